From an optimization exercise on the open Yosys and OpenROAD flow, aimed at a short achievable clock period and few clock cycles; shortcuts taken in it are not production practice. The RTL was checked by simulation tests, not by an equivalence proof against the original design. Order is by start time. A run may have started before the one above it ended, and the first run may already hold edits. Not every run is shown, and edits may drop behaviour that the tests do not exercise. Power and IR drop assume default switching activity.

==> design.v <==
module xge_rescale (
    input  wire        clk,
    input  wire        rst,
    input  wire        start,      
    input  wire        is_joy,     
    input  wire [31:0] v,
    input  wire [31:0] in_min,
    input  wire [31:0] in_max,
    output reg         done,       
    output reg  [15:0] result      
);
    localparam DW = 48;            
    wire signed [31:0] sv   = v;
    wire signed [31:0] smin = in_min;
    wire signed [31:0] smax = in_max;
    wire [15:0] out_min   = is_joy ? 16'h8000 : 16'h0000;
    wire [15:0] out_max   = is_joy ? 16'h7fff : 16'h00ff;
    wire [15:0] out_span  = is_joy ? 16'hffff : 16'h00ff;
    wire clamp_lo = (sv <= smin);
    wire clamp_hi = (sv >= smax);
    wire identity = is_joy ? (smin == -32768 && smax == 32767)
                           : (smin == 0 && smax == 255);
    wire [31:0]   diff     = v - in_min;           
    wire [31:0]   span     = in_max - in_min;      
    wire [DW-1:0] dividend = diff * out_span;
    reg           busy;
    reg  [5:0]    count;
    reg  [32:0]   rem;
    reg  [DW-1:0] quo;             
    reg  [31:0]   divisor;
    reg  [15:0]   base;
    wire [32:0]   rem_sh  = {rem[31:0], quo[DW-1]};
    wire          ge      = (rem_sh >= {1'b0, divisor});
    wire [32:0]   rem_sub = rem_sh - {1'b0, divisor};
    always @(posedge clk) begin
        if (rst) begin
            busy  <= 1'b0;
            done  <= 1'b0;
            count <= 6'd0;
        end else begin
            done <= 1'b0;
            if (start) begin
                if (clamp_lo) begin
                    result <= out_min;
                    done   <= 1'b1;
                end else if (clamp_hi) begin
                    result <= out_max;
                    done   <= 1'b1;
                end else if (identity) begin
                    result <= v[15:0];
                    done   <= 1'b1;
                end else begin
                    busy    <= 1'b1;
                    count   <= 6'd0;
                    rem     <= 33'd0;
                    quo     <= dividend;
                    divisor <= span;
                    base    <= out_min;
                end
            end else if (busy) begin
                rem   <= ge ? rem_sub : rem_sh;
                quo   <= {quo[DW-2:0], ge};
                count <= count + 6'd1;
                if (count == DW - 1) begin
                    busy   <= 1'b0;
                    done   <= 1'b1;
                    result <= base + {quo[14:0], ge};
                end
            end
        end
    end
endmodule
module xge (
    input  wire         clk,
    input  wire         rst,             
    input  wire         cmd_valid,
    output wire         cmd_ready,
    input  wire [95:0]  cmd,
    input  wire         tp_connected,    
    input  wire         rx_avail,        
    output reg          resp_valid,
    output reg  [31:0]  resp,
    output reg          tx_valid,
    input  wire         tx_ready,
    output wire [159:0] tx_data,         
    input  wire [31:0]  tx_status,       
    output reg          rx_req,
    input  wire         rx_ack,
    input  wire [3:0]   rx_len,          
    input  wire [63:0]  rx_data,         
    output reg          fb_valid,
    output reg  [7:0]   fb_tag
);
    localparam [7:0] TAG_OUT = 8'h00;
    localparam [7:0] LEN_OUT = 8'h14;
    localparam [7:0] OP_SETBTN    = 8'h01, OP_SETDPAD  = 8'h02, OP_SETDPAD4 = 8'h03,
                     OP_SETTRIG   = 8'h04, OP_SETJOY   = 8'h05, OP_SETJOYD  = 8'h06,
                     OP_SETJOYX   = 8'h07, OP_SETJOYY  = 8'h08, OP_SETJOYDIG= 8'h09,
                     OP_RELALL    = 8'h0A, OP_RESET    = 8'h0B, OP_SETRANGE = 8'h0C,
                     OP_SETAUTO   = 8'h0D, OP_SETCB    = 8'h0E, OP_SEND     = 8'h0F,
                     OP_RECV      = 8'h10, OP_RDRPT    = 8'h11, OP_RDFB     = 8'h12,
                     OP_RDSTAT    = 8'h13, OP_RDRANGE  = 8'h14;
    localparam [3:0] S_IDLE = 4'd0, S_EXEC = 4'd1, S_RSX = 4'd2, S_RSY = 4'd3,
                     S_APPLY = 4'd4, S_TX = 4'd5, S_RX = 4'd6, S_RESP = 4'd7;
    reg  [7:0]  rpt2, rpt3, trig_l, trig_r;
    reg  [15:0] jlx, jly, jrx, jry;
    reg  [31:0] rmin [0:3];
    reg  [31:0] rmax [0:3];
    reg  [2:0]  player;
    reg  [7:0]  rumble_l, rumble_s;
    reg  [3:0]  ledpat;
    reg         dirty, autosend, cb_en;
    reg  [3:0]  st;
    reg  [95:0] c;
    reg         conn_r, avail_r;
    reg  [15:0] xo, yo;          
    assign cmd_ready = (st == S_IDLE);
    assign tx_data = {48'd0, jry, jrx, jly, jlx, trig_r, trig_l, rpt3, rpt2, LEN_OUT, TAG_OUT};
    wire [7:0]  op   = c[31:24];
    wire [7:0]  ctrl = c[23:16];
    wire        p    = c[0];
    wire        f_up = c[0], f_dn = c[1], f_lt = c[2], f_rt = c[3], f_socd = c[4];
    wire [31:0] opa  = c[63:32];
    wire [31:0] opb  = c[95:64];
    reg        btn_ok, btn_byte;
    reg  [7:0] btn_mask;
    always @(*) begin
        btn_ok = 1'b1; btn_byte = 1'b0; btn_mask = 8'h00;
        case (ctrl)
            8'd0:  begin btn_byte = 1'b1; btn_mask = 8'h10; end
            8'd1:  begin btn_byte = 1'b1; btn_mask = 8'h20; end
            8'd2:  begin btn_byte = 1'b1; btn_mask = 8'h40; end
            8'd3:  begin btn_byte = 1'b1; btn_mask = 8'h80; end
            8'd4:  begin btn_byte = 1'b1; btn_mask = 8'h01; end
            8'd5:  begin btn_byte = 1'b1; btn_mask = 8'h02; end
            8'd6:  btn_mask = 8'h20;
            8'd7:  btn_mask = 8'h10;
            8'd8:  btn_mask = 8'h40;
            8'd9:  btn_mask = 8'h80;
            8'd10: begin btn_byte = 1'b1; btn_mask = 8'h04; end
            8'd11: btn_mask = 8'h01;
            8'd12: btn_mask = 8'h02;
            8'd13: btn_mask = 8'h04;
            8'd14: btn_mask = 8'h08;
            8'd17: btn_mask = 8'h40;
            8'd18: btn_mask = 8'h80;
            default: btn_ok = 1'b0;
        endcase
    end
    wire        is_trig = (ctrl == 8'd15) || (ctrl == 8'd16);
    wire        is_joy  = (ctrl == 8'd17) || (ctrl == 8'd18);
    wire        is_rng  = is_trig || is_joy;
    wire [1:0]  rk      = ctrl[1:0] + 2'd1;         
    wire [31:0] cur_min = rmin[rk];
    wire [31:0] cur_max = rmax[rk];
    wire        is_dpad = (ctrl >= 8'd11) && (ctrl <= 8'd14);
    wire [7:0]  btn_old  = btn_byte ? rpt3 : rpt2;
    wire        btn_cur  = (btn_old & btn_mask) != 8'h00;
    wire [7:0]  btn_new  = btn_old ^ btn_mask;
    wire        dc_up = f_up;
    wire        dc_dn = f_socd ? (f_dn & ~f_up) : f_dn;
    wire        dc_lt = f_socd ? (f_lt & ~f_rt) : f_lt;
    wire        dc_rt = f_socd ? (f_rt & ~f_lt) : f_rt;
    wire [7:0]  dpad4_new = {rpt2[7:4], dc_rt, dc_lt, dc_dn, dc_up};
    wire [15:0] dig_x = (f_lt == f_rt) ? 16'h0000 : (f_rt ? 16'h7fff : 16'h8000);
    wire [15:0] dig_y = (f_up == f_dn) ? 16'h0000 : (f_up ? 16'h7fff : 16'h8000);
    wire        jsel   = (ctrl == 8'd18);
    wire [15:0] cur_x  = jsel ? jrx : jlx;
    wire [15:0] cur_y  = jsel ? jry : jly;
    wire [7:0]  cur_tr = (ctrl == 8'd16) ? trig_r : trig_l;
    reg         rs_start;
    reg  [31:0] rs_v;
    wire        rs_done;
    wire [15:0] rs_result;
    xge_rescale u_rescale (
        .clk(clk), .rst(rst), .start(rs_start), .is_joy(is_joy),
        .v(rs_v), .in_min(cur_min), .in_max(cur_max),
        .done(rs_done), .result(rs_result)
    );
    wire        wr_x    = (op != OP_SETJOYY);
    wire        wr_y    = (op != OP_SETJOYX);
    wire        inv     = ((op == OP_SETJOYX) || (op == OP_SETJOYY)) && p;
    wire [15:0] new_x   = inv ? ~xo : xo;
    wire [15:0] new_y   = inv ? ~yo : yo;
    wire        chg_x   = wr_x && (new_x != cur_x);
    wire        chg_y   = wr_y && (new_y != cur_y);
    wire        chg_tr  = (rs_result[7:0] != cur_tr);
    reg  [7:0]  rd_byte;
    always @(*) begin
        case (c[4:0])
            5'd0:  rd_byte = TAG_OUT;
            5'd1:  rd_byte = LEN_OUT;
            5'd2:  rd_byte = rpt2;
            5'd3:  rd_byte = rpt3;
            5'd4:  rd_byte = trig_l;
            5'd5:  rd_byte = trig_r;
            5'd6:  rd_byte = jlx[7:0];
            5'd7:  rd_byte = jlx[15:8];
            5'd8:  rd_byte = jly[7:0];
            5'd9:  rd_byte = jly[15:8];
            5'd10: rd_byte = jrx[7:0];
            5'd11: rd_byte = jrx[15:8];
            5'd12: rd_byte = jry[7:0];
            5'd13: rd_byte = jry[15:8];
            default: rd_byte = 8'h00;
        endcase
    end
    wire [7:0]  rx0 = rx_data[7:0];
    wire [7:0]  rx2 = rx_data[23:16];    
    wire [7:0]  rx3 = rx_data[31:24];    
    wire [7:0]  rx4 = rx_data[39:32];    
    task reset_state;
        begin
            rpt2 <= 8'h00; rpt3 <= 8'h00; trig_l <= 8'h00; trig_r <= 8'h00;
            jlx <= 16'h0000; jly <= 16'h0000; jrx <= 16'h0000; jry <= 16'h0000;
            rmin[0] <= 32'd0;          rmax[0] <= 32'd255;
            rmin[1] <= 32'd0;          rmax[1] <= 32'd255;
            rmin[2] <= 32'hffff8000;   rmax[2] <= 32'd32767;
            rmin[3] <= 32'hffff8000;   rmax[3] <= 32'd32767;
            player <= 3'd0; rumble_l <= 8'h00; rumble_s <= 8'h00; ledpat <= 4'h0;
            dirty <= 1'b1; autosend <= 1'b1; cb_en <= 1'b0;
        end
    endtask
    always @(posedge clk) begin
        if (rst) begin
            reset_state;
            st         <= S_IDLE;
            resp_valid <= 1'b0;
            tx_valid   <= 1'b0;
            rx_req     <= 1'b0;
            fb_valid   <= 1'b0;
            rs_start   <= 1'b0;
        end else begin
            resp_valid <= 1'b0;
            fb_valid   <= 1'b0;
            rs_start   <= 1'b0;
            case (st)
            S_IDLE: begin
                if (cmd_valid) begin
                    c        <= cmd;
                    conn_r   <= tp_connected;
                    avail_r  <= rx_avail;
                    resp     <= 32'd0;
                    st       <= S_EXEC;
                end
            end
            S_EXEC: begin
                st <= S_RESP;
                case (op)
                OP_SETBTN, OP_SETDPAD: begin
                    if (op == OP_SETDPAD && !is_dpad) begin
                    end else if (btn_ok) begin
                        if (btn_cur != p) begin
                            if (btn_byte) rpt3 <= btn_new; else rpt2 <= btn_new;
                            dirty    <= 1'b1;
                            st       <= autosend ? S_TX : S_RESP;
                        end
                    end else if (is_trig) begin
                        rs_v     <= p ? cur_max : cur_min;
                        rs_start <= 1'b1;
                        st       <= S_RSX;
                    end
                end
                OP_SETDPAD4: begin
                    if (dpad4_new != rpt2) begin
                        rpt2  <= dpad4_new;
                        dirty <= 1'b1;
                        st    <= autosend ? S_TX : S_RESP;
                    end
                end
                OP_SETTRIG: begin
                    if (is_trig) begin
                        rs_v     <= opa;
                        rs_start <= 1'b1;
                        st       <= S_RSX;
                    end
                end
                OP_SETJOY, OP_SETJOYX: begin
                    if (is_joy) begin
                        rs_v     <= opa;
                        rs_start <= 1'b1;
                        st       <= S_RSX;
                    end
                end
                OP_SETJOYY: begin
                    if (is_joy) begin
                        rs_v     <= opa;
                        rs_start <= 1'b1;
                        st       <= S_RSY;
                    end
                end
                OP_SETJOYD: begin
                    if (is_joy) begin
                        xo <= opa[15:0];
                        yo <= opb[15:0];
                        st <= S_APPLY;
                    end
                end
                OP_SETJOYDIG: begin
                    if (is_joy) begin
                        xo <= dig_x;
                        yo <= dig_y;
                        st <= S_APPLY;
                    end
                end
                OP_RELALL: begin
                    rpt2 <= 8'h00; rpt3 <= 8'h00; trig_l <= 8'h00; trig_r <= 8'h00;
                    jlx <= 16'h0000; jly <= 16'h0000; jrx <= 16'h0000; jry <= 16'h0000;
                    dirty <= 1'b1;
                    st    <= autosend ? S_TX : S_RESP;
                end
                OP_RESET: begin
                    reset_state;
                end
                OP_SETRANGE: begin
                    if (is_rng && ($signed(opa) < $signed(opb))) begin
                        rmin[rk] <= opa;
                        rmax[rk] <= opb;
                    end
                end
                OP_SETAUTO: autosend <= p;
                OP_SETCB:   cb_en    <= p;
                OP_SEND: begin
                    if (dirty) st <= S_TX;
                end
                OP_RECV: begin
                    if (avail_r) st <= S_RX;
                end
                OP_RDRPT:   resp <= {24'd0, rd_byte};
                OP_RDFB: begin
                    case (c[1:0])
                        2'd0: resp <= {29'd0, player};
                        2'd1: resp <= {24'd0, rumble_l};
                        2'd2: resp <= {24'd0, rumble_s};
                        2'd3: resp <= {28'd0, ledpat};
                    endcase
                end
                OP_RDSTAT:  resp <= {28'd0, conn_r, cb_en, autosend, dirty};
                OP_RDRANGE: begin
                    if (is_rng) resp <= p ? cur_max : cur_min;
                end
                default: ;
                endcase
            end
            S_RSX: begin
                if (rs_done) begin
                    if (op == OP_SETJOY) begin
                        xo       <= rs_result;
                        rs_v     <= opb;
                        rs_start <= 1'b1;
                        st       <= S_RSY;
                    end else if (op == OP_SETJOYX) begin
                        xo <= rs_result;
                        st <= S_APPLY;
                    end else begin
                        st <= S_RESP;
                        if (chg_tr) begin
                            if (ctrl == 8'd16) trig_r <= rs_result[7:0];
                            else               trig_l <= rs_result[7:0];
                            dirty <= 1'b1;
                            st    <= autosend ? S_TX : S_RESP;
                        end
                    end
                end
            end
            S_RSY: begin
                if (rs_done) begin
                    yo <= rs_result;
                    st <= S_APPLY;
                end
            end
            S_APPLY: begin
                st <= S_RESP;
                if (chg_x) begin
                    if (jsel) jrx <= new_x; else jlx <= new_x;
                end
                if (chg_y) begin
                    if (jsel) jry <= new_y; else jly <= new_y;
                end
                if (chg_x || chg_y) begin
                    dirty <= 1'b1;
                    st    <= autosend ? S_TX : S_RESP;
                end
            end
            S_TX: begin
                tx_valid <= 1'b1;
                if (tx_valid && tx_ready) begin
                    tx_valid <= 1'b0;
                    if (!tx_status[31]) dirty <= 1'b0;
                    if (op == OP_SEND) resp <= tx_status;
                    st <= S_RESP;
                end
            end
            S_RX: begin
                rx_req <= 1'b1;
                if (rx_req && rx_ack) begin
                    rx_req <= 1'b0;
                    resp   <= {28'd0, rx_len};
                    if (rx_len >= 4'd3) begin
                        if (rx0 == 8'h00) begin
                            rumble_l <= rx3;
                            rumble_s <= rx4;
                        end else if (rx0 == 8'h01 && rx2 <= 8'h0D) begin
                            ledpat <= rx2[3:0];
                            if (rx2 <= 8'h01)      player <= 3'd0;
                            else if (rx2 <= 8'h05) player <= rx2[2:0] - 3'd1;
                            else if (rx2 <= 8'h09) player <= rx2[2:0] + 3'd3;   
                        end
                        if (cb_en) begin
                            fb_valid <= 1'b1;
                            fb_tag   <= rx0;
                        end
                    end
                    st <= S_RESP;
                end
            end
            S_RESP: begin
                resp_valid <= 1'b1;
                st         <= S_IDLE;
            end
            default: st <= S_IDLE;
            endcase
        end
    end
endmodule
==> run.sh <==
#!/bin/bash
# synth_recipe.tcl (not shown) runs the flow's synth.tcl, then flattens the netlist and writes it again
# the make line also repeats each setting of config.mk as NAME=value (left out here)
make -C /OpenROAD-flow-scripts/flow DESIGN_CONFIG=/design/flow/config.mk WORK_HOME=/design/flow/orfs CLKGATE_MAP_FILE= SYNTH_SCRIPT=/design/flow/synth_recipe.tcl finish
==> config.mk <==
export PLATFORM = sky130hd
export DESIGN_NAME = xge
export DESIGN_NICKNAME = xge
export VERILOG_FILES = /design/flow/design.v
export SDC_FILE = /design/flow/constraint.sdc
export NUM_CORES = 4
export LEC_CHECK = 0
export CAP_MARGIN = 20
export CORE_MARGIN = 2
export CORE_UTILIZATION = 40
export SLEW_MARGIN = 20
==> constraint.sdc <==
create_clock -name core_clock -period 11.0 [get_ports {clk}]
set_input_delay 2.2000 -clock core_clock [delete_from_list [all_inputs] [get_ports {clk}]]
set_output_delay 2.2000 -clock core_clock [all_outputs]
set_load 0.01 [all_outputs]
==> metrics.cfg, run 1 <==
[worst_setup_path]
worst-path-max-fanout=16
worst_path_max_delay_cell=fa_1
rrSetupSlack_ns=0.57
critPathBufInv=9
crit_path_start_kind=flop
critPathKind=reg -> reg
r2r-end=u_rescale.quo[47]
cpLargestDelayFamily=adder cells
cp.arrival_ns=10.81
rr_worst_depth=37
r2r-start=c[16]
crit_required_ns=11.38
crit_start=c[16]
max_stage_delay_ns=0.57
end_kind=flop

[placed_design]
portBuffers=300
place_congestion=0.9316
hpwl_mm=121.8

[layout]
final_cell_mix=inv_1, edfxtp_1, nor2_1
areaGrowthSynthToFinish_pct=14.69
final_common_cell=inv_1
finalNetCount=6221
layout-drive-gt1-share_pct=7.293
nFillCells=12266

[routing]
vias=39149
drc=0
wl_per_cell_um=21.89
drt_iter0_markers=3806
wirelength_mm=157.4
vias_per_cell=5.447
ant_nets=0
drt_pass1_iterations=5

[grt]
grt.overflow.total=0
grt_pass1_vias=38535
track_usage_pct=22.89
grt_max_degree=81
antenna_found_initial=3
grt_pass1_wl_mm=237.7

[timing]
fin_crit_sh_pct=94.78
slew_headroom_pct=23.04
fmax_ghz=0.09592
worst_pin_slew_ns=1.144
fin_setup_tns_ns=0
drv_slew=0
fin_skew_ns=0.03383
final.min_clock_period_ns=10.43
setup_viol=0
hold_violations=0
rsz0062_at_grt=false
hold_ws_ns=0.4506

[die]
start_util_pct=40.30
design.portCount=408
die-area_mm2=0.1356
dieWidth_um=368.2
die_y_um=368.2
num_rows=133
core_mm2=0.1316

[job]
max-cap-violations=0

[clock_network]
path_clk_slew_ns=0.06
cts_root_buf=clkbuf_16
htreeDepth=3
cts_buffers=78
cts_tree=built
clock_path_buffers=3
cts_hold_buf=0
worstSkewPairLatency_ns=0.65
numClockSinks=724

[hold_path]
hp-class=reg -> reg
min_path_cells=2
whs_endpoint=rumble_l[2]
min_from=rumble_l[2]

[synthesis]
synth_top_area_cell=edfxtp_1
ys_warn_count=2
netlist_top_cells_area=edfxtp_1, fa_1, ha_1, dfxtp_1, inv_1
async_flop_share_pct=0
synth_cells=5076
syn_avg_cell_area_um2=10.45
yosysSeqAreaShare_pct=38.19
yosysTopAreaCellShare_pct=32.60
yosysUniqueCellTypes=92
synth_edf_count=576
synth_flop_cell=edfxtp_1
synth-seq-cells=724
netlist_area_mm2=0.05305

[status]
outcome=no timing/DRC/antenna violations

==> flip-flops by register name (all words and copies together), names as in the netlist, 8 cells and up, named ones only <==
register,cells
rmax,128
rmin,128
c,85
u_rescale.quo,48
resp,32
rs_v,32
u_rescale.divisor,32
u_rescale.rem,32
jlx,16
jly,16
jrx,16
jry,16
u_rescale.result,16
xo,16
yo,16
fb_tag,8
rpt2,8
rpt3,8
rumble_l,8
rumble_s,8
trig_l,8
trig_r,8
==> worst max-delay path by stage <==
stage	to	slack, ns	depth (start not counted)
2_1_floorplan	u_rescale.quo[47]	0.1	42
3_3_place_gp	u_rescale.quo[47]	0.15	37
3_5_place_dp	u_rescale.quo[47]	0.13	36
4_1_cts	u_rescale.quo[47]	0.09	36
5_1_grt	u_rescale.quo[47]	0.001	36
6_report	u_rescale.quo[47]	0.57	37
==> tightest hold or removal path, cell delays in order (launching register included) <==
cell,delay (ns)
dfxtp_1,0.31
nand2_1,0.05
a21oi_1,0.05
==> cells by family (layout without fill, tap and decap cells) <==
family	after synthesis	count (layout)	share of synthesized area (%)
AND/OR/NAND/NOR	1398	1398	12.91
AO/OA/AOI/OAI	918	918	11.26
buffers and inverters	873	1165	6.760
flip-flops	724	724	38.19
adder cells (fa/ha/maj)	657	657	20.19
multiplexers	288	288	7.106
XOR/XNOR	216	216	3.566
other	2	66	0.01416
==> layer usage <==
layer  global-route usage (%)  routed length [µm]
met1                    32.98               70800
met2                    35.63               71100
met3                    3.384               10740
met4                    6.782                4701
met5                        0                  12
==> cells in the mapped netlist, types with 144 or more instances <==
| cell | number |
|---|---|
| edfxtp_1 | 576 |
| and2_1 | 170 |
| mux2i_1 | 182 |
| clkbuf_1 | 144 |
| nor2_1 | 389 |
| ha_1 | 317 |
| o21ai_0 | 178 |
| fa_1 | 334 |
| dfxtp_1 | 148 |
| inv_1 | 622 |
| a21oi_1 | 281 |
| nand2_1 | 332 |
==> final cells by class <==
type | instances | area (µm²) | share of cell area [%]
clock inverter | 59 | 654.4 | 1.076
sequential | 724 | 20260 | 33.31
multi-input combinational | 3541 | 29590 | 48.64
clock buffer | 84 | 1996 | 3.280
tap | 1755 | 2196 | 3.609
timing repair buffer | 399 | 3792 | 6.233
inverter | 623 | 2341 | 3.848
antenna | 2 | 5.005 | 0.008226
==> repair_timing <==
item                       4_1_cts  5_1_grt
gates resized for setup          0       11
setup buffers                    0        0
setup endpoints to repair        0        7
==> through the flow <==
stage | setup slack [ns] | cell area (µm²) | std cells | util [%]
2_1_floorplan | 0.09722 | 53290 | 5138 | -
3_3_place_gp | 0.1506 | 58080 | 7039 | 44.12
3_5_place_dp | 0.1271 | 58090 | 7040 | 44.13
4_1_cts | 0.09126 | 60740 | 7183 | 46.15
5_1_grt | 0.0009912 | 60840 | 7185 | 46.22
6_report | 0.5747 | 60840 | 7187 | 46.22
Testbench counts, summed over its fixed seeds: cycles 102,721.
Power of run 1 is left out: the tool's default activity adds up to more than one toggle a clock period on the data nets, which glitch-free logic cannot reach.
==> run 2, diff against run 1 <==
==> design.v (replaced) <==
module xge_rescale (
    input  wire        clk,
    input  wire        is_joy,      
    input  wire [31:0] vx,
    input  wire [31:0] vy,
    input  wire [31:0] in_min,
    input  wire [31:0] in_max,
    output wire [15:0] rx,          
    output wire [15:0] ry
);
    localparam NS = 16;
    reg  [31:0] d_x, d_y, d_sp;
    reg         lo_x, hi_x, lo_y, hi_y, j1;
    wire [32:0] lx = {in_min[31], in_min} - {vx[31], vx};      
    wire [32:0] hx = {vx[31], vx} - {in_max[31], in_max};      
    wire [32:0] ly = {in_min[31], in_min} - {vy[31], vy};
    wire [32:0] hy = {vy[31], vy} - {in_max[31], in_max};
    always @(posedge clk) begin
        d_x  <= vx - in_min;
        d_y  <= vy - in_min;
        d_sp <= in_max - in_min;
        lo_x <= !lx[32];
        hi_x <= !hx[32];
        lo_y <= !ly[32];
        hi_y <= !hy[32];
        j1   <= is_joy;
    end
    wire [31:0] c_x = lo_x ? 32'd0 : hi_x ? d_sp : d_x;
    wire [31:0] c_y = lo_y ? 32'd0 : hi_y ? d_sp : d_y;
    wire [47:0] ax  = j1 ? {c_x, 16'd0} : {8'd0, c_x, 8'd0};
    wire [47:0] ay  = j1 ? {c_y, 16'd0} : {8'd0, c_y, 8'd0};
    reg  [24:0] lo2_x, lo2_y;           
    reg  [23:0] ah_x, bh_x, ah_y, bh_y;
    reg  [31:0] sp2;
    reg         j2;
    always @(posedge clk) begin
        lo2_x <= {1'b0, ax[23:0]} - {1'b0, c_x[23:0]};
        lo2_y <= {1'b0, ay[23:0]} - {1'b0, c_y[23:0]};
        ah_x  <= ax[47:24];
        bh_x  <= {16'd0, c_x[31:24]};
        ah_y  <= ay[47:24];
        bh_y  <= {16'd0, c_y[31:24]};
        sp2   <= d_sp;
        j2    <= j1;
    end
    wire [23:0] hi3_x = ah_x - bh_x - lo2_x[24];
    wire [23:0] hi3_y = ah_y - bh_y - lo2_y[24];
    localparam SW = 33 + 16 + 33 + 16 + 32 + 1;
    wire [SW*(NS+1)-1:0] st;
    reg  [SW-1:0]        st0;
    always @(posedge clk)
        st0 <= {1'b0, hi3_x, lo2_x[23:16], lo2_x[15:0],
                1'b0, hi3_y, lo2_y[23:16], lo2_y[15:0], sp2, j2};
    assign st[SW-1:0] = st0;
    genvar s;
    generate
        for (s = 0; s < NS; s = s + 1) begin : g_stage
            wire [32:0] r_x, r_y;
            wire [15:0] l_x, l_y;
            wire [31:0] sp;
            wire        j;
            assign {r_x, l_x, r_y, l_y, sp, j} = st[SW*s +: SW];
            wire [33:0] n_x = {r_x, l_x[15]} + ({2'b00, sp} ^ {34{~r_x[32]}}) + {33'd0, ~r_x[32]};
            wire [33:0] n_y = {r_y, l_y[15]} + ({2'b00, sp} ^ {34{~r_y[32]}}) + {33'd0, ~r_y[32]};
            reg  [SW-1:0] nx;
            always @(posedge clk)
                nx <= {n_x[32:0], l_x[14:0], ~n_x[32],
                       n_y[32:0], l_y[14:0], ~n_y[32], sp, j};
            assign st[SW*(s+1) +: SW] = nx;
        end
    endgenerate
    wire [15:0] qx_o = st[SW*NS + 82 +: 16];
    wire [15:0] qy_o = st[SW*NS + 33 +: 16];
    wire        j_o  = st[SW*NS];
    assign rx = {qx_o[15] ^ j_o, qx_o[14:0]};
    assign ry = {qy_o[15] ^ j_o, qy_o[14:0]};
endmodule
module xge (
    input  wire         clk,
    input  wire         rst,             
    input  wire         cmd_valid,
    output reg          cmd_ready,
    input  wire [95:0]  cmd,
    input  wire         tp_connected,    
    input  wire         rx_avail,        
    output reg          resp_valid,
    output reg  [31:0]  resp,
    output reg          tx_valid,
    input  wire         tx_ready,
    output wire [159:0] tx_data,         
    input  wire [31:0]  tx_status,       
    output reg          rx_req,
    input  wire         rx_ack,
    input  wire [3:0]   rx_len,          
    input  wire [63:0]  rx_data,         
    output reg          fb_valid,
    output reg  [7:0]   fb_tag
);
    localparam [7:0] TAG_OUT = 8'h00;
    localparam [7:0] LEN_OUT = 8'h14;
    localparam RLAT  = 19;               
    localparam QW    = 5;                
    localparam QD    = 1 << QW;          
    localparam LIMIT = QD;               
    integer i;
    reg         a_v;
    reg  [95:0] a_cmd;
    reg         a_conn, a_avail;
    always @(posedge clk) begin
        a_cmd   <= cmd;
        a_conn  <= tp_connected;
        a_avail <= rx_avail;
        if (rst) a_v <= 1'b0;
        else     a_v <= cmd_valid & cmd_ready;
    end
    wire [7:0]  a_op   = a_cmd[31:24];
    wire [7:0]  a_c    = a_cmd[23:16];
    wire        a_p    = a_cmd[0];
    wire [31:0] a_A    = a_cmd[63:32];
    wire [31:0] a_B    = a_cmd[95:64];
    wire        a_trig = (a_c == 8'd15) || (a_c == 8'd16);
    wire        a_joy  = (a_c == 8'd17) || (a_c == 8'd18);
    wire        a_rng  = a_trig || a_joy;
    wire [1:0]  a_rk   = a_c[1:0] + 2'd1;    
    reg  [31:0] rmin [0:3];
    reg  [31:0] rmax [0:3];
    reg         w_set, w_rst;            
    reg  [1:0]  w_rk;
    reg  [31:0] w_A, w_B;
    wire [31:0] def_min = a_rk[1] ? 32'hffff8000 : 32'd0;
    wire [31:0] def_max = a_rk[1] ? 32'd32767    : 32'd255;
    wire        fwd     = w_set && (w_rk == a_rk);
    wire [31:0] a_min = w_rst ? def_min : fwd ? w_A : rmin[a_rk];
    wire [31:0] a_max = w_rst ? def_max : fwd ? w_B : rmax[a_rk];
    always @(posedge clk) begin
        w_rk <= a_rk;
        w_A  <= a_A;
        w_B  <= a_B;
        if (rst) begin
            w_set <= 1'b0;
            w_rst <= 1'b0;
        end else begin
            w_set <= a_v && a_op == 8'h0C && a_rng && ($signed(a_A) < $signed(a_B));
            w_rst <= a_v && a_op == 8'h0B;
        end
        if (rst || w_rst) begin
            rmin[0] <= 32'd0;          rmax[0] <= 32'd255;
            rmin[1] <= 32'd0;          rmax[1] <= 32'd255;
            rmin[2] <= 32'hffff8000;   rmax[2] <= 32'd32767;
            rmin[3] <= 32'hffff8000;   rmax[3] <= 32'd32767;
        end else if (w_set) begin
            rmin[w_rk] <= w_A;
            rmax[w_rk] <= w_B;
        end
    end
    reg        a_btn_ok, a_btn_byte;
    reg  [7:0] a_btn_mask;
    always @(*) begin
        a_btn_ok = 1'b1; a_btn_byte = 1'b0; a_btn_mask = 8'h00;
        case (a_c)
            8'd0:  begin a_btn_byte = 1'b1; a_btn_mask = 8'h10; end
            8'd1:  begin a_btn_byte = 1'b1; a_btn_mask = 8'h20; end
            8'd2:  begin a_btn_byte = 1'b1; a_btn_mask = 8'h40; end
            8'd3:  begin a_btn_byte = 1'b1; a_btn_mask = 8'h80; end
            8'd4:  begin a_btn_byte = 1'b1; a_btn_mask = 8'h01; end
            8'd5:  begin a_btn_byte = 1'b1; a_btn_mask = 8'h02; end
            8'd6:  a_btn_mask = 8'h20;
            8'd7:  a_btn_mask = 8'h10;
            8'd8:  a_btn_mask = 8'h40;
            8'd9:  a_btn_mask = 8'h80;
            8'd10: begin a_btn_byte = 1'b1; a_btn_mask = 8'h04; end
            8'd11: a_btn_mask = 8'h01;
            8'd12: a_btn_mask = 8'h02;
            8'd13: a_btn_mask = 8'h04;
            8'd14: a_btn_mask = 8'h08;
            8'd17: a_btn_mask = 8'h40;
            8'd18: a_btn_mask = 8'h80;
            default: a_btn_ok = 1'b0;
        endcase
    end
    wire a_dpad = (a_c >= 8'd11) && (a_c <= 8'd14);
    localparam SW = 20 + 1 + 1 + 1 + 8 + 1 + 1 + 1 + 5 + 1 + 1 + 32;
    wire [19:0] a_ops;                   
    genvar g;
    generate
        for (g = 0; g < 20; g = g + 1) begin : g_op
            assign a_ops[g] = (a_op == g + 1);
        end
    endgenerate
    wire [31:0] a_imm = a_ops[8'h14 - 1] ? (a_rng ? (a_p ? a_max : a_min) : 32'd0)
                                         : {a_B[15:0], a_A[15:0]};
    wire [SW-1:0] a_side = {a_ops, a_btn_ok, a_btn_byte, a_dpad, a_btn_mask,
                            a_trig, a_joy, (a_c == 8'd16 || a_c == 8'd18),
                            a_cmd[4:0], a_conn, a_avail, a_imm};
    reg  [SW*(RLAT+1)-1:0] side;        
    reg  [RLAT:0]          sv;          
    reg  [31:0] b_vx, b_vy, b_min, b_max;
    reg         b_joy;
    always @(posedge clk) begin
        side <= {side[SW*RLAT-1:0], a_side};
        if (rst) sv <= 0;
        else     sv <= {sv[RLAT-1:0], a_v};
        b_vx  <= (a_op == 8'h01) ? (a_p ? a_max : a_min) : a_A;
        b_vy  <= a_B;
        b_min <= a_min;
        b_max <= a_max;
        b_joy <= a_joy;
    end
    wire [15:0] r_x, r_y;
    xge_rescale u_rescale (
        .clk(clk), .is_joy(b_joy), .vx(b_vx), .vy(b_vy), .in_min(b_min), .in_max(b_max),
        .rx(r_x), .ry(r_y)
    );
    wire [SW-1:0] zs = side[SW*RLAT +: SW];
    wire        z_v;
    wire [19:0] z_ops;
    wire        z_btn_ok, z_btn_byte, z_dpad, z_trig, z_joy, z_sel2, z_conn, z_avail;
    wire [7:0]  z_mask;
    wire [4:0]  z_f;
    wire [31:0] z_imm;
    assign z_v = sv[RLAT];
    assign {z_ops, z_btn_ok, z_btn_byte, z_dpad, z_mask, z_trig, z_joy, z_sel2,
            z_f, z_conn, z_avail, z_imm} = zs;
    wire [15:0] z_a16 = z_imm[15:0];
    wire [15:0] z_b16 = z_imm[31:16];
    wire z_p = z_f[0];
    wire f_up = z_f[0], f_dn = z_f[1], f_lt = z_f[2], f_rt = z_f[3], f_socd = z_f[4];
    reg  [7:0]  rpt2, rpt3, trig_l, trig_r;
    reg  [15:0] jlx, jly, jrx, jry;
    reg         autosend, cb_en, fd_one;     
    wire        z_setbtn = z_ops[0] || (z_ops[1] && z_dpad);
    wire [7:0]  btn_old  = z_btn_byte ? rpt3 : rpt2;
    wire        btn_cur  = (btn_old & z_mask) != 8'h00;
    wire        btn_chg  = z_setbtn && z_btn_ok && (btn_cur != z_p);
    wire [7:0]  btn_new  = btn_old ^ z_mask;
    wire        trig_op  = (z_setbtn && !z_btn_ok && z_trig) || (z_ops[3] && z_trig);
    wire [7:0]  cur_tr   = z_sel2 ? trig_r : trig_l;
    wire        trig_chg = trig_op && (r_x[7:0] != cur_tr);
    wire        dc_dn = f_socd ? (f_dn & ~f_up) : f_dn;
    wire        dc_lt = f_socd ? (f_lt & ~f_rt) : f_lt;
    wire        dc_rt = f_socd ? (f_rt & ~f_lt) : f_rt;
    wire [3:0]  dpad4 = {dc_rt, dc_lt, dc_dn, f_up};
    wire        dp4_chg = z_ops[2] && (dpad4 != rpt2[3:0]);
    wire        joy_op = z_joy && (z_ops[4] || z_ops[5] || z_ops[6] || z_ops[7] || z_ops[8]);
    wire [15:0] dig_x  = (f_lt == f_rt) ? 16'h0000 : (f_rt ? 16'h7fff : 16'h8000);
    wire [15:0] dig_y  = (f_up == f_dn) ? 16'h0000 : (f_up ? 16'h7fff : 16'h8000);
    wire [15:0] inv_x  = r_x ^ {16{z_p}};
    reg  [15:0] xv, yv;
    always @(*) begin
        xv = r_x; yv = r_y;
        if (z_ops[5]) begin xv = z_a16; yv = z_b16; end
        if (z_ops[6]) begin xv = inv_x; end
        if (z_ops[7]) begin yv = inv_x; end
        if (z_ops[8]) begin xv = dig_x; yv = dig_y; end
    end
    wire [15:0] cur_x  = z_sel2 ? jrx : jlx;
    wire [15:0] cur_y  = z_sel2 ? jry : jly;
    wire        chg_x  = joy_op && !z_ops[7] && (xv != cur_x);
    wire        chg_y  = joy_op && !z_ops[6] && (yv != cur_y);
    wire        relall = z_ops[9];
    wire        z_rst  = z_ops[10];
    wire        chg    = btn_chg || trig_chg || dp4_chg || chg_x || chg_y || relall;
    wire        z_send = z_ops[14];
    wire        z_recv = z_ops[15] && z_avail;
    wire        do_tx  = (chg && autosend) || z_send;
    wire        clr    = relall || z_rst;
    wire        btn_wr = z_setbtn && z_btn_ok;
    wire [7:0]  btn_set = (btn_old & ~z_mask) | (z_mask & {8{z_p}});
    wire        wr_x   = joy_op && !z_ops[7];
    wire        wr_y   = joy_op && !z_ops[6];
    reg  [7:0]  n2, n3, ntl, ntr;
    reg  [15:0] njlx, njly, njrx, njry;
    always @(*) begin
        n2 = rpt2; n3 = rpt3; ntl = trig_l; ntr = trig_r;
        njlx = jlx; njly = jly; njrx = jrx; njry = jry;
        if (btn_wr) begin
            if (z_btn_byte) n3 = btn_set; else n2 = btn_set;
        end
        if (trig_op) begin
            if (z_sel2) ntr = r_x[7:0]; else ntl = r_x[7:0];
        end
        if (z_ops[2]) n2 = {rpt2[7:4], dpad4};
        if (wr_x) begin
            if (z_sel2) njrx = xv; else njlx = xv;
        end
        if (wr_y) begin
            if (z_sel2) njry = yv; else njly = yv;
        end
        if (clr) begin
            n2 = 8'h00; n3 = 8'h00; ntl = 8'h00; ntr = 8'h00;
            njlx = 16'h0000; njly = 16'h0000; njrx = 16'h0000; njry = 16'h0000;
        end
    end
    wire [95:0] snap = {njry, njrx, njly, njlx, ntr, ntl, n3, n2};
    reg  [1:0]  rt, ri;
    reg         rwx, rwy;
    reg  [31:0] rd;
    always @(*) begin
        rt = 2'd0; ri = 2'd0; rwx = 1'b0; rwy = 1'b0; rd = {yv, xv};
        if (btn_wr)   begin rt = 2'd1; ri = {1'b0, z_btn_byte}; rd = {24'd0, btn_set}; end
        if (z_ops[2]) begin rt = 2'd1; ri = 2'd0; rd = {24'd0, rpt2[7:4], dpad4}; end
        if (trig_op)  begin rt = 2'd1; ri = {1'b1, z_sel2}; rd = {24'd0, r_x[7:0]}; end
        if (wr_x || wr_y) begin rt = 2'd2; ri = {1'b0, z_sel2}; rwx = wr_x; rwy = wr_y; end
        if (clr)      rt = 2'd3;
        if (z_recv)   rd = {31'd0, cb_en};
    end
    reg  [7:0]  rd_byte;
    always @(*) begin
        case (z_f)
            5'd1:  rd_byte = LEN_OUT;
            5'd2:  rd_byte = rpt2;
            5'd3:  rd_byte = rpt3;
            5'd4:  rd_byte = trig_l;
            5'd5:  rd_byte = trig_r;
            5'd6:  rd_byte = jlx[7:0];
            5'd7:  rd_byte = jlx[15:8];
            5'd8:  rd_byte = jly[7:0];
            5'd9:  rd_byte = jly[15:8];
            5'd10: rd_byte = jrx[7:0];
            5'd11: rd_byte = jrx[15:8];
            5'd12: rd_byte = jry[7:0];
            5'd13: rd_byte = jry[15:8];
            default: rd_byte = 8'h00;
        endcase
    end
    reg  [31:0] z_resp;
    always @(*) begin
        z_resp = z_ops[19] ? z_imm : 32'd0;                
        if (z_ops[16]) z_resp = {24'd0, rd_byte};
        if (z_ops[17]) z_resp = {30'd0, z_f[1:0]};         
        if (z_ops[18]) z_resp = {28'd0, z_conn, cb_en, autosend, 1'b0};
    end
    always @(posedge clk) begin
        if (rst) begin
            rpt2 <= 8'h00; rpt3 <= 8'h00; trig_l <= 8'h00; trig_r <= 8'h00;
            jlx <= 16'h0000; jly <= 16'h0000; jrx <= 16'h0000; jry <= 16'h0000;
            autosend <= 1'b1; cb_en <= 1'b0; fd_one <= 1'b1;
        end else if (z_v) begin
            {jry, jrx, jly, jlx, trig_r, trig_l, rpt3, rpt2} <= snap;
            if (z_ops[12]) autosend <= z_p;
            if (z_ops[13]) cb_en    <= z_p;
            if (z_rst) begin
                autosend <= 1'b1; cb_en <= 1'b0; fd_one <= 1'b1;
            end else if (do_tx) fd_one <= 1'b0;
            else if (chg)       fd_one <= 1'b1;
        end
    end
    localparam CW = 7 + 32;
    reg  [CW-1:0] cq [0:QD-1];
    reg  [QW:0]   cq_wp, cq_rp;
    wire          cq_ne = (cq_wp != cq_rp);
    reg  [QD-1:0] cq_oh;                 
    reg  [CW-1:0] cq_sh;                 
    always @(*) begin
        cq_sh = {CW{1'b0}};
        for (i = 0; i < QD; i = i + 1) cq_sh = cq_sh | (cq[i] & {CW{cq_oh[i]}});
    end
    reg  [CW-1:0] cq_h;                  
    reg           cq_hv;
    localparam TW = 2 + 2 + 2 + 1 + 1 + 32;
    reg  [TW-1:0] tq [0:QD-1];
    reg  [QW:0]   tq_wp, tq_rp;
    wire          tq_ne = (tq_wp != tq_rp);
    reg  [QD-1:0] tq_oh, tq_oh1;         
    reg  [TW-1:0] tq_h, tq_h1;
    always @(*) begin
        tq_h  = {TW{1'b0}};
        tq_h1 = {TW{1'b0}};
        for (i = 0; i < QD; i = i + 1) begin
            tq_h  = tq_h  | (tq[i] & {TW{tq_oh[i]}});
            tq_h1 = tq_h1 | (tq[i] & {TW{tq_oh1[i]}});
        end
    end
    wire          tq_push = z_v && (do_tx || z_recv || (chg && !autosend) || z_rst);
    wire [1:0]    tq_kind = z_recv ? 2'd2 : !do_tx ? 2'd3 : (z_send && !fd_one) ? 2'd1 : 2'd0;
    reg           y_cq, y_tq;
    reg  [CW-1:0] y_cqd;
    reg  [TW-1:0] y_tqd;
    always @(posedge clk) begin
        y_cqd <= {chg, chg && autosend, z_send, z_recv, z_ops[18], z_ops[17], z_rst, z_resp};
        y_tqd <= {tq_kind, rt, ri, rwx, rwy, rd};
        if (y_cq) cq[cq_wp[QW-1:0]] <= y_cqd;
        if (y_tq) tq[tq_wp[QW-1:0]] <= y_tqd;
        if (rst) begin
            y_cq  <= 1'b0;
            y_tq  <= 1'b0;
            cq_wp <= 0;
            tq_wp <= 0;
        end else begin
            y_cq <= z_v;
            y_tq <= tq_push;
            if (y_cq) cq_wp <= cq_wp + 1'b1;
            if (y_tq) tq_wp <= tq_wp + 1'b1;
        end
    end
    reg  [95:0] tx_rpt;                  
    reg  [95:0] img;                     
    reg         dirty_t;                 
    reg         rx_cb;
    assign tx_data = {48'd0, tx_rpt, LEN_OUT, TAG_OUT};
    wire        tx_hs   = tx_valid && tx_ready;
    wire        rx_hs   = rx_req && rx_ack;
    wire        tu_free = !(tx_valid && !tx_ready) && !(rx_req && !rx_ack);
    wire        dirty_e = tx_hs ? tx_status[31] : dirty_t;
    wire [QW:0]   tq_n  = tq_wp - tq_rp;
    wire        tq_ne2  = (tq_n >= 2);
    wire [1:0]  k0      = tq_h[TW-1:TW-2];
    wire [1:0]  k1      = tq_h1[TW-1:TW-2];
    wire        tu_take = tq_ne && tu_free;
    wire        use1    = (k0 == 2'd1) && !dirty_e && tq_ne2 && (k1 == 2'd0 || k1 == 2'd2);
    wire        tu_tx   = tu_take && ((k0 == 2'd0) || (k0 == 2'd1 && dirty_e) || (use1 && k1 == 2'd0));
    wire        tu_rx   = tu_take && ((k0 == 2'd2) || (use1 && k1 == 2'd2));
    wire        tu_ap   = tu_take && ((k0 == 2'd0) || (k0 == 2'd3) || (use1 && k1 == 2'd0));
    wire [TW-1:0] tq_s  = (k0 == 2'd1) ? tq_h1 : tq_h;
    wire [1:0]  s_rt, s_ri;
    wire        s_wx, s_wy;
    wire [31:0] s_rd;
    assign {s_rt, s_ri, s_wx, s_wy, s_rd} = tq_s[TW-3:0];
    reg  [95:0] img_w, img_n;
    always @(*) begin
        img_w = img;
        case (s_rt)
            2'd1: img_w[8*s_ri +: 8] = s_rd[7:0];
            2'd2: begin
                if (s_wx) img_w[16 + 32*s_ri[0] + 16 +: 16] = s_rd[15:0];
                if (s_wy) img_w[16 + 32*s_ri[0] + 32 +: 16] = s_rd[31:16];
            end
            2'd3: img_w = 96'd0;
            default: ;
        endcase
        img_n = tu_ap ? img_w : img;
    end
    localparam RW = 4 + 32;
    reg  [RW-1:0] rq [0:QD-1];
    reg  [QW:0]   rq_wp, rq_rp;
    wire          rq_ne = (rq_wp != rq_rp);
    reg  [QD-1:0] rq_oh;
    reg  [RW-1:0] rq_sh;
    always @(*) begin
        rq_sh = {RW{1'b0}};
        for (i = 0; i < QD; i = i + 1) rq_sh = rq_sh | (rq[i] & {RW{rq_oh[i]}});
    end
    reg  [RW-1:0] rq_h;
    reg           rq_hv;
    reg           rq_push;               
    reg  [RW-1:0] rq_d;
    always @(posedge clk) begin
        tx_rpt <= img_n;
        if (rst) img <= 96'd0;
        else     img <= img_n;
        if (tu_rx) rx_cb  <= tq_s[0];
        if (tx_hs) dirty_t <= tx_status[31];
        rq_d <= tx_valid ? {4'd0, tx_status}
                         : {rx_len, rx_data[39:24], rx_data[23:16], rx_data[7:0]};
        if (rq_push) rq[rq_wp[QW-1:0]] <= rq_d;
        fb_tag <= rx_data[7:0];
        if (rst) begin
            tx_valid <= 1'b0;
            rx_req   <= 1'b0;
            fb_valid <= 1'b0;
            rq_push  <= 1'b0;
            tq_rp    <= 0;
            tq_oh    <= 1;
            tq_oh1   <= 2;
            rq_wp    <= 0;
        end else begin
            if (tx_hs) tx_valid <= 1'b0;
            if (rx_hs) rx_req   <= 1'b0;
            if (tu_tx) tx_valid <= 1'b1;
            if (tu_rx) rx_req   <= 1'b1;
            if (tu_take) begin
                tq_rp  <= tq_rp + (use1 ? 2'd2 : 2'd1);
                tq_oh  <= use1 ? {tq_oh[QD-3:0], tq_oh[QD-1:QD-2]} : {tq_oh[QD-2:0], tq_oh[QD-1]};
                tq_oh1 <= use1 ? {tq_oh1[QD-3:0], tq_oh1[QD-1:QD-2]} : {tq_oh1[QD-2:0], tq_oh1[QD-1]};
            end
            rq_push <= tx_hs || rx_hs;
            if (rq_push) rq_wp  <= rq_wp + 1'b1;
            fb_valid <= rx_hs && rx_cb && (rx_len >= 4'd3);
        end
    end
    wire        h_chg, h_tx, h_send, h_recv, h_rdstat, h_rdfb, h_rst;
    wire [31:0] h_resp;
    assign {h_chg, h_tx, h_send, h_recv, h_rdstat, h_rdfb, h_rst, h_resp} = cq_h;
    reg         dirty_r;
    reg  [2:0]  player;
    reg  [7:0]  rumble_l, rumble_s;
    reg  [3:0]  ledpat;
    wire        h_dirty = dirty_r || h_chg;
    wire        h_need  = h_tx || h_recv || (h_send && h_dirty);
    wire        fire    = cq_hv && (!h_need || rq_hv);
    wire        rq_pop  = fire && h_need;
    wire        cq_take = cq_ne && (!cq_hv || fire);
    wire        rq_take = rq_ne && (!rq_hv || rq_pop);
    wire [3:0]  q_len = rq_h[35:32];
    wire [7:0]  q_rx0 = rq_h[7:0];
    wire [7:0]  q_rx2 = rq_h[15:8];
    wire [7:0]  q_rx3 = rq_h[23:16];
    wire [7:0]  q_rx4 = rq_h[31:24];
    reg  [31:0] h_val;
    always @(*) begin
        h_val = h_resp;
        if (h_send)   h_val = h_dirty ? rq_h[31:0] : 32'd0;
        if (h_recv)   h_val = {28'd0, q_len};
        if (h_rdstat) h_val = {28'd0, h_resp[3:1], dirty_r};
        if (h_rdfb) begin
            case (h_resp[1:0])
                2'd0: h_val = {29'd0, player};
                2'd1: h_val = {24'd0, rumble_l};
                2'd2: h_val = {24'd0, rumble_s};
                2'd3: h_val = {28'd0, ledpat};
            endcase
        end
    end
    reg  [QW:0] cnt;
    wire [QW:0] cnt_i = cnt + a_v;
    wire [QW:0] cnt_d = cnt + a_v - 1'b1;
    wire [QW:0] cnt_n = fire ? cnt_d : cnt_i;
    wire [QW+1:0] total = cnt + a_v + cmd_ready;
    always @(posedge clk) begin
        resp <= h_val;
        if (cq_take) cq_h <= cq_sh;
        if (rq_take) rq_h <= rq_sh;
        if (rst) begin
            resp_valid <= 1'b0;
            cq_rp      <= 0;
            rq_rp      <= 0;
            cq_oh      <= 1;
            rq_oh      <= 1;
            cq_hv      <= 1'b0;
            rq_hv      <= 1'b0;
            cnt        <= 0;
            cmd_ready  <= 1'b0;
            dirty_r    <= 1'b1;
            player     <= 3'd0; rumble_l <= 8'h00; rumble_s <= 8'h00; ledpat <= 4'h0;
        end else begin
            resp_valid <= fire;
            cnt        <= cnt_n;
            cmd_ready  <= (total + 1 <= LIMIT);
            if (cq_take) begin
                cq_rp <= cq_rp + 1'b1;
                cq_oh <= {cq_oh[QD-2:0], cq_oh[QD-1]};
                cq_hv <= 1'b1;
            end else if (fire) cq_hv <= 1'b0;
            if (rq_take) begin
                rq_rp <= rq_rp + 1'b1;
                rq_oh <= {rq_oh[QD-2:0], rq_oh[QD-1]};
                rq_hv <= 1'b1;
            end else if (rq_pop) rq_hv <= 1'b0;
            if (fire) begin
                if (h_rst) begin
                    dirty_r <= 1'b1;
                    player  <= 3'd0; rumble_l <= 8'h00; rumble_s <= 8'h00; ledpat <= 4'h0;
                end else if (h_need && !h_recv) dirty_r <= rq_h[31];
                else if (h_chg) dirty_r <= 1'b1;
                if (h_recv && q_len >= 4'd3) begin
                    if (q_rx0 == 8'h00) begin
                        rumble_l <= q_rx3;
                        rumble_s <= q_rx4;
                    end else if (q_rx0 == 8'h01 && q_rx2 <= 8'h0D) begin
                        ledpat <= q_rx2[3:0];
                        if (q_rx2 <= 8'h01)      player <= 3'd0;
                        else if (q_rx2 <= 8'h05) player <= q_rx2[2:0] - 3'd1;
                        else if (q_rx2 <= 8'h09) player <= q_rx2[2:0] + 3'd3;   
                    end
                end
            end
        end
    end
endmodule
==> flow/run.sh (new file) <==
#!/bin/bash
set -euo pipefail
bash standard.sh SETUP_SLACK_MARGIN=7.5 finish > standard.log 2>&1
==> standard.sh (new file) <==
#!/bin/bash
# synth_recipe.tcl (not shown) runs the flow's synth.tcl, then flattens the netlist and writes it again
# the make line also repeats each setting of config.mk as NAME=value (left out here)
make -C /OpenROAD-flow-scripts/flow DESIGN_CONFIG=/design/flow/config.mk WORK_HOME=/design/flow/orfs CLKGATE_MAP_FILE= SYNTH_SCRIPT=/design/flow/synth_recipe.tcl "${@:-finish}"
removed: run.sh
==> metrics.cfg, run 2 <==
[die]
num_rows=333
die-area_mm2=0.8331
design.portCount=408
core_mm2=0.8225
dieWidth_um=912.7
die_y_um=912.7
start_util_pct=40.16

[synthesis]
synth_cells=25310
synth_compound_area_share_pct=13.09
ys_warn_count=2
synthXorXnorAreaFrac_pct=5.544
synthTopCellsByCount=dfxtp_1, edfxtp_1, xnor2_1
yosysTopAreaCellShare_pct=36.47
synth_edf_count=4012
synth_flop_cell=dfxtp_1
netlist_area_mm2=0.3303
yosys.area_share.simple_pct=7.116
synth_most_common_cell=dfxtp_1
synth_comb_area_leader=compound AO/OA/AOI/OAI gates
yosysUniqueCellTypes=102
syn_avg_cell_area_um2=13.05
async_flop_share_pct=0
yosysSeqAreaShare_pct=65.07
muxShareOfSynthArea_pct=1.739
synthAdderAreaFrac_pct=5.352
synth-seq-cells=8731
synth_top_area_cell=edfxtp_1
netlist_top_cells_area=edfxtp_1, dfxtp_1, ha_1, xnor2_1, a22oi_1

[layout]
largest_reg_flops=1998
utilization_pct=47.90
finish.instance_area_mm2=0.3940
finalNetCount=28261
final_cell_mix=dfxtp_1, edfxtp_1, xnor2_1
regMostFlops=u_rescale.g_stage.nx
layout-drive-gt1-share_pct=16.15
final_cells=38466
final_common_cell=dfxtp_1
nFillCells=71250
areaGrowthSynthToFinish_pct=19.28

[timing]
worst_pin_slew_ns=1.302
slew_headroom_pct=13.19
drv_slew=0
fin_setup_tns_ns=0
fin_skew_ns=0.1286
final.min_clock_period_ns=4.062
rsz0062_at_grt=true
hold_violations=0
setup_viol=0
fmax_ghz=0.2462
fin_crit_sh_pct=36.93

[worst_setup_path]
worst-path-max-fanout=24
crit_required_ns=12.12
cp.arrival_ns=5.18
r2r-start=tq_oh1[1]
crit_top_cell=buf_12
crit_path_start_kind=flop
end_kind=flop
rr_worst_depth=13
rrSetupSlack_ns=6.94
worstPathCellList=buf_4 -> a22oi_1 -> nand4_1 -> nor4_2 -> o2111a_2 -> o21ai_4 -> buf_12 -> buf_16 -> buf_6 -> or3_4 -> buf_12 -> a22o_1 -> and2_1
max_stage_delay_ns=0.65
r2r-end=img[77]
worst_path_max_delay_cell=nor4_2
critPathKind=reg -> reg

[placed_design]
placed_cell_area_mm2=0.3476
portBuffers=300
hpwl_mm=656.3
place_congestion=0.9395
dp_cells=35849

[routing]
vias_per_cell=5.823
wl_per_cell_um=28.76
ant_nets=0
vias=223981
drc=0
drt_pass1_iterations=13
drt_iter0_markers=31106
wirelength_mm=1106

[grt]
grt_pass1_wl_mm=1527
grt_max_degree=143
antenna_found_initial=88
grt_pass1_vias=212738
track_usage_pct=24.93
grt.overflow.total=0

[job]
max-cap-violations=0

[clock_network]
cts_buffers=864
clock_path_buffers=4
numClockSinks=8731
htreeDepth=6
cts_root_buf=clkbuf_16
path_clk_slew_ns=0.07
cts_tree=built
worstSkewPairLatency_ns=1.24
cts_hold_buf=0

[hold_path]
hp-class=reg -> reg
whs_endpoint=side[713]
min_path_cells=0
min_from=side[640]

[status]
outcome=no timing/DRC/antenna violations

-- run 2: cell types whose count changed in the layout (fill, tap and decap cells not counted), sizes merged, moves of 1130 or more --
| cell | before | now |
|---|---|---|
| clkbuf | 85 | 1215 |
| a22oi | 31 | 1413 |
| buf | 99 | 1339 |
| dfxtp | 148 | 4719 |
| xnor2 | 123 | 1753 |
| edfxtp | 576 | 4012 |
-- run 2: cell families after synthesis --
kind of cell,after synthesis
adder cells (fa/ha/maj),1389
AO/OA/AOI/OAI,6113
other,2
buffers and inverters,1757
multiplexers,485
flip-flops,8731
AND/OR/NAND/NOR,4742
XOR/XNOR,2091
-- run 2: worst max-delay path: cells and delay by family (launching register included) --
family	cells	cell delay [ns]
simple gates	4	1.46
compound gates	4	1.26
buf+inv	5	0.89
flops	1	0.31
-- run 2: timing repair --
action	4_1_cts	5_1_grt
resized for setup	1855	733
pin swaps	468	501
cloned	51	15
setup buffers	440	334
setup endpoints to repair	1209	783
hold endpoints to repair	0	0
-- run 2: layout make-up --
| type | instances | area (µm²) | area share, % |
|---|---|---|---|
| inverters | 634 | 2399 | 0.6088 |
| flip-flops and latches | 8731 | 215600 | 54.72 |
| repair buffers | 1545 | 15550 | 3.947 |
| diodes | 148 | 370.4 | 0.09400 |
| clock buffers | 1201 | 24540 | 6.228 |
| clock inverters | 427 | 5360 | 1.360 |
| multi-input cells | 14893 | 116600 | 29.58 |
| well taps | 10887 | 13620 | 3.457 |
-- run 2: worst max path at each step --
stage / from / end / cells past startpoint
finish: tq_oh1[1] / img[77] / 13
detailed placement: tx_ready / tx_rpt[0] / 12
CTS: tx_rpt[37] / tx_data[53] / 1
global route: cmd_ready / cmd_ready / 1
global placement: tx_ready / tx_rpt[27] / 12
floorplan: tx_ready / img[0] / 11
-- run 2: metrics by stage --
stage | setup slack, ns | hold slack (ns)
global route | 7.046 | 0.2206
detailed placement | 4.637 | 0.3121
CTS | 7.012 | 0.2110
finish | 6.938 | 0.2224
global placement | 4.726 | 0.3099
floorplan | 6.648 | 0.3096
-- run 2: layer usage --
layer	wire, µm	up-vias	track usage (%)
li1	-	97244	-
met1	419200	109601	31.81
met2	491000	13623	39.06
met3	126600	3472	6.894
met4	69120	41	12.44
met5	425	-	0.03988
Testbench counts for the RTL of run 2, summed over its fixed seeds: cycles 3,059.
Power of run 2 is not shown: the default activity estimate is doubtful for this run.
==> run 3, diff against run 2 <==
--- a/design.v
+++ b/design.v
@@ -101,4 +101,4 @@
     localparam RLAT  = 19;               
-    localparam QW    = 5;                
-    localparam QD    = 1 << QW;          
+    localparam QD    = 40;               
+    localparam QW    = 6;                
     localparam LIMIT = QD;               
@@ -306,2 +306,6 @@
     end
+    wire [7:0]  fm = {rt == 2'd2 && ri[0] && rwy, rt == 2'd2 && ri[0] && rwx,
+                      rt == 2'd2 && !ri[0] && rwy, rt == 2'd2 && !ri[0] && rwx,
+                      rt == 2'd1 && ri == 2'd3, rt == 2'd1 && ri == 2'd2,
+                      rt == 2'd1 && ri == 2'd1, rt == 2'd1 && ri == 2'd0};
     reg  [7:0]  rd_byte;
@@ -349,4 +353,5 @@
     reg  [CW-1:0] cq [0:QD-1];
-    reg  [QW:0]   cq_wp, cq_rp;
-    wire          cq_ne = (cq_wp != cq_rp);
+    reg  [QD-1:0] cq_woh;                
+    reg  [QW:0]   cq_n;                  
+    wire          cq_ne = (cq_n != 0);
     reg  [QD-1:0] cq_oh;                 
@@ -359,6 +364,7 @@
     reg           cq_hv;
-    localparam TW = 2 + 2 + 2 + 1 + 1 + 32;
+    localparam TW = 4 + 8 + 1 + 32;
     reg  [TW-1:0] tq [0:QD-1];
-    reg  [QW:0]   tq_wp, tq_rp;
-    wire          tq_ne = (tq_wp != tq_rp);
+    reg  [QD-1:0] tq_woh;
+    reg  [QW:0]   tq_n;
+    wire          tq_ne = (tq_n != 0);
     reg  [QD-1:0] tq_oh, tq_oh1;         
@@ -374,3 +380,6 @@
     wire          tq_push = z_v && (do_tx || z_recv || (chg && !autosend) || z_rst);
-    wire [1:0]    tq_kind = z_recv ? 2'd2 : !do_tx ? 2'd3 : (z_send && !fd_one) ? 2'd1 : 2'd0;
+    wire          k_rx    = z_recv;
+    wire          k_upd   = !z_recv && !do_tx;
+    wire          k_cond  = !z_recv && do_tx && z_send && !fd_one;
+    wire          k_tx    = !z_recv && do_tx && !(z_send && !fd_one);
     reg           y_cq, y_tq;
@@ -380,5 +389,7 @@
         y_cqd <= {chg, chg && autosend, z_send, z_recv, z_ops[18], z_ops[17], z_rst, z_resp};
-        y_tqd <= {tq_kind, rt, ri, rwx, rwy, rd};
-        if (y_cq) cq[cq_wp[QW-1:0]] <= y_cqd;
-        if (y_tq) tq[tq_wp[QW-1:0]] <= y_tqd;
+        y_tqd <= {k_tx, k_cond, k_rx, k_upd, fm, rt == 2'd3, rd};
+        for (i = 0; i < QD; i = i + 1) begin
+            if (y_cq && cq_woh[i]) cq[i] <= y_cqd;
+            if (y_tq && tq_woh[i]) tq[i] <= y_tqd;
+        end
         if (rst) begin
@@ -386,4 +397,4 @@
             y_tq  <= 1'b0;
-            cq_wp <= 0;
-            tq_wp <= 0;
+            cq_woh <= 1;
+            tq_woh <= 1;
         end else begin
@@ -391,4 +402,4 @@
             y_tq <= tq_push;
-            if (y_cq) cq_wp <= cq_wp + 1'b1;
-            if (y_tq) tq_wp <= tq_wp + 1'b1;
+            if (y_cq) cq_woh <= {cq_woh[QD-2:0], cq_woh[QD-1]};
+            if (y_tq) tq_woh <= {tq_woh[QD-2:0], tq_woh[QD-1]};
         end
@@ -404,39 +415,45 @@
     wire        dirty_e = tx_hs ? tx_status[31] : dirty_t;
-    wire [QW:0]   tq_n  = tq_wp - tq_rp;
     wire        tq_ne2  = (tq_n >= 2);
-    wire [1:0]  k0      = tq_h[TW-1:TW-2];
-    wire [1:0]  k1      = tq_h1[TW-1:TW-2];
-    wire        tu_take = tq_ne && tu_free;
-    wire        use1    = (k0 == 2'd1) && !dirty_e && tq_ne2 && (k1 == 2'd0 || k1 == 2'd2);
-    wire        tu_tx   = tu_take && ((k0 == 2'd0) || (k0 == 2'd1 && dirty_e) || (use1 && k1 == 2'd0));
-    wire        tu_rx   = tu_take && ((k0 == 2'd2) || (use1 && k1 == 2'd2));
-    wire        tu_ap   = tu_take && ((k0 == 2'd0) || (k0 == 2'd3) || (use1 && k1 == 2'd0));
-    wire [TW-1:0] tq_s  = (k0 == 2'd1) ? tq_h1 : tq_h;
-    wire [1:0]  s_rt, s_ri;
-    wire        s_wx, s_wy;
-    wire [31:0] s_rd;
-    assign {s_rt, s_ri, s_wx, s_wy, s_rd} = tq_s[TW-3:0];
-    reg  [95:0] img_w, img_n;
-    always @(*) begin
-        img_w = img;
-        case (s_rt)
-            2'd1: img_w[8*s_ri +: 8] = s_rd[7:0];
-            2'd2: begin
-                if (s_wx) img_w[16 + 32*s_ri[0] + 16 +: 16] = s_rd[15:0];
-                if (s_wy) img_w[16 + 32*s_ri[0] + 32 +: 16] = s_rd[31:16];
+    wire        h0_tx = tq_h[44],  h0_cond = tq_h[43],  h0_rx = tq_h[42],  h0_upd = tq_h[41];
+    wire        h1_tx = tq_h1[44], h1_cond = tq_h1[43], h1_rx = tq_h1[42];
+    wire [7:0]  h0_fm = tq_h[40:33],  h1_fm = tq_h1[40:33];
+    wire        h0_clr = tq_h[32],    h1_clr = tq_h1[32];
+    wire [31:0] h0_d  = tq_h[31:0],   h1_d  = tq_h1[31:0];
+    wire [QW:0] tq_n_a  = tq_n + y_tq;
+    wire [QW:0] tq_n_b  = tq_n + y_tq - 1'b1;
+    wire [QW:0] tq_n_c  = tq_n + y_tq - 2'd2;
+    wire        rq_room;
+    wire        tu_take = tq_ne && tu_free && rq_room;
+    wire        use1    = h0_cond && !dirty_e && tq_ne2 && (h1_tx || h1_rx);
+    wire        tu_tx   = tu_take && (h0_tx || (h0_cond && dirty_e) || (use1 && h1_tx));
+    wire        tu_rx   = tu_take && (h0_rx || (use1 && h1_rx));
+    wire        ap0     = tu_take && (h0_tx || h0_upd);
+    wire        ap1     = tu_take && use1 && h1_tx;
+    reg  [95:0] img_n;
+    reg  [15:0] f0, f1;
+    integer f;
+    always @(*) begin
+        for (f = 0; f < 8; f = f + 1) begin
+            f0 = (f < 4) ? {8'd0, h0_d[7:0]} : (f[0] ? h0_d[31:16] : h0_d[15:0]);
+            f1 = (f < 4) ? {8'd0, h1_d[7:0]} : (f[0] ? h1_d[31:16] : h1_d[15:0]);
+            if (f < 4) begin
+                img_n[8*f +: 8] = (ap0 && h0_fm[f]) ? f0[7:0] : (ap1 && h1_fm[f]) ? f1[7:0]
+                                : ((ap0 && h0_clr) || (ap1 && h1_clr)) ? 8'd0 : img[8*f +: 8];
+            end else begin
+                img_n[32 + 16*(f-4) +: 16] = (ap0 && h0_fm[f]) ? f0 : (ap1 && h1_fm[f]) ? f1
+                                : ((ap0 && h0_clr) || (ap1 && h1_clr)) ? 16'd0 : img[32 + 16*(f-4) +: 16];
             end
-            2'd3: img_w = 96'd0;
-            default: ;
-        endcase
-        img_n = tu_ap ? img_w : img;
+        end
     end
-    localparam RW = 4 + 32;
-    reg  [RW-1:0] rq [0:QD-1];
-    reg  [QW:0]   rq_wp, rq_rp;
-    wire          rq_ne = (rq_wp != rq_rp);
-    reg  [QD-1:0] rq_oh;
-    reg  [RW-1:0] rq_sh;
+    localparam RW  = 4 + 32;
+    localparam RQD = 8;
+    reg  [RW-1:0]  rq [0:RQD-1];
+    reg  [RQD-1:0] rq_woh;
+    reg  [4:0]     rq_n;
+    wire           rq_ne = (rq_n != 0);
+    reg  [RQD-1:0] rq_oh;
+    reg  [RW-1:0]  rq_sh;
     always @(*) begin
         rq_sh = {RW{1'b0}};
-        for (i = 0; i < QD; i = i + 1) rq_sh = rq_sh | (rq[i] & {RW{rq_oh[i]}});
+        for (i = 0; i < RQD; i = i + 1) rq_sh = rq_sh | (rq[i] & {RW{rq_oh[i]}});
     end
@@ -446,2 +463,3 @@
     reg  [RW-1:0] rq_d;
+    assign        rq_room = (rq_n + rq_push <= RQD - 2);
     always @(posedge clk) begin
@@ -450,3 +468,3 @@
         else     img <= img_n;
-        if (tu_rx) rx_cb  <= tq_s[0];
+        if (tu_rx) rx_cb  <= use1 ? h1_d[0] : h0_d[0];
         if (tx_hs) dirty_t <= tx_status[31];
@@ -454,3 +472,4 @@
                          : {rx_len, rx_data[39:24], rx_data[23:16], rx_data[7:0]};
-        if (rq_push) rq[rq_wp[QW-1:0]] <= rq_d;
+        for (i = 0; i < RQD; i = i + 1)
+            if (rq_push && rq_woh[i]) rq[i] <= rq_d;
         fb_tag <= rx_data[7:0];
@@ -461,6 +480,6 @@
             rq_push  <= 1'b0;
-            tq_rp    <= 0;
+            tq_n     <= 0;
             tq_oh    <= 1;
             tq_oh1   <= 2;
-            rq_wp    <= 0;
+            rq_woh   <= 1;
         end else begin
@@ -471,3 +490,2 @@
             if (tu_take) begin
-                tq_rp  <= tq_rp + (use1 ? 2'd2 : 2'd1);
                 tq_oh  <= use1 ? {tq_oh[QD-3:0], tq_oh[QD-1:QD-2]} : {tq_oh[QD-2:0], tq_oh[QD-1]};
@@ -476,3 +494,4 @@
             rq_push <= tx_hs || rx_hs;
-            if (rq_push) rq_wp  <= rq_wp + 1'b1;
+            if (rq_push) rq_woh <= {rq_woh[RQD-2:0], rq_woh[RQD-1]};
+            tq_n <= !tu_take ? tq_n_a : use1 ? tq_n_c : tq_n_b;
             fb_valid <= rx_hs && rx_cb && (rx_len >= 4'd3);
@@ -524,4 +543,4 @@
             resp_valid <= 1'b0;
-            cq_rp      <= 0;
-            rq_rp      <= 0;
+            cq_n       <= 0;
+            rq_n       <= 0;
             cq_oh      <= 1;
@@ -536,2 +555,4 @@
             resp_valid <= fire;
+            cq_n       <= cq_n + y_cq - cq_take;
+            rq_n       <= rq_n + rq_push - rq_take;
             cnt        <= cnt_n;
@@ -539,3 +560,2 @@
             if (cq_take) begin
-                cq_rp <= cq_rp + 1'b1;
                 cq_oh <= {cq_oh[QD-2:0], cq_oh[QD-1]};
@@ -544,4 +564,3 @@
             if (rq_take) begin
-                rq_rp <= rq_rp + 1'b1;
-                rq_oh <= {rq_oh[QD-2:0], rq_oh[QD-1]};
+                rq_oh <= {rq_oh[RQD-2:0], rq_oh[RQD-1]};
                 rq_hv <= 1'b1;
--- a/config.mk
+++ b/config.mk
@@ -8,4 +8,7 @@
 export CAP_MARGIN = 20
+export CELL_PAD_IN_SITES_DETAIL_PLACEMENT = 1
+export CELL_PAD_IN_SITES_GLOBAL_PLACEMENT = 1
 export CORE_MARGIN = 2
 export CORE_UTILIZATION = 40
+export PLACE_DENSITY = 0.5
 export SLEW_MARGIN = 20
==> metrics.cfg, run 3 <==
[synthesis]
synthTopCellsByCount=dfxtp_1, edfxtp_1, a22oi_1
synth_top_area_cell=edfxtp_1
ys_warn_count=5
netlist_top_cells_area=edfxtp_1, dfxtp_1, ha_1, a22oi_1, xnor2_1
async_flop_share_pct=0
synth_cells=25913
yosysUniqueCellTypes=119
synth-seq-cells=8775
synth_flop_cell=dfxtp_1
yosysSeqAreaShare_pct=64.38
netlist_area_mm2=0.3347
syn_avg_cell_area_um2=12.92
synth_edf_count=3980
synth_most_common_cell=dfxtp_1
yosysTopAreaCellShare_pct=35.70

[routing]
vias_per_cell=5.924
wirelength_mm=1348
drt_pass1_iterations=10
vias=232358
drt_iter0_markers=28555
drc=0
wl_per_cell_um=34.38
ant_nets=0

[worst_setup_path]
cp.depth=1
critPathBufInv=1
cpLargestDelayFamily=flip-flops
end_kind=primary output
cp.arrival_ns=2.01
critPathKind=reg -> out
rrSetupSlack_ns=7.18
rr_worst_depth=17
worstPathCellList=buf_6
crit_required_ns=8.80
r2r-end=img[41]
crit_path_start_kind=flop
worst-path-max-fanout=2
max_stage_delay_ns=0.55
worst_path_max_delay_cell=dfxtp_4
r2r-start=tq_oh[5]

[power]
power_density_mw_per_mm2=361.3
fin_total_pwr_uw=144400
vdd_drop_max_v=0.0002651
leakage_uw=0.1509

[layout]
finalNetCount=28757
final_common_cell=dfxtp_1
nFillCells=83496
regMostFlops=u_rescale.g_stage.nx
layout-drive-gt1-share_pct=16.37
areaGrowthSynthToFinish_pct=19.36
utilization_pct=47.81
largest_reg_flops=1998
final_cell_mix=dfxtp_1, edfxtp_1, a22oi_1

[placed_design]
portBuffers=300
pre_cts_ws_ns=3.086
place_congestion=0.8799
hpwl_mm=820.4

[die]
die_y_um=918.8
num_rows=336
start_util_pct=40.05
die-area_mm2=0.8442
core_mm2=0.8358
dieWidth_um=918.8
design.portCount=408

[status]
outcome=no timing/DRC/antenna violations

[timing]
fin_skew_ns=0.1259
hold_violations=0
drv_slew=0
worst_pin_slew_ns=1.286
setup_ws_ns=6.787
rsz0062_at_grt=true
setup_viol=0
final.min_clock_period_ns=4.213
fmax_ghz=0.2374
fin_setup_tns_ns=0
fin_crit_sh_pct=38.30
slew_headroom_pct=14.24

[hold_path]
min_from=u_rescale.g_stage[14].nx[85]
hp-class=reg -> reg
min_path_cells=0
whs_endpoint=u_rescale.g_stage[15].nx[86]

[grt]
grt_pass1_wl_mm=1832
grt_max_degree=158
track_usage_pct=30.38
grt_pass1_vias=230408
grt.overflow.total=0
antenna_found_initial=115

[job]
max-cap-violations=0

[clock_network]
cts_buffers=920
clock_path_buffers=4
cts_root_buf=clkbuf_16
numClockSinks=8775
cts_hold_buf=0
worstSkewPairLatency_ns=1.27
path_clk_slew_ns=0.06
cts_tree=built
htreeDepth=6

run 3: repair_timing:
item	CTS	global route
pin swaps	283	409
setup buffers	299	289
setup endpoints to repair	1321	657
cloned	42	20
gates resized for setup	1751	823
run 3: area by class of cell:
type,count,area (µm²),share of cell area [%]
timing repair buffer,1462,15090,3.778
antenna,79,197.7,0.04948
multi-input combinational,15332,119200,29.83
clock buffer,1255,26390,6.605
inverter,678,2546,0.6373
tap,11154,13960,3.493
clock inverter,486,5904,1.478
sequential,8775,216300,54.13
run 3: worst max path at each step:
stage | start | end
floorplan | tx_ready | img[48]
global placement | tx_ready | img[91]
detailed placement | tx_ready | img[91]
CTS | tx_rpt[21] | tx_data[37]
global route | tx_valid | tx_valid
finish | tx_rpt[21] | tx_data[37]
run 3: logic make-up (layout without fill, tap and decap cells):
kind of cell,Yosys count,in the layout,synth area share [%]
AO/OA/AOI/OAI,6450,6457,13.52
XOR/XNOR,2059,2059,5.387
adder cells (fa/ha/maj),1385,1385,5.267
buffers and inverters,1879,3881,2.243
flip-flops,8775,8775,64.38
multiplexers,537,537,1.910
other,2,143,0.002244
AND/OR/NAND/NOR,4826,4830,7.287
run 3: power breakdown:
part / total (µW) / leakage (µW) / internal [µW] / switching (µW)
Clock: 32800 / 0.0158 / 19000 / 13800
Combinational: 66300 / 0.0572 / 28500 / 37700
Sequential: 45300 / 0.0780 / 40900 / 4360
run 3: per-stage QoR:
step | area (µm²) | instances | hold WS [ns]
6_report | 399500 | 39221 | 0.2558
4_1_cts | 392800 | 38832 | 0.2825
3_3_place_gp | 352400 | 36745 | 0.3095
5_1_grt | 399400 | 39170 | 0.2878
2_1_floorplan | 335800 | 25975 | 0.3096
3_5_place_dp | 352500 | 36750 | 0.3132
run 3: routing by layer:
metal | track usage [%] | vias to the layer above | wire, µm
li1 | - | 99056 | -
met1 | 41.03 | 118250 | 551900
met2 | 47.72 | 11945 | 601300
met3 | 7.096 | 3049 | 131400
met4 | 11.35 | 58 | 63240
met5 | 0 | - | 424
Testbench counts for the RTL of run 3, summed over its fixed seeds: cycles 3,030.

[afterwards: timing with drivers on the ports]
The flow's constraints put no driver on any port. The routed layouts listed below were extracted and timed again, unchanged, in two steps. Step 1, drivers: a clkbuf_16 drives clk and a buf_2 each remaining input, both assumed. Step 2, shift: input delay + t, output delay - t, t = (earliest + latest rising clock arrival at the registers) / 2. This alone moves slack from input paths to output paths. a / b / c = ideal / step 1 / step 2; a / b = the first two.
run	t (ns)	setup WS [ns]	worst setup path after step 2
run 1	0.715	0.575 / 0.575 / 0.575	register to register
run 2	1.301	6.938 / 6.938 / 5.862	input to register
run 3	1.338	6.787 / 6.641 / 5.943	input to register
After both steps setup and hold are still met in every run listed. The setup slack of run 2, which loses most, moves by 0.000 ns with the drivers and by -1.076 ns with both steps.
